Source: an optimization exercise on an open RTL-to-GDS flow (aim: a short achievable clock period and few clock cycles). Production flows keep margins and buffers that such runs may drop. Only simulation tests tie the RTL to the original design; equivalence was not proved. Runs are listed by start time; runs that overlapped did not see each other's results, and the first one shown may already differ from the original design. The series may have gaps, and a smaller design here may also do less where the tests do not look.

==> design/flow/design.v <==
module dcpu16_core (
    input  wire        clk,
    input  wire        rst,
    output reg         mem_req,
    output reg         mem_we,
    output reg  [15:0] mem_addr,
    output reg  [15:0] mem_wdata,
    input  wire        mem_ack,
    input  wire [15:0] mem_rdata,
    output wire        halted
);
    localparam [3:0] OP_EXT = 4'h0, OP_SET = 4'h1, OP_ADD = 4'h2, OP_SUB = 4'h3,
                     OP_MUL = 4'h4, OP_DIV = 4'h5, OP_MOD = 4'h6, OP_SHL = 4'h7,
                     OP_SHR = 4'h8, OP_AND = 4'h9, OP_BOR = 4'hA, OP_XOR = 4'hB,
                     OP_IFE = 4'hC, OP_IFN = 4'hD, OP_IFG = 4'hE, OP_IFB = 4'hF;
    localparam [5:0] EOP_JSR = 6'h01, EOP_INT = 6'h08, EOP_IAG = 6'h09, EOP_IAS = 6'h0A,
                     EOP_HWN = 6'h10, EOP_HWQ = 6'h11, EOP_HWI = 6'h12;
    localparam [5:0] OPC_POP = 6'h18, OPC_PEEK = 6'h19, OPC_PUSH = 6'h1A, OPC_SP = 6'h1B,
                     OPC_PC = 6'h1C, OPC_EX = 6'h1D, OPC_IA = 6'h1E, OPC_NW = 6'h1F;
    localparam [3:0] S_FETCH = 4'd0,   
                     S_DEC   = 4'd1,   
                     S_DNW   = 4'd2,   
                     S_DLOC  = 4'd3,   
                     S_DRD   = 4'd4,   
                     S_SNW   = 4'd5,   
                     S_SVAL  = 4'd6,   
                     S_SRD   = 4'd7,   
                     S_EXEC  = 4'd8,   
                     S_DIV   = 4'd9,   
                     S_WR    = 4'd10,  
                     S_PUSH1 = 4'd11,  
                     S_PUSH2 = 4'd12,  
                     S_HALT  = 4'd13;  
    reg [3:0]  state;
    reg [15:0] regs [0:7];
    reg [15:0] pc, sp, ex, ia;
    reg        skip;
    reg [15:0] ir;
    reg [15:0] dnw;         
    reg [15:0] snw;         
    reg [15:0] daddr;       
    reg [15:0] saddr;       
    reg [15:0] vb;          
    reg [15:0] va;          
    reg [15:0] wres;        
    reg        irq_pending;   
    reg [15:0] irq_msg;
    reg        in_irq;        
    reg [5:0]  div_cnt;
    reg [31:0] div_q;       
    reg [16:0] div_r;       
    reg [15:0] mod_r;       
    wire [3:0] op    = ir[3:0];
    wire [5:0] bcode = ir[9:4];
    wire [5:0] acode = ir[15:10];
    wire [5:0] eop   = ir[9:4];
    wire       is_basic = (op != OP_EXT);
    wire ext_assigned = (eop == EOP_JSR) || (eop == EOP_INT) || (eop == EOP_IAG) ||
                        (eop == EOP_IAS) || (eop == EOP_HWN) || (eop == EOP_HWQ) ||
                        (eop == EOP_HWI);
    wire is_cond = is_basic && (op >= OP_IFE);
    reg       has_d, rd_d, has_s;
    reg [5:0] dcode, scode;
    always @(*) begin
        has_d = 1'b0; rd_d = 1'b0; has_s = 1'b0;
        dcode = bcode; scode = acode;
        if (is_basic) begin
            has_d = 1'b1;
            rd_d  = (op != OP_SET);
            has_s = 1'b1;
        end else begin
            case (eop)
                EOP_HWN, EOP_IAG: begin has_d = 1'b1; dcode = acode; end
                EOP_IAS:          begin has_d = 1'b1; dcode = OPC_IA; has_s = 1'b1; end
                default:          has_s = 1'b1;
            endcase
        end
    end
    function automatic has_nw(input [5:0] c);
        has_nw = (c[5:3] == 3'b010) || (c == OPC_NW);
    endfunction
    function automatic is_mem(input [5:0] c);
        is_mem = (c[5:3] == 3'b001) || (c[5:3] == 3'b010) ||
                 (c == OPC_POP) || (c == OPC_PEEK) || (c == OPC_PUSH);
    endfunction
    function automatic [15:0] plain_val(input [5:0] c, input [15:0] nw);
        begin
            if (c[5])
                plain_val = {11'd0, c[4:0]};
            else if (c[5:3] == 3'b000)
                plain_val = regs[c[2:0]];
            else begin
                case (c)
                    OPC_SP:  plain_val = sp;
                    OPC_PC:  plain_val = pc;
                    OPC_EX:  plain_val = ex;
                    OPC_IA:  plain_val = ia;
                    OPC_NW:  plain_val = nw;
                    default: plain_val = 16'h0000;
                endcase
            end
        end
    endfunction
    wire [31:0] mul_p   = vb * va;
    wire [16:0] add_s   = {1'b0, vb} + {1'b0, va};
    wire [16:0] sub_d   = {1'b0, vb} - {1'b0, va};
    wire        sh_big  = (va[15:5] != 11'd0);
    wire [31:0] shl_p   = sh_big ? 32'd0 : ({16'd0, vb} << va[4:0]);
    wire [31:0] shr_q   = sh_big ? 32'd0 : ({vb, 16'd0} >> va[4:0]);
    reg        cond;
    always @(*) begin
        case (op)
            OP_IFE:  cond = (vb == va);
            OP_IFN:  cond = (vb != va);
            OP_IFG:  cond = (vb > va);
            default: cond = ((vb & va) != 16'd0);
        endcase
    end
    reg [15:0] res;
    reg        ex_wr;
    reg [15:0] ex_val;
    always @(*) begin
        res = va; ex_wr = 1'b0; ex_val = 16'h0000;
        if (is_basic) begin
            case (op)
                OP_ADD: begin res = add_s[15:0];  ex_wr = 1'b1; ex_val = add_s[16] ? 16'h0001 : 16'h0000; end
                OP_SUB: begin res = sub_d[15:0];  ex_wr = 1'b1; ex_val = sub_d[16] ? 16'hFFFF : 16'h0000; end
                OP_MUL: begin res = mul_p[15:0];  ex_wr = 1'b1; ex_val = mul_p[31:16]; end
                OP_SHL: begin res = shl_p[15:0];  ex_wr = 1'b1; ex_val = shl_p[31:16]; end
                OP_SHR: begin res = shr_q[31:16]; ex_wr = 1'b1; ex_val = shr_q[15:0]; end
                OP_AND: res = vb & va;
                OP_BOR: res = vb | va;
                OP_XOR: res = vb ^ va;
                default: res = va;                
            endcase
        end else begin
            case (eop)
                EOP_IAG: res = ia;
                EOP_HWN: res = 16'h0000;
                default: res = va;                
            endcase
        end
    end
    wire [16:0] div_try = {div_r[15:0], div_q[31]} - {1'b0, va};
    wire        div_ge  = ~div_try[16];
    wire [16:0] div_rn  = div_ge ? div_try : {div_r[15:0], div_q[31]};
    wire [31:0] div_qn  = {div_q[30:0], div_ge};
    always @(*) begin
        mem_req = 1'b0; mem_we = 1'b0; mem_addr = pc; mem_wdata = wres;
        case (state)
            S_FETCH, S_DNW, S_SNW: begin mem_req = 1'b1; mem_addr = pc; end
            S_DRD:   begin mem_req = 1'b1; mem_addr = daddr; end
            S_SRD:   begin mem_req = 1'b1; mem_addr = saddr; end
            S_WR:    begin mem_req = 1'b1; mem_we = 1'b1; mem_addr = daddr; mem_wdata = wres; end
            S_PUSH1: begin mem_req = 1'b1; mem_we = 1'b1; mem_addr = sp - 16'd1; mem_wdata = pc; end
            S_PUSH2: begin mem_req = 1'b1; mem_we = 1'b1; mem_addr = sp - 16'd1; mem_wdata = regs[0]; end
            default: ;
        endcase
    end
    assign halted = (state == S_HALT);
    task automatic write_dest(input [15:0] value);
        begin
            if (dcode[5:3] == 3'b000)
                regs[dcode[2:0]] <= value;
            else if (dcode == OPC_SP)
                sp <= value;
            else if (dcode == OPC_PC)
                pc <= value;
            else if (dcode == OPC_EX)
                ex <= value;
            else if (dcode == OPC_IA)
                ia <= value;
            if (is_mem(dcode)) begin
                wres  <= value;
                state <= S_WR;
            end else begin
                state <= S_FETCH;
            end
        end
    endtask
    integer i;
    always @(posedge clk) begin
        if (rst) begin
            state       <= S_FETCH;
            pc          <= 16'h0000;
            sp          <= 16'h0000;
            ex          <= 16'h0000;
            ia          <= 16'h0000;
            skip        <= 1'b0;
            irq_pending <= 1'b0;
            in_irq      <= 1'b0;
            for (i = 0; i < 8; i = i + 1)
                regs[i] <= 16'h0000;
        end else begin
            case (state)
                S_FETCH: begin
                    if (irq_pending) begin
                        irq_pending <= 1'b0;
                        if (ia != 16'h0000) begin
                            in_irq <= 1'b1;
                            state  <= S_PUSH1;
                        end
                    end else if (mem_ack) begin
                        ir    <= mem_rdata;
                        pc    <= pc + 16'd1;
                        state <= S_DEC;
                    end
                end
                S_DEC: begin
                    if (!is_basic && !ext_assigned)
                        state <= S_HALT;
                    else if (has_d)
                        state <= has_nw(dcode) ? S_DNW : S_DLOC;
                    else
                        state <= has_nw(scode) ? S_SNW : S_SVAL;
                end
                S_DNW: begin
                    if (mem_ack) begin
                        dnw   <= mem_rdata;
                        pc    <= pc + 16'd1;
                        state <= S_DLOC;
                    end
                end
                S_DLOC: begin
                    if (!skip) begin
                        case (dcode)
                            OPC_POP:  begin daddr <= sp; sp <= sp + 16'd1; end
                            OPC_PEEK: daddr <= sp;
                            OPC_PUSH: begin daddr <= sp - 16'd1; sp <= sp - 16'd1; end
                            default:  daddr <= regs[dcode[2:0]] + (dcode[4] ? dnw : 16'h0000);
                        endcase
                        vb <= plain_val(dcode, dnw);
                    end
                    if (!skip && rd_d && is_mem(dcode))
                        state <= S_DRD;
                    else if (has_s)
                        state <= has_nw(scode) ? S_SNW : S_SVAL;
                    else
                        state <= S_EXEC;
                end
                S_DRD: begin
                    if (mem_ack) begin
                        vb    <= mem_rdata;
                        state <= has_s ? (has_nw(scode) ? S_SNW : S_SVAL) : S_EXEC;
                    end
                end
                S_SNW: begin
                    if (mem_ack) begin
                        snw   <= mem_rdata;
                        pc    <= pc + 16'd1;
                        state <= S_SVAL;
                    end
                end
                S_SVAL: begin
                    if (!skip) begin
                        case (scode)
                            OPC_POP:  begin saddr <= sp; sp <= sp + 16'd1; end
                            OPC_PEEK: saddr <= sp;
                            OPC_PUSH: begin saddr <= sp - 16'd1; sp <= sp - 16'd1; end
                            default:  saddr <= regs[scode[2:0]] + (scode[4] ? snw : 16'h0000);
                        endcase
                        va <= plain_val(scode, snw);
                    end
                    state <= (!skip && is_mem(scode)) ? S_SRD : S_EXEC;
                end
                S_SRD: begin
                    if (mem_ack) begin
                        va    <= mem_rdata;
                        state <= S_EXEC;
                    end
                end
                S_EXEC: begin
                    if (skip) begin
                        skip  <= 1'b0;
                        state <= S_FETCH;
                    end else if (is_cond) begin
                        skip  <= ~cond;
                        state <= S_FETCH;
                    end else if (is_basic && (op == OP_DIV || op == OP_MOD)) begin
                        if (va == 16'h0000) begin
                            if (op == OP_DIV)
                                ex <= 16'h0000;
                            write_dest(16'h0000);
                        end else begin
                            div_q   <= {vb, 16'h0000};
                            div_r   <= 17'd0;
                            div_cnt <= 6'd0;
                            state   <= S_DIV;
                        end
                    end else if (is_basic || eop == EOP_IAG || eop == EOP_IAS || eop == EOP_HWN) begin
                        if (ex_wr)
                            ex <= ex_val;
                        write_dest(res);    
                    end else begin
                        case (eop)
                            EOP_JSR: state <= S_PUSH1;
                            EOP_INT: begin
                                if (ia != 16'h0000) begin
                                    irq_pending <= 1'b1;
                                    irq_msg     <= va;
                                end
                                state <= S_FETCH;
                            end
                            EOP_HWQ: begin
                                regs[0] <= 16'h0000; regs[1] <= 16'h0000; regs[2] <= 16'h0000;
                                regs[3] <= 16'h0000; regs[4] <= 16'h0000;
                                state <= S_FETCH;
                            end
                            default: state <= S_FETCH;    
                        endcase
                    end
                end
                S_DIV: begin
                    div_q   <= div_qn;
                    div_r   <= div_rn;
                    div_cnt <= div_cnt + 6'd1;
                    if (div_cnt == 6'd15)
                        mod_r <= div_rn[15:0];
                    if (div_cnt == 6'd31) begin
                        if (op == OP_DIV) begin
                            ex <= div_qn[15:0];
                            write_dest(div_qn[31:16]);
                        end else begin
                            write_dest(mod_r);
                        end
                    end
                end
                S_WR: begin
                    if (mem_ack)
                        state <= S_FETCH;
                end
                S_PUSH1: begin
                    if (mem_ack) begin
                        sp <= sp - 16'd1;
                        if (in_irq) begin
                            state <= S_PUSH2;
                        end else begin
                            pc    <= va;
                            state <= S_FETCH;
                        end
                    end
                end
                S_PUSH2: begin
                    if (mem_ack) begin
                        sp      <= sp - 16'd1;
                        pc      <= ia;
                        regs[0] <= irq_msg;
                        in_irq  <= 1'b0;
                        state   <= S_FETCH;
                    end
                end
                default: state <= S_HALT;
            endcase
        end
    end
endmodule
==> design/flow/run.sh <==
#!/bin/bash
# synth_recipe.tcl (not shown) runs the flow's synth.tcl, then flattens the netlist and writes it again
# the make line also repeats each setting of config.mk as NAME=value (left out here)
make -C /OpenROAD-flow-scripts/flow DESIGN_CONFIG=/design/flow/config.mk WORK_HOME=/design/flow/orfs CLKGATE_MAP_FILE= SYNTH_SCRIPT=/design/flow/synth_recipe.tcl finish
==> design/flow/config.mk <==
export PLATFORM = sky130hd
export DESIGN_NAME = dcpu16_core
export DESIGN_NICKNAME = dcpu16_core
export VERILOG_FILES = /design/flow/design.v
export SDC_FILE = /design/flow/constraint.sdc
export NUM_CORES = 4
export LEC_CHECK = 0
export CAP_MARGIN = 30
export CORE_MARGIN = 2
export CORE_UTILIZATION = 30
export SLEW_MARGIN = 30
==> design/flow/constraint.sdc <==
create_clock -name core_clock -period 10.0 [get_ports {clk}]
set_input_delay 2.0000 -clock core_clock [delete_from_list [all_inputs] [get_ports {clk}]]
set_output_delay 2.0000 -clock core_clock [all_outputs]
set_load 0.01 [all_outputs]
==> results of run 1 <==
==> critical path, cell delays in order, from the launching register on <==
cell      delay, ps
edfxtp_1       1000
clkinv_1        590
nor2_1          240
fa_1            440
inv_1            80
fa_1            440
fa_1            500
fa_1            550
inv_1            50
fa_1            470
inv_1            50
fa_1            470
inv_1            40
ha_1            320
a21o_1          190
a41oi_1         310
a21oi_1         210
xor2_1          180
nand2_1         110
a31oi_1         950
a21oi_1         370
a211o_1         350
a21oi_1         150
==> synthesized netlist by cell type (52+ instances only) <==
cell / number / area (µm²)
a21oi_1: 255 / 1280
edfxtp_1: 342 / 10300
mux4_2: 74 / 1670
nand3_1: 178 / 891
nand2_1: 622 / 2330
xnor2_1: 63 / 552
a22oi_1: 65 / 488
dfxtp_1: 74 / 1480
o21ai_1: 52 / 260
nor3_1: 104 / 521
clkbuf_1: 274 / 1030
ha_1: 203 / 2540
nor2_1: 584 / 2190
o21ai_0: 181 / 906
mux2i_1: 60 / 601
inv_1: 302 / 1130
fa_1: 199 / 3980
==> stage by stage <==
stage / instances / util, % / setup WS, ps / instance area (µm²)
after floorplan: 4590 / - / 1640 / 39500
after global placement: 6195 / 32.1 / 2420 / 42100
after detailed placement: 6200 / 32.2 / 2240 / 42200
after CTS: 6293 / 33.5 / 2240 / 43900
after global routing: 6294 / 33.5 / 1840 / 43900
final: 6296 / 33.5 / 1890 / 43900
==> registers in the layout, indices dropped and copies added (netlist names), 4 cells and up, named ones only <==
name and cells:
ia 16, snw 16, ir 16, vb 16, daddr 16, div_q 32, state 4, dnw 16
saddr 16, div_r 16, wres 16, pc 16, mod_r 16, irq_msg 16, va 16, sp 16
div_cnt 6, regs 128, ex 16
==> layer usage <==
layer,global-route usage (%),part of all wire [%],vias up
met2,39.7,42,2811
met3,7.18,13,595
li1,-,-,16300
met5,0,0.059,-
met1,35.3,38,19000
met4,14.8,6.7,16
==> cells by family (layout without fill, tap and decap cells) <==
group                    Yosys count  in the layout  synth area share, %
AND/OR/NAND/NOR                 1776           1776                 20.0
buffers and inverters            646            595                 6.27
adder cells (fa/ha/maj)          402            402                 16.5
multiplexers                     177            177                 6.97
flip-flops                       416            416                 29.8
other                              0              2                    0
AO/OA/AOI/OAI                   1075           1075                 18.3
XOR/XNOR                          98             98                 2.18
==> path summary, 6_finish.rpt <==
path                  to  cells after the start  slack (ps)        start
min          regs[0][13]                      2         510  irq_msg[13]
max               sp[14]                     22        1890        vb[5]
min reg2reg  regs[0][13]                      2         510  irq_msg[13]
max reg2reg       sp[14]                     22        1890        vb[5]
==> cell type report <==
cell class | count | area share, %
Multi-Input combinational cell | 3528 | 58.1
Sequential cell | 416 | 26.8
Clock inverter | 42 | 0.989
Inverter | 312 | 2.67
Clock buffer | 51 | 2.86
Tap cell | 1755 | 5.00
Antenna cell | 2 | 0.0114
Timing Repair Buffer | 190 | 3.62
==> results_dict.tcl, run 1 <==
set metrics [dict create \
    status "timing/DRC/antenna clean" \
    finalSetupViolations 0 \
    ys_seq_elements 416 \
    track_usage_pct 26.8 \
    dp_hpwl_um 137000 \
    grt_start_max_net_pins 70 \
    die-height_um 367 \
    cts_tree "built" \
    io_pins 54 \
    ys.flop_type "edfxtp_1" \
    ctsResizeCount 0 \
    rsz0062_at_grt "false" \
    crit_path_end_kind "flop" \
    hold_viol_final 0 \
    slew_viol_final 0 \
    avgSynthCellArea_um2 8.60 \
    max_freq_mhz 123 \
    mostFrequentLayoutCells "nand2_1, nor2_1, edfxtp_1" \
    cts_root_buffer "clkbuf_16" \
    cp.required_ps 10590 \
    portBuffers 53 \
    whs_ps 514 \
    clock_latency_ps 660 \
    multi_input_area_um2 25500 \
    postRouteWirelength_um 186000 \
    initial_core_util_pct 30.1 \
    seq_area_um2 11800 \
    core_um2 131000 \
    grt_pass1_vias 36400 \
    drive_above_1_share_pct 8.77 \
    rows 133 \
    area_delta_synth_final_pct 11.2 \
    viasPerCell 6.15 \
    antenna_found_initial 14 \
    critical_path_class "flop to flop" \
    drt-initial-drc-count 6469 \
    critPathMaxFanout 22 \
    final_common_cell "nand2_1" \
    ys_types 99 \
    fin_crit_ps 8110 \
    hp-class "flop to flop" \
    drc 0 \
    maxCapViolCount 0 \
    clkTransAtPathRegs_ps 70 \
    period_share_pct 81.1 \
    final_net_count 4919 \
    syn_area_um2 39500 \
    fin_tns_setup_ps 0 \
    grt_pass1_wl_um 265000 \
    yosysSeqAreaShare_pct 29.8 \
    grt_overflow_total 0 \
    ant_nets 0 \
    fp.dieW_um 367 \
    fin_skew_ps 36.1 \
    dieArea_um2 134000 \
    syn_nets 5011 \
    cts_buffers 50 \
    cts_buffer_depth 3 \
    dr.pass1.iters 11 \
    vias 38700 \
    cts_setup_buffers 0 \
    fillers 13500 \
    h-tree-depth 2 \
    wire_per_inst_um 29.6 \
    synthArstFlopShare_pct 0 \
    place_congestion 1.02 \
    start_kind "flop" \
    clock-sinks 416 \
    cp.arrival_ps 8700 \
    synth_edf_count 342 \
    slew_headroom_pct 21.1 \
    yosysWarningCount 1 \
    cts_hold_buf 0 \
    tightest_slew_ps 1180 \
    netlist_instances 4590 \
]
Testbench counts, summed over its fixed seeds: cycles 176,225.
Power of run 1 is not shown: the default activity estimate is doubtful for this run.
==> run 2, diff against run 1 <==
==> design/flow/design.v (replaced) <==
module dcpu16_core (
    input  wire        clk,
    input  wire        rst,
    output reg         mem_req,
    output reg         mem_we,
    output reg  [15:0] mem_addr,
    output reg  [15:0] mem_wdata,
    input  wire        mem_ack,
    input  wire [15:0] mem_rdata,
    output wire        halted
);
    localparam [3:0] OP_EXT = 4'h0, OP_SET = 4'h1, OP_ADD = 4'h2, OP_SUB = 4'h3,
                     OP_MUL = 4'h4, OP_DIV = 4'h5, OP_MOD = 4'h6, OP_SHL = 4'h7,
                     OP_SHR = 4'h8, OP_AND = 4'h9, OP_BOR = 4'hA, OP_XOR = 4'hB,
                     OP_IFE = 4'hC, OP_IFN = 4'hD, OP_IFG = 4'hE, OP_IFB = 4'hF;
    localparam [5:0] EOP_JSR = 6'h01, EOP_INT = 6'h08, EOP_IAG = 6'h09, EOP_IAS = 6'h0A,
                     EOP_HWN = 6'h10, EOP_HWQ = 6'h11, EOP_HWI = 6'h12;
    localparam [5:0] OPC_POP = 6'h18, OPC_PEEK = 6'h19, OPC_PUSH = 6'h1A, OPC_SP = 6'h1B,
                     OPC_PC = 6'h1C, OPC_EX = 6'h1D, OPC_IA = 6'h1E, OPC_NW = 6'h1F;
    localparam [3:0] S_F   = 4'd0,   
                     S_BNW = 4'd1,   
                     S_BRD = 4'd2,   
                     S_ANW = 4'd3,   
                     S_ARD = 4'd4,   
                     S_WR  = 4'd5,   
                     S_X   = 4'd6,   
                     S_J   = 4'd7,   
                     S_I1  = 4'd8,   
                     S_I2  = 4'd9,   
                     S_H   = 4'd10;  
    localparam [2:0] D_NONE = 3'd0, D_REG = 3'd1, D_SP = 3'd2, D_EX = 3'd3,
                     D_IA = 3'd4, D_PC = 3'd5, D_MEM = 3'd6;
    reg [3:0]  st;
    reg        hlt;
    reg [15:0] r [0:7];
    reg [15:0] pc;        
    reg [15:0] sp, ex, ia;
    reg [15:0] ir;        
    reg [15:0] baddr;     
    reg [15:0] aaddr;     
    reg        p_bnw, p_brd, p_anw, p_ard;
    reg        t_exec, t_wr, t_jmp, t_x, t_jsr, t_int;
    reg        x_valid;
    reg [3:0]  x_op;
    reg [2:0]  x_dk;
    reg [2:0]  x_di;
    reg        x_cond;
    reg        x_hwq;
    reg        x_md;
    reg [15:0] vb, va;
    reg [4:0]  md_cnt;
    reg [35:0] md_acc;    
    reg [15:0] md_rem;    
    reg [31:0] md_q;      
    reg [17:0] md_a3;     
    assign halted = hlt;
    wire [16:0] add_s  = {1'b0, vb} + {1'b0, va};
    wire [16:0] sub_d  = {1'b0, vb} - {1'b0, va};
    wire        sh_big = (va[15:5] != 11'd0);
    wire [31:0] shl_p  = sh_big ? 32'd0 : ({16'd0, vb} << va[4:0]);
    wire [31:0] shr_q  = sh_big ? 32'd0 : ({vb, 16'd0} >> va[4:0]);
    reg cond;
    always @(*) begin
        case (x_op)
            OP_IFE:  cond = (vb == va);
            OP_IFN:  cond = (vb != va);
            OP_IFG:  cond = (vb > va);
            default: cond = ((vb & va) != 16'd0);
        endcase
    end
    wire [19:0] mul_pp   = vb * va[3:0];
    wire [35:0] mul_sum  = {md_acc[35:16] + mul_pp, md_acc[15:0]};
    wire [17:0] div_rr   = {md_rem, md_q[31:30]};
    wire [18:0] div_d1   = {1'b0, div_rr} - {3'b000, va};
    wire [18:0] div_d2   = {1'b0, div_rr} - {2'b00, va, 1'b0};
    wire [18:0] div_d3   = {1'b0, div_rr} - {1'b0, md_a3};
    wire [1:0]  div_m    = !div_d3[18] ? 2'd3 : !div_d2[18] ? 2'd2 : !div_d1[18] ? 2'd1 : 2'd0;
    wire [15:0] div_rn   = !div_d3[18] ? div_d3[15:0] : !div_d2[18] ? div_d2[15:0] :
                           !div_d1[18] ? div_d1[15:0] : div_rr[15:0];
    wire        div_zero = (va == 16'd0);
    wire [4:0]  div_last = (x_op == OP_DIV) ? 5'd16 : 5'd8;
    wire        md_done  = (x_op == OP_MUL) ? (md_cnt == 5'd4) :
                           (div_zero || md_cnt == div_last + 5'd1);
    reg [15:0] res;
    reg        exw;
    reg [15:0] exv;
    always @(*) begin
        res = va; exw = 1'b0; exv = 16'h0000;
        case (x_op)
            OP_ADD: begin res = add_s[15:0];  exw = 1'b1; exv = add_s[16] ? 16'h0001 : 16'h0000; end
            OP_SUB: begin res = sub_d[15:0];  exw = 1'b1; exv = sub_d[16] ? 16'hFFFF : 16'h0000; end
            OP_MUL: begin res = md_acc[15:0]; exw = 1'b1; exv = md_acc[31:16]; end
            OP_DIV: begin res = div_zero ? 16'h0000 : md_q[31:16]; exw = 1'b1;
                          exv = div_zero ? 16'h0000 : md_q[15:0]; end
            OP_MOD: res = div_zero ? 16'h0000 : md_rem;
            OP_SHL: begin res = shl_p[15:0];  exw = 1'b1; exv = shl_p[31:16]; end
            OP_SHR: begin res = shr_q[31:16]; exw = 1'b1; exv = shr_q[15:0]; end
            OP_AND: res = vb & va;
            OP_BOR: res = vb | va;
            OP_XOR: res = vb ^ va;
            default: res = va;
        endcase
    end
    wire x_done = !x_md || md_done;
    wire x_com  = x_valid && x_done;           
    wire [15:0] ex_f   = (x_valid && x_dk == D_EX) ? res : (x_valid && exw) ? exv : ex;
    wire        skip_f = x_valid && x_cond && !cond;
    wire [15:0] w     = mem_rdata;
    wire [3:0]  fop   = w[3:0];
    wire [5:0]  fb    = w[9:4];
    wire [5:0]  fa    = w[15:10];
    wire        f_basic = (fop != OP_EXT);
    wire        f_jsr = !f_basic && fb == EOP_JSR;
    wire        f_int = !f_basic && fb == EOP_INT;
    wire        f_iag = !f_basic && fb == EOP_IAG;
    wire        f_ias = !f_basic && fb == EOP_IAS;
    wire        f_hwn = !f_basic && fb == EOP_HWN;
    wire        f_hwq = !f_basic && fb == EOP_HWQ;
    wire        f_hwi = !f_basic && fb == EOP_HWI;
    wire        f_unas = !f_basic && !(f_jsr || f_int || f_iag || f_ias || f_hwn || f_hwq || f_hwi);
    wire        f_has_d = f_basic || f_iag || f_hwn || f_ias;
    wire [5:0]  f_dc    = f_basic ? fb : (f_ias ? OPC_IA : fa);
    wire        f_has_s = !(f_iag || f_hwn);
    wire [5:0]  f_sc    = fa;
    wire d_reg  = f_dc[5:3] == 3'b000;
    wire d_ind  = f_dc[5:3] == 3'b001;
    wire d_idx  = f_dc[5:3] == 3'b010;
    wire d_pop  = f_dc == OPC_POP;
    wire d_peek = f_dc == OPC_PEEK;
    wire d_push = f_dc == OPC_PUSH;
    wire d_sp   = f_dc == OPC_SP;
    wire d_pc   = f_dc == OPC_PC;
    wire d_ex   = f_dc == OPC_EX;
    wire d_ia   = f_dc == OPC_IA;
    wire d_nw   = f_dc == OPC_NW;
    wire d_mem  = d_ind || d_idx || d_pop || d_peek || d_push;
    wire s_reg  = f_sc[5:3] == 3'b000;
    wire s_ind  = f_sc[5:3] == 3'b001;
    wire s_idx  = f_sc[5:3] == 3'b010;
    wire s_pop  = f_sc == OPC_POP;
    wire s_peek = f_sc == OPC_PEEK;
    wire s_push = f_sc == OPC_PUSH;
    wire s_sp   = f_sc == OPC_SP;
    wire s_pc   = f_sc == OPC_PC;
    wire s_ex   = f_sc == OPC_EX;
    wire s_ia   = f_sc == OPC_IA;
    wire s_nw   = f_sc == OPC_NW;
    wire s_mem  = s_ind || s_idx || s_pop || s_peek || s_push;
    wire f_rd_d    = f_basic && (fop != OP_SET);
    wire f_cond    = f_basic && (fop >= OP_IFE);
    wire f_setlike = (f_basic && fop == OP_SET) || f_iag || f_hwn;
    wire f_muldiv  = f_basic && (fop == OP_MUL || fop == OP_DIV || fop == OP_MOD);
    wire f_bnw = f_has_d && (d_idx || d_nw);
    wire f_brd = f_has_d && f_rd_d && d_mem;
    wire f_anw = f_has_s && (s_idx || s_nw);
    wire f_ard = f_has_s && s_mem;
    wire f_more = f_bnw || f_brd || f_anw || f_ard;
    wire f_t_jsr  = f_jsr;
    wire f_t_int  = f_int;
    wire f_t_wr   = f_has_d && !f_cond && d_mem && f_setlike;
    wire f_t_jmp  = f_has_d && d_pc && f_setlike && (f_anw || f_ard);
    wire f_t_x    = f_has_d && !f_cond && !f_t_wr && !f_t_jmp &&
                    (d_mem || d_pc || d_sp || d_ia || f_muldiv);
    wire f_t_exec = (f_has_d && !f_t_wr && !f_t_jmp && !f_t_x) || f_hwq;
    wire [2:0] f_dk = (!f_has_d || f_cond) ? D_NONE :
                      d_reg ? D_REG : d_mem ? D_MEM : d_sp ? D_SP : d_pc ? D_PC :
                      d_ex ? D_EX : d_ia ? D_IA : D_NONE;
    wire f_nb = f_basic && ((fb[5:3] == 3'b010) || fb == OPC_NW);
    wire f_na = (fa[5:3] == 3'b010) || fa == OPC_NW;
    wire [15:0] sp_m2 = sp - 16'd2;
    wire [15:0] sp_m1 = sp - 16'd1;
    wire [15:0] sp_p1 = sp + 16'd1;
    wire [15:0] sp_p2 = sp + 16'd2;
    wire [15:0] pc_p1 = pc + 16'd1;
    wire [15:0] pc_p2 = pc + 16'd2;
    wire [15:0] pc_p3 = pc + 16'd3;
    wire [2:0]  fbi = f_dc[2:0];
    wire [2:0]  fai = f_sc[2:0];
    wire        fwd_b = x_valid && ((x_dk == D_REG && x_di == fbi) || (x_hwq && fbi < 3'd5));
    wire        fwd_a = x_valid && ((x_dk == D_REG && x_di == fai) || (x_hwq && fai < 3'd5));
    wire [15:0] fwd_v = x_hwq ? 16'h0000 : res;
    wire [15:0] rb_f  = fwd_b ? fwd_v : r[fbi];
    wire [15:0] ra_f  = fwd_a ? fwd_v : r[fai];
    wire dpop  = f_has_d && d_pop;
    wire dpush = f_has_d && d_push;
    wire spop  = f_has_s && s_pop;
    wire spush = f_has_s && s_push;
    wire [15:0] f_sp1 = dpop ? sp_p1 : dpush ? sp_m1 : sp;
    wire [15:0] f_sp2 = dpop  ? (spop ? sp_p2 : spush ? sp : sp_p1) :
                        dpush ? (spop ? sp : spush ? sp_m2 : sp_m1) :
                                (spop ? sp_p1 : spush ? sp_m1 : sp);
    wire [15:0] f_spj   = spush ? sp_m2 : spop ? sp : sp_m1;
    wire [15:0] f_baddr = d_ind ? rb_f : d_push ? sp_m1 : sp;
    wire [15:0] f_aaddr = s_ind ? ra_f :
                          spush ? (dpop ? sp : dpush ? sp_m2 : sp_m1) : f_sp1;
    wire [15:0] lit_a   = {11'd0, fa[4:0]};
    wire [15:0] lit_b   = {11'd0, fb[4:0]};
    wire [15:0] f_vb = d_reg ? rb_f : d_sp ? sp : d_pc ? pc_p1 : d_ex ? ex_f :
                       d_ia ? ia : lit_b;
    wire [15:0] f_va = f_iag ? ia : f_hwn ? 16'h0000 :
                       s_reg ? ra_f : s_sp ? f_sp1 : s_pc ? (f_bnw ? pc_p2 : pc_p1) :
                       s_ex ? ex_f : s_ia ? ia : lit_a;
    wire [15:0] nw_base = (st == S_BNW) ? r[(ir[3:0] == OP_EXT) ? ir[12:10] : ir[6:4]] : r[ir[12:10]];
    wire [15:0] nw_addr = nw_base + mem_rdata;
    wire        st_nw   = (st == S_BNW) || (st == S_ANW);
    wire [15:0] l_pc    = st_nw ? pc_p1 : pc;            
    wire        l_brd   = (st == S_BNW) && p_brd;
    wire        l_anw   = ((st == S_BNW) || (st == S_BRD)) && p_anw;
    wire        l_ard   = ((st == S_BNW) || (st == S_BRD) || (st == S_ANW)) && p_ard;
    wire [15:0] l_val   = ((st == S_ANW) || (st == S_ARD)) ? mem_rdata : va;
    wire [15:0] l_baddr = (st == S_BNW) ? nw_addr : baddr;
    wire adv = !mem_req || mem_ack;
    integer i;
    always @(posedge clk) begin
        if (rst) begin
            st       <= S_F;
            hlt      <= 1'b0;
            mem_req  <= 1'b1;
            mem_we   <= 1'b0;
            mem_addr <= 16'h0000;
            pc       <= 16'h0000;
            sp       <= 16'h0000;
            ex       <= 16'h0000;
            ia       <= 16'h0000;
            x_valid  <= 1'b0;
            for (i = 0; i < 8; i = i + 1)
                r[i] <= 16'h0000;
        end else if (adv) begin
            if (x_com) begin
                if (exw)
                    ex <= exv;
                if (x_hwq) begin
                    r[0] <= 16'h0000; r[1] <= 16'h0000; r[2] <= 16'h0000;
                    r[3] <= 16'h0000; r[4] <= 16'h0000;
                end
                case (x_dk)
                    D_REG: r[x_di] <= res;
                    D_SP:  sp <= res;
                    D_EX:  ex <= res;
                    D_IA:  ia <= res;
                    default: ;
                endcase
            end
            if (st == S_X && x_md) begin
                md_cnt <= md_cnt + 5'd1;
                if (x_op == OP_MUL) begin
                    md_acc <= mul_sum >> 4;
                    va     <= {4'd0, va[15:4]};
                end else if (md_cnt == 5'd0) begin
                    md_a3  <= {2'b00, va} + {1'b0, va, 1'b0};
                    md_rem <= 16'h0000;
                    md_q   <= {vb, 16'h0000};
                end else begin
                    md_rem <= div_rn;
                    md_q   <= {md_q[29:0], div_m};
                end
            end
            case (st)
                S_F: begin
                    ir      <= w;
                    x_valid <= 1'b0;
                    if (f_unas) begin
                        hlt     <= 1'b1;
                        st      <= S_H;
                        mem_req <= 1'b0;
                    end else if (skip_f) begin
                        pc       <= f_na ? (f_nb ? pc_p3 : pc_p2) : (f_nb ? pc_p2 : pc_p1);
                        mem_addr <= f_na ? (f_nb ? pc_p3 : pc_p2) : (f_nb ? pc_p2 : pc_p1);
                    end else begin
                        pc      <= pc_p1;
                        sp      <= f_sp2;
                        baddr   <= f_baddr;
                        aaddr   <= f_aaddr;
                        vb      <= f_vb;
                        va      <= f_va;
                        p_bnw   <= f_bnw;
                        p_brd   <= f_brd;
                        p_anw   <= f_anw;
                        p_ard   <= f_ard;
                        t_exec  <= f_t_exec;
                        t_wr    <= f_t_wr;
                        t_jmp   <= f_t_jmp;
                        t_x     <= f_t_x;
                        t_jsr   <= f_t_jsr;
                        t_int   <= f_t_int;
                        x_op    <= f_basic ? fop : OP_SET;
                        x_dk    <= f_dk;
                        x_di    <= f_dc[2:0];
                        x_cond  <= f_cond;
                        x_hwq   <= f_hwq;
                        x_md    <= f_muldiv;
                        md_cnt  <= 5'd0;
                        md_acc  <= 36'd0;
                        if (f_bnw) begin
                            st <= S_BNW; mem_addr <= pc_p1;
                        end else if (f_brd) begin
                            st <= S_BRD; mem_addr <= f_baddr;
                        end else if (f_anw) begin
                            st <= S_ANW; mem_addr <= pc_p1;
                        end else if (f_ard) begin
                            st <= S_ARD; mem_addr <= f_aaddr;
                        end else if (f_t_jsr || (f_t_int && ia != 16'h0000)) begin
                            st        <= f_t_jsr ? S_J : S_I1;
                            mem_we    <= 1'b1;
                            mem_addr  <= f_spj;
                            mem_wdata <= pc_p1;
                            sp        <= f_spj;
                        end else if (f_t_wr) begin
                            st        <= S_WR;
                            mem_we    <= 1'b1;
                            mem_addr  <= f_baddr;
                            mem_wdata <= f_va;
                        end else if (f_t_x) begin
                            st      <= S_X;
                            x_valid <= 1'b1;
                            mem_req <= 1'b0;
                        end else begin
                            x_valid  <= f_t_exec;
                            mem_addr <= pc_p1;
                        end
                    end
                end
                S_BNW, S_BRD, S_ANW, S_ARD: begin
                    pc <= l_pc;
                    if (st == S_BNW)
                        baddr <= nw_addr;
                    if (st == S_BNW || st == S_BRD)
                        vb <= mem_rdata;
                    else
                        va <= mem_rdata;
                    if (l_brd) begin
                        st <= S_BRD; mem_addr <= nw_addr;
                    end else if (l_anw) begin
                        st <= S_ANW; mem_addr <= l_pc;
                    end else if (l_ard) begin
                        st <= S_ARD; mem_addr <= (st == S_ANW) ? nw_addr : aaddr;
                    end else if (t_jsr || (t_int && ia != 16'h0000)) begin
                        st        <= t_jsr ? S_J : S_I1;
                        mem_we    <= 1'b1;
                        mem_addr  <= sp_m1;
                        mem_wdata <= l_pc;
                        sp        <= sp_m1;
                    end else if (t_wr) begin
                        st        <= S_WR;
                        mem_we    <= 1'b1;
                        mem_addr  <= l_baddr;
                        mem_wdata <= l_val;
                    end else if (t_jmp) begin
                        st       <= S_F;
                        pc       <= l_val;
                        mem_addr <= l_val;
                    end else if (t_x) begin
                        st      <= S_X;
                        x_valid <= 1'b1;
                        mem_req <= 1'b0;
                        baddr   <= l_baddr;
                    end else begin
                        st       <= S_F;
                        x_valid  <= t_exec;
                        mem_addr <= l_pc;
                    end
                end
                S_X: begin
                    if (x_done) begin
                        x_valid <= 1'b0;
                        mem_req <= 1'b1;
                        if (x_dk == D_MEM) begin
                            st        <= S_WR;
                            mem_we    <= 1'b1;
                            mem_addr  <= baddr;
                            mem_wdata <= res;
                        end else if (x_dk == D_PC) begin
                            st       <= S_F;
                            pc       <= res;
                            mem_addr <= res;
                        end else begin
                            st       <= S_F;
                            mem_addr <= pc;
                        end
                    end
                end
                S_WR: begin
                    st       <= S_F;
                    mem_we   <= 1'b0;
                    mem_addr <= pc;
                end
                S_J: begin
                    st       <= S_F;
                    mem_we   <= 1'b0;
                    pc       <= va;
                    mem_addr <= va;
                end
                S_I1: begin
                    st        <= S_I2;
                    mem_addr  <= sp_m1;
                    mem_wdata <= r[0];
                    sp        <= sp_m1;
                end
                S_I2: begin
                    st       <= S_F;
                    mem_we   <= 1'b0;
                    r[0]     <= va;
                    pc       <= ia;
                    mem_addr <= ia;
                end
                default: begin
                    st      <= S_H;
                    mem_req <= 1'b0;
                end
            endcase
        end
    end
endmodule
--- a/design/flow/config.mk
+++ b/design/flow/config.mk
@@ -10,2 +10,4 @@
 export CORE_UTILIZATION = 30
+export SETUP_SLACK_MARGIN = 5
 export SLEW_MARGIN = 30
+export TNS_END_PERCENT = 100
==> run 2 against run 1 <==
Count of clock-buffer cells in the layout grew 22. Critical path depth fell by 11. Register-to-register slack improved by 2900 ps. Global-route usage increased by 11 points. Area after synthesis increased by 20%. Critical path type unchanged. Synthesized cell count is 27% higher. Utilization up 3.5 points. Non-clock buffer count rose by 339. Sequential share of layout area shrank 5.6 points.
==> results_dict.tcl, run 2 <==
set metrics [dict create \
    drive_above_1_share_pct 20.8 \
    grt_overflow_total 0 \
    mostFrequentLayoutCells "nor2_1, nand2_1, a21oi_1" \
    syn_nets 6081 \
    synth_top_area_share_pct 22.0 \
    fin_tns_setup_ps 0 \
    place_congestion 1.10 \
    synth_most_common_cell "nor2_1" \
    met2_length_um 121000 \
    hp-class "flop to flop" \
    yosysWarningCount 1 \
    grt_start_max_net_pins 55 \
    antenna_found_initial 36 \
    ant_nets 0 \
    m1WireLength_um 122000 \
    start_kind "flop" \
    netlist_instances 5827 \
    drt-initial-drc-count 9613 \
    initial_core_util_pct 30.3 \
    fin_skew_ps 54.1 \
    clock-sinks 438 \
    yosysTopAreaCell "edfxtp_1" \
    yosysSeqAreaShare_pct 25.9 \
    route.met3.wl_um 51300 \
    cts_tree "built" \
    maxCapViolCount 0 \
    synthTopCellsByCount "nor2_1, nand2_1, a21oi_1, clkbuf_1, o21ai_0" \
    tightest_slew_ps 1200 \
    cts_root_buffer "clkbuf_16" \
    period_share_pct 52.0 \
    ys_types 107 \
    critical_path_class "flop to flop" \
    area_delta_synth_final_pct 22.4 \
    postRouteWirelength_um 319000 \
    clock_latency_ps 730 \
    ys.flop_type "edfxtp_1" \
    h-tree-depth 2 \
    synth_edf_count 347 \
    slew_headroom_pct 19.2 \
    dr.pass1.iters 13 \
    crit_path_end_kind "flop" \
    final_common_cell "nor2_1" \
    portBuffers 53 \
    critPathMaxFanout 49 \
    vias 55600 \
    grt_pass1_vias 50000 \
    status "timing/DRC/antenna clean" \
    dp_hpwl_um 230000 \
    topRoutingLayerUsed "met5" \
    cp.required_ps 10590 \
    synthArstFlopShare_pct 0 \
    cp.arrival_ps 5790 \
    syn_area_um2 47300 \
    finalSetupViolations 0 \
    hold_viol_final 0 \
    core_um2 156000 \
    cts_buffers 58 \
    die-height_um 401 \
    ys_seq_elements 438 \
    final_net_count 6178 \
    rows 145 \
    dieArea_um2 161000 \
    wire_per_inst_um 39.7 \
    rsz0062_at_grt "true" \
    slew_viol_final 0 \
    fp.dieW_um 401 \
    largest_reg_flops 128 \
    grt_pass1_wl_um 427000 \
    track_usage_pct 37.5 \
    avgSynthCellArea_um2 8.12 \
    io_pins 54 \
    clkTransAtPathRegs_ps 70 \
    max_freq_mhz 192 \
    synth_area_leaders "edfxtp_1, mux4_2, a21oi_1" \
    cts_hold_buf 0 \
    drc 0 \
    cts_buffer_depth 3 \
    fin_crit_ps 5200 \
    viasPerCell 6.92 \
]
## run 2: layout make-up
cell class,count,area (µm²)
Clock inverter,35,464
Tap cell,2058,2570
Fill cell,16000,98500
Timing Repair inverter,3,20.0
Clock buffer,73,1550
Inverter,194,788
Timing Repair Buffer,529,4960
Sequential cell,438,12200
Antenna cell,7,17.5
Multi-Input combinational cell,4700,35300
## run 2: worst max-delay path, stage by stage (launching register included)
cell and delay [ps]:
edfxtp_1 400, buf_4 340, or4b_2 980, nor2_1 340, o211ai_1 220, a311oi_2 660, nor3_4 70, buf_4 330
o22ai_1 680, and2_1 290, a2bb2oi_1 440, a221o_1 230
## run 2: cell families after synthesis
| logic type | count (synthesis) | synth area share, % |
|---|---|---|
| compound gates | 1927 | 27.5 |
| xor+xnor | 221 | 4.09 |
| fa+ha+maj | 235 | 7.04 |
| flops | 438 | 25.9 |
| simple gates | 2009 | 19.9 |
| buf+inv | 696 | 5.71 |
| mux | 301 | 9.94 |
## run 2: worst paths after layout
check	slack (ps)	to	from	cells after the start
max	4800	va[5]	x_op[1]	11
min	480	mem_addr[4]	mem_addr[4]	2
max reg2reg	4800	va[5]	x_op[1]	11
min reg2reg	480	mem_addr[4]	mem_addr[4]	2
## run 2: stage by stage
step           util, %  instance area [µm²]  worst slack [ps]  hold slack [ps]  instances
2_1_floorplan        -                47600              4900              451       5827
3_3_place_gp      32.6                51100              2420              461       7706
3_5_place_dp      32.8                51300              2390              465       7708
4_1_cts           35.7                55900              4910              474       7925
5_1_grt           37.0                57900              4940              494       8031
6_report          37.0                57900              4800              483       8037
## run 2: what timing repair did
action / CTS / global route
pin swaps: 57 / 79
setup buffers: 96 / 92
resized for setup: 343 / 201
cloned: 13 / 11
setup endpoints to repair: 509 / 166
## run 2: per-layer routing
metal	global-route usage [%]	vias to the layer above
met3	16.8	1106
li1	-	22300
met2	50.4	4855
met4	21.1	48
met1	49.3	27300
met5	0	-
Testbench counts for the RTL of run 2, summed over its fixed seeds: cycles 50,562.
Power of run 2 is not shown: the default activity estimate is doubtful for this run.
==> run 3, diff against run 2 <==
--- a/design/flow/design.v
+++ b/design/flow/design.v
@@ -19,16 +19,13 @@
                      OPC_PC = 6'h1C, OPC_EX = 6'h1D, OPC_IA = 6'h1E, OPC_NW = 6'h1F;
-    localparam [3:0] S_F   = 4'd0,   
-                     S_BNW = 4'd1,   
-                     S_BRD = 4'd2,   
-                     S_ANW = 4'd3,   
-                     S_ARD = 4'd4,   
-                     S_WR  = 4'd5,   
-                     S_X   = 4'd6,   
-                     S_J   = 4'd7,   
-                     S_I1  = 4'd8,   
-                     S_I2  = 4'd9,   
-                     S_H   = 4'd10;  
+    localparam [2:0] S_F   = 3'd0,   
+                     S_BRD = 3'd1,   
+                     S_ARD = 3'd2,   
+                     S_X   = 3'd3,   
+                     S_I1  = 3'd4,   
+                     S_H   = 3'd5;   
     localparam [2:0] D_NONE = 3'd0, D_REG = 3'd1, D_SP = 3'd2, D_EX = 3'd3,
                      D_IA = 3'd4, D_PC = 3'd5, D_MEM = 3'd6;
-    reg [3:0]  st;
+    localparam CI = 5;                  
+    localparam CN = 1 << CI;            
+    reg [2:0]  st;
     reg        hlt;
@@ -37,6 +34,9 @@
     reg [15:0] sp, ex, ia;
-    reg [15:0] ir;        
+    reg        skip;      
+    reg [15:0]    ic_d [0:CN-1];
+    reg [15-CI:0] ic_t [0:CN-1];
+    reg [CN-1:0]  ic_v;
     reg [15:0] baddr;     
     reg [15:0] aaddr;     
-    reg        p_bnw, p_brd, p_anw, p_ard;
+    reg        p_ard;     
     reg        t_exec, t_wr, t_jmp, t_x, t_jsr, t_int;
@@ -50,7 +50,7 @@
     reg [15:0] vb, va;
-    reg [4:0]  md_cnt;
-    reg [35:0] md_acc;    
+    reg [3:0]  md_cnt;
+    reg [31:0] md_acc;    
     reg [15:0] md_rem;    
     reg [31:0] md_q;      
-    reg [17:0] md_a3;     
+    reg [19:0] md_m3, md_m5, md_m7, md_m9, md_m11, md_m13, md_m15;   
     assign halted = hlt;
@@ -71,14 +71,33 @@
     wire [19:0] mul_pp   = vb * va[3:0];
-    wire [35:0] mul_sum  = {md_acc[35:16] + mul_pp, md_acc[15:0]};
-    wire [17:0] div_rr   = {md_rem, md_q[31:30]};
-    wire [18:0] div_d1   = {1'b0, div_rr} - {3'b000, va};
-    wire [18:0] div_d2   = {1'b0, div_rr} - {2'b00, va, 1'b0};
-    wire [18:0] div_d3   = {1'b0, div_rr} - {1'b0, md_a3};
-    wire [1:0]  div_m    = !div_d3[18] ? 2'd3 : !div_d2[18] ? 2'd2 : !div_d1[18] ? 2'd1 : 2'd0;
-    wire [15:0] div_rn   = !div_d3[18] ? div_d3[15:0] : !div_d2[18] ? div_d2[15:0] :
-                           !div_d1[18] ? div_d1[15:0] : div_rr[15:0];
+    wire [35:0] mul_sum  = {{4'd0, md_acc[31:16]} + mul_pp, md_acc[15:0]};
+    wire [19:0] dv1 = {4'd0, va};
+    wire [19:0] dm [0:15];
+    assign dm[0]  = 20'd0;           assign dm[1]  = dv1;
+    assign dm[2]  = {dv1[18:0], 1'b0}; assign dm[3]  = md_m3;
+    assign dm[4]  = {dv1[17:0], 2'b0}; assign dm[5]  = md_m5;
+    assign dm[6]  = {md_m3[18:0], 1'b0}; assign dm[7]  = md_m7;
+    assign dm[8]  = {dv1[16:0], 3'b0}; assign dm[9]  = md_m9;
+    assign dm[10] = {md_m5[18:0], 1'b0}; assign dm[11] = md_m11;
+    assign dm[12] = {md_m3[17:0], 2'b0}; assign dm[13] = md_m13;
+    assign dm[14] = {md_m7[18:0], 1'b0}; assign dm[15] = md_m15;
+    wire [19:0] div_rr = {md_rem, md_q[31:28]};
+    reg  [3:0]  div_m;
+    reg  [15:0] div_rn;
+    reg  [20:0] div_t;
+    integer dk;
+    always @(*) begin
+        div_m  = 4'd0;
+        div_rn = div_rr[15:0];
+        for (dk = 1; dk < 16; dk = dk + 1) begin
+            div_t = {1'b0, div_rr} - {1'b0, dm[dk]};
+            if (!div_t[20]) begin
+                div_m  = dk;
+                div_rn = div_t[15:0];
+            end
+        end
+    end
     wire        div_zero = (va == 16'd0);
-    wire [4:0]  div_last = (x_op == OP_DIV) ? 5'd16 : 5'd8;
-    wire        md_done  = (x_op == OP_MUL) ? (md_cnt == 5'd4) :
-                           (div_zero || md_cnt == div_last + 5'd1);
+    wire [3:0]  div_last = (x_op == OP_DIV) ? 4'd8 : 4'd4;
+    wire        md_done  = (x_op == OP_MUL) ? (md_cnt == 4'd4) :
+                           (div_zero || md_cnt == div_last + 4'd1);
     reg [15:0] res;
@@ -106,4 +125,37 @@
     wire [15:0] ex_f   = (x_valid && x_dk == D_EX) ? res : (x_valid && exw) ? exv : ex;
-    wire        skip_f = x_valid && x_cond && !cond;
-    wire [15:0] w     = mem_rdata;
+    wire        skip_f = (x_valid && x_cond) ? !cond : skip;
+    wire [15:0] pc_p1 = pc + 16'd1;
+    wire [15:0] pc_p2 = pc + 16'd2;
+    wire [15:0] pc_p3 = pc + 16'd3;
+    wire wr_pend = mem_req && mem_we;           
+    wire [CI-1:0] ix0 = pc[CI-1:0];
+    wire [15:0]    rd1 [0:CN-1];
+    wire [15:0]    rd2 [0:CN-1];
+    wire [15-CI:0] rt1 [0:CN-1];
+    wire [15-CI:0] rt2 [0:CN-1];
+    wire [CN-1:0]  rv1 = {ic_v[0], ic_v[CN-1:1]};
+    wire [CN-1:0]  rv2 = {ic_v[1:0], ic_v[CN-1:2]};
+    genvar g;
+    generate
+        for (g = 0; g < CN; g = g + 1) begin : g_rot
+            assign rd1[g] = ic_d[(g + 1) % CN];
+            assign rd2[g] = ic_d[(g + 2) % CN];
+            assign rt1[g] = ic_t[(g + 1) % CN];
+            assign rt2[g] = ic_t[(g + 2) % CN];
+        end
+    endgenerate
+    wire [15:0]    c0 = ic_d[ix0];
+    wire [15:0]    c1 = rd1[ix0];
+    wire [15:0]    c2 = rd2[ix0];
+    wire [15-CI:0] t0 = ic_t[ix0];
+    wire [15-CI:0] t1 = rt1[ix0];
+    wire [15-CI:0] t2 = rt2[ix0];
+    wire           v0 = ic_v[ix0];
+    wire           v1 = rv1[ix0];
+    wire           v2 = rv2[ix0];
+    wire h0 = v0 && t0 == pc[15:CI]    && !(wr_pend && mem_addr == pc);
+    wire h1 = v1 && t1 == pc_p1[15:CI] && !(wr_pend && mem_addr == pc_p1);
+    wire h2 = v2 && t2 == pc_p2[15:CI] && !(wr_pend && mem_addr == pc_p2);
+    wire fill = (st == S_F) && mem_req && !mem_we;
+    wire [15:0] w     = c0;
     wire [3:0]  fop   = w[3:0];
@@ -152,11 +204,12 @@
     wire f_muldiv  = f_basic && (fop == OP_MUL || fop == OP_DIV || fop == OP_MOD);
-    wire f_bnw = f_has_d && (d_idx || d_nw);
+    wire f_nb = f_basic && ((fb[5:3] == 3'b010) || fb == OPC_NW);
+    wire f_na = (fa[5:3] == 3'b010) || fa == OPC_NW;
+    wire [15:0] nw_b = c1;
+    wire [15:0] nw_a = f_nb ? c2 : c1;
+    wire [15:0] pc_after = f_na ? (f_nb ? pc_p3 : pc_p2) : (f_nb ? pc_p2 : pc_p1);
+    wire        words_ok = !(f_nb || f_na) || (h1 && (!(f_nb && f_na) || h2));
     wire f_brd = f_has_d && f_rd_d && d_mem;
-    wire f_anw = f_has_s && (s_idx || s_nw);
     wire f_ard = f_has_s && s_mem;
-    wire f_more = f_bnw || f_brd || f_anw || f_ard;
-    wire f_t_jsr  = f_jsr;
-    wire f_t_int  = f_int;
     wire f_t_wr   = f_has_d && !f_cond && d_mem && f_setlike;
-    wire f_t_jmp  = f_has_d && d_pc && f_setlike && (f_anw || f_ard);
+    wire f_t_jmp  = f_has_d && d_pc && f_setlike;
     wire f_t_x    = f_has_d && !f_cond && !f_t_wr && !f_t_jmp &&
@@ -167,4 +220,2 @@
                       d_ex ? D_EX : d_ia ? D_IA : D_NONE;
-    wire f_nb = f_basic && ((fb[5:3] == 3'b010) || fb == OPC_NW);
-    wire f_na = (fa[5:3] == 3'b010) || fa == OPC_NW;
     wire [15:0] sp_m2 = sp - 16'd2;
@@ -173,12 +224,18 @@
     wire [15:0] sp_p2 = sp + 16'd2;
-    wire [15:0] pc_p1 = pc + 16'd1;
-    wire [15:0] pc_p2 = pc + 16'd2;
-    wire [15:0] pc_p3 = pc + 16'd3;
-    wire [2:0]  fbi = f_dc[2:0];
-    wire [2:0]  fai = f_sc[2:0];
-    wire        fwd_b = x_valid && ((x_dk == D_REG && x_di == fbi) || (x_hwq && fbi < 3'd5));
-    wire        fwd_a = x_valid && ((x_dk == D_REG && x_di == fai) || (x_hwq && fai < 3'd5));
+    wire [2:0]  wbi = w[6:4];
+    wire [2:0]  wai = w[12:10];
+    wire        fwd_b = x_valid && ((x_dk == D_REG && x_di == wbi) || (x_hwq && wbi < 3'd5));
+    wire        fwd_a = x_valid && ((x_dk == D_REG && x_di == wai) || (x_hwq && wai < 3'd5));
     wire [15:0] fwd_v = x_hwq ? 16'h0000 : res;
-    wire [15:0] rb_f  = fwd_b ? fwd_v : r[fbi];
-    wire [15:0] ra_f  = fwd_a ? fwd_v : r[fai];
+    wire [15:0] rb    = r[wbi];
+    wire [15:0] ra    = r[wai];
+    wire [15:0] rbb_f = fwd_b ? fwd_v : rb;
+    wire [15:0] ra_f  = fwd_a ? fwd_v : ra;
+    wire [15:0] rb_f  = f_basic ? rbb_f : ra_f;   
+    wire        hazard = (f_has_d && d_idx && (f_basic ? fwd_b : fwd_a)) || (f_has_s && s_idx && fwd_a);
+    wire [15:0] b_idx  = rb + c1;
+    wire [15:0] a_idx1 = ra + c1;
+    wire [15:0] a_idx2 = ra + c2;
+    wire [15:0] a_idx  = f_nb ? a_idx2 : a_idx1;
+    wire [15:0] bd_idx = f_basic ? b_idx : a_idx1;
     wire dpop  = f_has_d && d_pop;
@@ -192,4 +249,4 @@
     wire [15:0] f_spj   = spush ? sp_m2 : spop ? sp : sp_m1;
-    wire [15:0] f_baddr = d_ind ? rb_f : d_push ? sp_m1 : sp;
-    wire [15:0] f_aaddr = s_ind ? ra_f :
+    wire [15:0] f_baddr = d_ind ? rb_f : d_idx ? bd_idx : d_push ? sp_m1 : sp;
+    wire [15:0] f_aaddr = s_ind ? ra_f : s_idx ? a_idx :
                           spush ? (dpop ? sp : dpush ? sp_m2 : sp_m1) : f_sp1;
@@ -198,15 +255,11 @@
     wire [15:0] f_vb = d_reg ? rb_f : d_sp ? sp : d_pc ? pc_p1 : d_ex ? ex_f :
-                       d_ia ? ia : lit_b;
+                       d_ia ? ia : d_nw ? nw_b : lit_b;
     wire [15:0] f_va = f_iag ? ia : f_hwn ? 16'h0000 :
-                       s_reg ? ra_f : s_sp ? f_sp1 : s_pc ? (f_bnw ? pc_p2 : pc_p1) :
-                       s_ex ? ex_f : s_ia ? ia : lit_a;
-    wire [15:0] nw_base = (st == S_BNW) ? r[(ir[3:0] == OP_EXT) ? ir[12:10] : ir[6:4]] : r[ir[12:10]];
-    wire [15:0] nw_addr = nw_base + mem_rdata;
-    wire        st_nw   = (st == S_BNW) || (st == S_ANW);
-    wire [15:0] l_pc    = st_nw ? pc_p1 : pc;            
-    wire        l_brd   = (st == S_BNW) && p_brd;
-    wire        l_anw   = ((st == S_BNW) || (st == S_BRD)) && p_anw;
-    wire        l_ard   = ((st == S_BNW) || (st == S_BRD) || (st == S_ANW)) && p_ard;
-    wire [15:0] l_val   = ((st == S_ANW) || (st == S_ARD)) ? mem_rdata : va;
-    wire [15:0] l_baddr = (st == S_BNW) ? nw_addr : baddr;
+                       s_reg ? ra_f : s_sp ? f_sp1 : s_pc ? (f_nb ? pc_p2 : pc_p1) :
+                       s_ex ? ex_f : s_ia ? ia : s_nw ? nw_a : lit_a;
+    wire f_wait = !h0 || (!skip_f && !f_unas && (!words_ok || hazard));
+    wire        arr0 = fill && mem_addr == pc;
+    wire        arr1 = fill && mem_addr == pc_p1;
+    wire [15:0] miss_addr = (!h0 && !arr0) ? pc : (!h1 && !arr1) ? pc_p1 : pc_p2;
+    wire [15:0] l_val = (st == S_ARD) ? mem_rdata : va;
     wire adv = !mem_req || mem_ack;
@@ -224,3 +277,5 @@
             ia       <= 16'h0000;
+            skip     <= 1'b0;
             x_valid  <= 1'b0;
+            ic_v     <= {CN{1'b0}};
             for (i = 0; i < 8; i = i + 1)
@@ -228,2 +283,9 @@
         end else if (adv) begin
+            if (fill) begin
+                ic_d[mem_addr[CI-1:0]] <= mem_rdata;
+                ic_t[mem_addr[CI-1:0]] <= mem_addr[15:CI];
+                ic_v[mem_addr[CI-1:0]] <= 1'b1;
+            end
+            if (wr_pend && ic_v[mem_addr[CI-1:0]] && ic_t[mem_addr[CI-1:0]] == mem_addr[15:CI])
+                ic_d[mem_addr[CI-1:0]] <= mem_wdata;
             if (x_com) begin
@@ -244,3 +306,3 @@
             if (st == S_X && x_md) begin
-                md_cnt <= md_cnt + 5'd1;
+                md_cnt <= md_cnt + 4'd1;
                 if (x_op == OP_MUL) begin
@@ -248,4 +310,10 @@
                     va     <= {4'd0, va[15:4]};
-                end else if (md_cnt == 5'd0) begin
-                    md_a3  <= {2'b00, va} + {1'b0, va, 1'b0};
+                end else if (md_cnt == 4'd0) begin
+                    md_m3  <= {dv1[18:0], 1'b0} + dv1;
+                    md_m5  <= {dv1[17:0], 2'b0} + dv1;
+                    md_m7  <= {dv1[16:0], 3'b0} - dv1;
+                    md_m9  <= {dv1[16:0], 3'b0} + dv1;
+                    md_m11 <= {dv1[16:0], 3'b0} + {dv1[18:0], 1'b0} + dv1;
+                    md_m13 <= {dv1[16:0], 3'b0} + {dv1[17:0], 2'b0} + dv1;
+                    md_m15 <= {dv1[15:0], 4'b0} - dv1;
                     md_rem <= 16'h0000;
@@ -254,3 +322,3 @@
                     md_rem <= div_rn;
-                    md_q   <= {md_q[29:0], div_m};
+                    md_q   <= {md_q[27:0], div_m};
                 end
@@ -259,5 +327,9 @@
                 S_F: begin
-                    ir      <= w;
                     x_valid <= 1'b0;
-                    if (f_unas) begin
+                    mem_we  <= 1'b0;
+                    if (f_wait) begin
+                        skip     <= skip_f;
+                        mem_req  <= 1'b1;
+                        mem_addr <= miss_addr;
+                    end else if (f_unas) begin
                         hlt     <= 1'b1;
@@ -266,6 +338,9 @@
                     end else if (skip_f) begin
-                        pc       <= f_na ? (f_nb ? pc_p3 : pc_p2) : (f_nb ? pc_p2 : pc_p1);
-                        mem_addr <= f_na ? (f_nb ? pc_p3 : pc_p2) : (f_nb ? pc_p2 : pc_p1);
+                        skip     <= 1'b0;
+                        pc       <= pc_after;
+                        mem_req  <= 1'b1;
+                        mem_addr <= pc_after;
                     end else begin
-                        pc      <= pc_p1;
+                        skip    <= 1'b0;
+                        pc      <= pc_after;
                         sp      <= f_sp2;
@@ -275,5 +350,2 @@
                         va      <= f_va;
-                        p_bnw   <= f_bnw;
-                        p_brd   <= f_brd;
-                        p_anw   <= f_anw;
                         p_ard   <= f_ard;
@@ -283,4 +355,4 @@
                         t_x     <= f_t_x;
-                        t_jsr   <= f_t_jsr;
-                        t_int   <= f_t_int;
+                        t_jsr   <= f_jsr;
+                        t_int   <= f_int;
                         x_op    <= f_basic ? fop : OP_SET;
@@ -291,20 +363,17 @@
                         x_md    <= f_muldiv;
-                        md_cnt  <= 5'd0;
-                        md_acc  <= 36'd0;
-                        if (f_bnw) begin
-                            st <= S_BNW; mem_addr <= pc_p1;
-                        end else if (f_brd) begin
+                        md_cnt  <= 4'd0;
+                        md_acc  <= 32'd0;
+                        mem_req <= 1'b1;
+                        if (f_brd) begin
                             st <= S_BRD; mem_addr <= f_baddr;
-                        end else if (f_anw) begin
-                            st <= S_ANW; mem_addr <= pc_p1;
                         end else if (f_ard) begin
                             st <= S_ARD; mem_addr <= f_aaddr;
-                        end else if (f_t_jsr || (f_t_int && ia != 16'h0000)) begin
-                            st        <= f_t_jsr ? S_J : S_I1;
+                        end else if (f_jsr || (f_int && ia != 16'h0000)) begin
+                            st        <= f_jsr ? S_F : S_I1;
                             mem_we    <= 1'b1;
                             mem_addr  <= f_spj;
-                            mem_wdata <= pc_p1;
+                            mem_wdata <= pc_after;
                             sp        <= f_spj;
+                            if (f_jsr) pc <= f_va;
                         end else if (f_t_wr) begin
-                            st        <= S_WR;
                             mem_we    <= 1'b1;
@@ -312,2 +381,5 @@
                             mem_wdata <= f_va;
+                        end else if (f_t_jmp) begin
+                            pc       <= f_va;
+                            mem_addr <= f_va;
                         end else if (f_t_x) begin
@@ -318,3 +390,3 @@
                             x_valid  <= f_t_exec;
-                            mem_addr <= pc_p1;
+                            mem_addr <= pc_after;
                         end
@@ -322,7 +394,4 @@
                 end
-                S_BNW, S_BRD, S_ANW, S_ARD: begin
-                    pc <= l_pc;
-                    if (st == S_BNW)
-                        baddr <= nw_addr;
-                    if (st == S_BNW || st == S_BRD)
+                S_BRD, S_ARD: begin
+                    if (st == S_BRD)
                         vb <= mem_rdata;
@@ -330,18 +399,15 @@
                         va <= mem_rdata;
-                    if (l_brd) begin
-                        st <= S_BRD; mem_addr <= nw_addr;
-                    end else if (l_anw) begin
-                        st <= S_ANW; mem_addr <= l_pc;
-                    end else if (l_ard) begin
-                        st <= S_ARD; mem_addr <= (st == S_ANW) ? nw_addr : aaddr;
+                    if (st == S_BRD && p_ard) begin
+                        st <= S_ARD; mem_addr <= aaddr;
                     end else if (t_jsr || (t_int && ia != 16'h0000)) begin
-                        st        <= t_jsr ? S_J : S_I1;
+                        st        <= t_jsr ? S_F : S_I1;
                         mem_we    <= 1'b1;
                         mem_addr  <= sp_m1;
-                        mem_wdata <= l_pc;
+                        mem_wdata <= pc;
                         sp        <= sp_m1;
+                        if (t_jsr) pc <= l_val;
                     end else if (t_wr) begin
-                        st        <= S_WR;
+                        st        <= S_F;
                         mem_we    <= 1'b1;
-                        mem_addr  <= l_baddr;
+                        mem_addr  <= baddr;
                         mem_wdata <= l_val;
@@ -355,3 +421,2 @@
                         mem_req <= 1'b0;
-                        baddr   <= l_baddr;
                     end else begin
@@ -359,3 +424,3 @@
                         x_valid  <= t_exec;
-                        mem_addr <= l_pc;
+                        mem_addr <= pc;
                     end
@@ -366,4 +431,4 @@
                         mem_req <= 1'b1;
+                        st      <= S_F;
                         if (x_dk == D_MEM) begin
-                            st        <= S_WR;
                             mem_we    <= 1'b1;
@@ -372,3 +437,2 @@
                         end else if (x_dk == D_PC) begin
-                            st       <= S_F;
                             pc       <= res;
@@ -376,3 +440,2 @@
                         end else begin
-                            st       <= S_F;
                             mem_addr <= pc;
@@ -381,15 +444,4 @@
                 end
-                S_WR: begin
-                    st       <= S_F;
-                    mem_we   <= 1'b0;
-                    mem_addr <= pc;
-                end
-                S_J: begin
-                    st       <= S_F;
-                    mem_we   <= 1'b0;
-                    pc       <= va;
-                    mem_addr <= va;
-                end
                 S_I1: begin
-                    st        <= S_I2;
+                    st        <= S_F;
                     mem_addr  <= sp_m1;
@@ -397,9 +449,4 @@
                     sp        <= sp_m1;
-                end
-                S_I2: begin
-                    st       <= S_F;
-                    mem_we   <= 1'b0;
-                    r[0]     <= va;
-                    pc       <= ia;
-                    mem_addr <= ia;
+                    r[0]      <= va;
+                    pc        <= ia;
                 end
@@ -408,2 +455,3 @@
                     mem_req <= 1'b0;
+                    mem_we  <= 1'b0;
                 end
--- a/design/flow/config.mk
+++ b/design/flow/config.mk
@@ -12,2 +12,2 @@
 export SLEW_MARGIN = 30
-export TNS_END_PERCENT = 100
+export TNS_END_PERCENT = 5
==> run 3 against run 2 <==
Highest routed layer unchanged. Critical endpoint is now vb[1]. Synthesized cell count grew 100%. Clock skew grew 58 ps. Global-route usage shrank 0.83 points. Die area grew 140%. Non-clock buffer count grew 694. Still clean on timing, DRC and antenna. Register-to-register slack lost 780 ps.
==> results_dict.tcl, run 3 <==
set metrics [dict create \
    core_um2 383000 \
    rrSetupSlack_ps 4020 \
    cts_tree "built" \
    syn_nets 12600 \
    antenna_found_initial 53 \
    slew_viol_final 0 \
    dr.pass1.iters 12 \
    dieArea_um2 390000 \
    drc 0 \
    fillers 38000 \
    finalSetupViolations 0 \
    r2r_cells 19 \
    ys.flop_type "edfxtp_1" \
    vias 121000 \
    grt_start_max_net_pins 73 \
    postRouteWirelength_um 753000 \
    rsz0062_at_grt "true" \
    crit_path_end_kind "flop" \
    start_kind "flop" \
    holdPathStages 2 \
    hp-class "flop to flop" \
    multi_input_area_um2 73300 \
    seq_area_um2 41700 \
    dp_hpwl_um 519000 \
    period_share_pct 59.8 \
    largest_reg_flops 512 \
    crit_family "simple AND/OR/NAND/NOR gates" \
    yosysWarningCount 1 \
    netlist_instances 11900 \
    grt_util_met3_pct 13.3 \
    area_delta_synth_final_pct 22.8 \
    cpMaxStageDelayCell "a211oi_2" \
    synth_edf_count 1299 \
    rows 227 \
    synthArstFlopShare_pct 0 \
    viasPerCell 6.86 \
    grtUsageMet2_pct 52.0 \
    synth_top_area_share_pct 33.8 \
    synthTopCellsByCount "edfxtp_1, nor2_1, nand2_1, a21oi_1, o21ai_0" \
    cp.arrival_ps 6600 \
    portBuffers 53 \
    drt-initial-drc-count 22300 \
    cp_common_cell "buf_4" \
    grt_pass1_vias 111000 \
    track_usage_pct 36.7 \
    clkTransAtPathRegs_ps 70 \
    status "timing/DRC/antenna clean" \
    initial_core_util_pct 30.2 \
    final_net_count 13100 \
    h-tree-depth 4 \
    drive_above_1_share_pct 22.1 \
    maxCapViolCount 0 \
    die-height_um 624 \
    mostFrequentLayoutCells "edfxtp_1, nor2_1, nand2_1" \
    worst-path-buf-inv 5 \
    wire_per_inst_um 42.6 \
    critical_path_depth 19 \
    grt_use_met1_pct 44.3 \
    fin_skew_ps 112 \
    hold_viol_final 0 \
    critPathMaxFanout 13 \
    synth_area_leaders "edfxtp_1, mux4_2, ha_1" \
    place_area_um2 125000 \
    critical_path_class "flop to flop" \
    fin_crit_ps 5980 \
    fp.dieW_um 624 \
    syn_area_um2 115000 \
    cts_buffer_depth 4 \
    clock_latency_ps 990 \
    max_freq_mhz 167 \
    io_pins 54 \
    grt_pass1_wl_um 991000 \
    ys_types 123 \
    place_congestion 1.10 \
    synth_most_common_cell "edfxtp_1" \
    cts_root_buffer "clkbuf_16" \
    final_common_cell "edfxtp_1" \
    cts_buffers 181 \
    ant_nets 0 \
    path_cells "buf_8 -> buf_12 -> buf_4 -> buf_4 -> mux4_2 -> a22oi_2 -> nand2_4 -> or3_4 -> nor4_4 -> nand2_4 -> a31oi_1 -> buf_4 -> and3_2 -> mux2i_1 -> a211oi_1 -> nor3_1 -> a211oi_1 -> a211oi_2 -> nor2_1" \
    slowest_delay_ps 670 \
    yosysSeqAreaShare_pct 36.0 \
    clock-sinks 1429 \
    cts_hold_buf 0 \
    grt_overflow_total 0 \
    busiest_layer "met2" \
    fin_tns_setup_ps 0 \
    tightest_slew_ps 1160 \
    ys_seq_elements 1429 \
    cp.required_ps 10620 \
    yosysTopAreaCell "edfxtp_1" \
    avgSynthCellArea_um2 9.68 \
    postLayoutCellArea_um2 142000 \
    slew_headroom_pct 20.4 \
]
==> run 3: cell count changes after synthesis, moves of 171 or more <==
cell      delta
edfxtp_1   +952
nor2_1     +418
nand2_1    +375
mux2i_1    +361
a22oi_1    +352
ha_1       +333
inv_1      +244
o21ai_0    +225
a21oi_1    +216
mux4_2     +205
xnor2_1    +182
clkbuf_1   +171
==> run 3: routing by layer <==
metal  routed length [µm]  up-vias
met5                  320        -
met4                80600       25
met3               104000     3456
met2               300000    11100
met1               268000    59500
li1                     -    47400
==> run 3: worst min-delay path: cells and delay by family (launching register included) <==
kind / cells / cell delay [ps]
compound gates: 1 / 60
simple gates: 1 / 70
flops: 1 / 320
==> run 3: logic make-up (layout without fill, tap and decap cells) <==
family	Yosys count	after routing	synth area share (%)
fa+ha+maj	607	607	7.15
flops	1429	1429	36.0
buf+inv	1318	2006	4.67
mux	922	922	11.7
compound gates	3689	3691	22.4
xor+xnor	480	480	3.65
simple gates	3482	3492	14.4
other cells	0	31	0
==> run 3: cell type report <==
type | instances | share of cell area, %
well taps | 5038 | 4.44
diodes | 31 | 0.0547
repair buffers | 1223 | 8.87
clock inverters | 127 | 0.960
clock buffers | 204 | 3.34
flip-flops and latches | 1429 | 29.4
multi-input cells | 9192 | 51.7
inverters | 452 | 1.29
==> run 3: path summary, 6_finish.rpt <==
check / from / to
setup / recovery: flop / vb[1]
hold / removal: ex[11] / ex[11]
setup reg to reg: flop / vb[1]
hold reg to reg: ex[11] / ex[11]
==> run 3: repair_timing <==
action                                  in CTS  in global routing
resized for setup                          861                277
gates cloned                                43                 15
endpoints found under the hold margin        0                  0
pin swaps                                  159                110
endpoints found under the setup margin    1517               1451
setup buffers                              327                160
==> run 3: stage by stage <==
stage          util [%]  hold slack, ps  instances  worst slack (ps)
2_1_floorplan         -             444      11900              3220
3_3_place_gp       32.5             461      16800              1950
3_5_place_dp       32.6             469      16800              2090
4_1_cts            36.3             483      17500              4280
5_1_grt            37.0             508      17700              3910
6_report           37.1             482      17700              4020
Testbench counts for the RTL of run 3, summed over its fixed seeds: cycles 38,243.
Power of run 3 is not shown: the default activity estimate is doubtful for this run.

## what the ideal ports hide
The results above use ideal ports. As a check the final layouts listed here were re-extracted and re-timed, cells and wires unchanged.
Step 1 (the two cells are an assumption about what drives the block):
set clk [get_ports {clk}]
set_driving_cell -lib_cell sky130_fd_sc_hd__clkbuf_16 $clk
set_driving_cell -lib_cell sky130_fd_sc_hd__buf_2 [delete_from_list [all_inputs] $clk]
Step 2 also shifts input and output timing later by t, the mid clock arrival at the registers, as if the neighbouring blocks saw the same clock.
Three values: ideal ports, drivers, drivers and shift; two values: the first two.
run | shift t [ns] | setup WS [ns] | slew at the worst register clock pin (ns) | cell pins on the clock port's net
run 1 | 0.716 | 1.893 / 1.893 / 1.893 | 0.08 / 0.08 | 1
run 2 | 0.788 | 4.801 / 4.801 / 4.113 | 0.07 / 0.07 | 1
run 3 | 1.050 | 4.018 / 4.018 / 3.854 | 0.08 / 0.08 | 1
After both steps every run listed still meets setup and hold. For run 2, which loses most, drivers alone change the setup slack by 0.000 ns; drivers and shift together by -0.688 ns.
